This is an optimization exercise on Yosys and OpenROAD, whose aim is small area, a short achievable clock period and few clock cycles, not a production implementation. Only simulation tests tie the RTL to the original design; equivalence was not proved. Order is by start time. A run may have started before the one above it ended, and the first run may already hold edits. The series may have gaps, and a smaller design here may also do less where the tests do not look. Power and IR drop assume default switching activity.

--- flow/config.mk ---
export PLATFORM = sky130hd
export DESIGN_NAME = pressure_temp_compensator
export DESIGN_NICKNAME = pressure_temp_compensator
export VERILOG_FILES = /design/flow/design.v
export SDC_FILE = /design/flow/constraint.sdc
export NUM_CORES = 4
export LEC_CHECK = 0
export CAP_MARGIN = 20
export CORE_MARGIN = 2
export CORE_UTILIZATION = 40
export PLACE_DENSITY = 0.6
export SLEW_MARGIN = 20
--- flow/constraint.sdc ---
create_clock -name core_clock -period 15.0 [get_ports {clk}]
set_input_delay 3.0000 -clock core_clock [delete_from_list [all_inputs] [get_ports {clk}]]
set_output_delay 3.0000 -clock core_clock [all_outputs]
set_load 0.01 [all_outputs]
--- flow/design.v ---
module f32_const_div (
    input  wire        clk,
    input  wire        rst,
    input  wire        start,       
    input  wire [31:0] v,           
    input  wire        sel_65535,   
    output wire        done,        
    output wire [31:0] result
);
    localparam NB = 48;             
    reg         busy;
    reg  [5:0]  cnt;
    reg         sign;
    reg  [4:0]  shamt;              
    reg  [15:0] divisor;
    reg  [NB-1:0] dividend;         
    reg  [NB-1:0] quot;
    reg  [16:0] rem;
    reg         zero;
    function [4:0] clz32(input [31:0] x);
        integer i;
        reg found;
        begin
            clz32 = 5'd0;
            found = 1'b0;
            for (i = 31; i >= 0; i = i - 1) begin
                if (!found && x[i]) begin
                    clz32 = 5'd31 - i[4:0];
                    found = 1'b1;
                end
            end
        end
    endfunction
    wire [31:0] mag = v[31] ? (~v + 32'd1) : v;
    wire [31:0] mag_norm = mag << clz32(mag);
    wire [16:0] rem_sh  = {rem[15:0], dividend[NB-1]};
    wire        q_bit   = (rem_sh >= {1'b0, divisor});
    wire [16:0] rem_nxt = q_bit ? (rem_sh - {1'b0, divisor}) : rem_sh;
    always @(posedge clk) begin
        if (rst) begin
            busy     <= 1'b0;
            cnt      <= 6'd0;
            sign     <= 1'b0;
            shamt    <= 5'd0;
            divisor  <= 16'd0;
            dividend <= {NB{1'b0}};
            quot     <= {NB{1'b0}};
            rem      <= 17'd0;
            zero     <= 1'b0;
        end else if (start) begin
            busy     <= 1'b1;
            cnt      <= NB;
            sign     <= v[31];
            zero     <= (v == 32'd0);
            shamt    <= clz32(mag);
            divisor  <= sel_65535 ? 16'd65535 : 16'd100;
            dividend <= {mag_norm, 16'd0};
            quot     <= {NB{1'b0}};
            rem      <= 17'd0;
        end else if (busy) begin
            if (cnt == 6'd0) begin
                busy <= 1'b0;
            end else begin
                rem      <= rem_nxt;
                quot     <= {quot[NB-2:0], q_bit};
                dividend <= {dividend[NB-2:0], 1'b0};
                cnt      <= cnt - 6'd1;
            end
        end
    end
    assign done = busy && (cnt == 6'd0);
    reg [5:0]  lead;
    reg [NB-1:0] qn;                
    reg [23:0] mant;
    reg        guard, sticky;
    reg [24:0] mant_r;
    reg [8:0]  expo;
    reg [31:0] res;
    integer j;
    always @(*) begin
        lead = 6'd0;
        for (j = 0; j < NB; j = j + 1)
            if (quot[j]) lead = j[5:0];
        qn     = quot << (NB - 1 - lead);
        mant   = qn[NB-1:NB-24];
        guard  = qn[NB-25];
        sticky = (qn[NB-26:0] != 0) || (rem != 17'd0);
        mant_r = {1'b0, mant} + ((guard && (sticky || mant[0])) ? 25'd1 : 25'd0);
        expo   = 9'd127 + {3'd0, lead} - 9'd16 - {4'd0, shamt};
        if (mant_r[24]) begin
            expo   = expo + 9'd1;
            mant_r = mant_r >> 1;
        end
        if (zero)
            res = 32'd0;
        else
            res = {sign, expo[7:0], mant_r[22:0]};
    end
    assign result = res;
endmodule
module pressure_temp_compensator (
    input  wire        clk,
    input  wire        rst,         
    input  wire        req_valid,
    input  wire        req_write,
    input  wire [5:0]  req_addr,    
    input  wire [31:0] req_wdata,
    output wire        req_ready,
    output wire [31:0] rdata
);
    localparam A_CMD = 6'd0, A_STATUS = 6'd1, A_CRC = 6'd2,
               A_COEF0 = 6'd4, A_COEF6 = 6'd10, A_D1 = 6'd12, A_D2 = 6'd13,
               A_FRAME0 = 6'd14, A_FRAME5 = 6'd19, A_BASELINE = 6'd20,
               A_TEMP_I = 6'd24, A_PRES_I = 6'd25, A_TEMP_F = 6'd26, A_PRES_F = 6'd27,
               A_HT_TEMP_N = 6'd28, A_HT_HUM_N = 6'd29, A_HT_TEMP_F = 6'd30,
               A_HT_HUM_F = 6'd31, A_ALT_F = 6'd32;
    localparam E_OK = 4'd0, E_CAL = 4'd1, E_CALINV = 4'd2, E_FRAME = 4'd3,
               E_BASE = 4'd4, E_NOPRES = 4'd5, E_ILLEGAL = 4'd6;
    localparam S_IDLE  = 4'd0,
               S_PT1   = 4'd1, S_PT2 = 4'd2, S_PT3 = 4'd3, S_PT4 = 4'd4,
               S_PT_CT = 4'd5, S_PT_CP = 4'd6,
               S_HT1   = 4'd7, S_HT_CT = 4'd8, S_HT_CH = 4'd9;
    reg [15:0] coef [0:6];
    reg [23:0] d1, d2;
    reg [7:0]  frame [0:5];
    reg [31:0] baseline;
    reg        cal_valid, pt_valid, ht_valid, alt_valid, t_crc_ok, h_crc_ok, wlock;
    reg [3:0]  err;
    reg [3:0]  crc4_calc, crc4_stored;
    reg [7:0]  crc8_t, crc8_h;
    reg [31:0] temp_i, pres_i, temp_f, pres_f;
    reg [31:0] ht_temp_n, ht_hum_n, ht_temp_f, ht_hum_f;
    reg [31:0] alt_f;
    reg [3:0]  state;
    function [3:0] crc4(input [15:0] c0, input [15:0] c1, input [15:0] c2,
                        input [15:0] c3, input [15:0] c4, input [15:0] c5,
                        input [15:0] c6);
        reg [127:0] stream;
        reg [15:0]  r;
        integer k, b;
        begin
            stream = {c0 & 16'h0FFF, c1, c2, c3, c4, c5, c6, 16'h0000};
            r = 16'h0000;
            for (k = 0; k < 16; k = k + 1) begin
                r = r ^ {8'h00, stream[127 - 8*k -: 8]};
                for (b = 0; b < 8; b = b + 1)
                    r = r[15] ? ((r << 1) ^ 16'h3000) : (r << 1);
            end
            crc4 = r[15:12];
        end
    endfunction
    function [7:0] crc8(input [7:0] b0, input [7:0] b1);
        reg [7:0] r;
        integer b;
        begin
            r = 8'hFF ^ b0;
            for (b = 0; b < 8; b = b + 1)
                r = r[7] ? ((r << 1) ^ 8'h31) : (r << 1);
            r = r ^ b1;
            for (b = 0; b < 8; b = b + 1)
                r = r[7] ? ((r << 1) ^ 8'h31) : (r << 1);
            crc8 = r;
        end
    endfunction
    wire [3:0] crc4_now  = crc4(coef[0], coef[1], coef[2], coef[3], coef[4], coef[5], coef[6]);
    wire [7:0] crc8_t_now = crc8(frame[0], frame[1]);
    wire [7:0] crc8_h_now = crc8(frame[3], frame[4]);
    wire       t_ok_now  = (crc8_t_now == frame[2]);
    wire       h_ok_now  = (crc8_h_now == frame[5]);
    wire base_ok = !baseline[31] && (baseline[30:23] != 8'hFF) && (baseline[30:0] != 31'd0);
    wire idle   = (state == S_IDLE);
    wire accept = req_valid && idle;
    wire wr     = accept && req_write;
    wire cmd_wr = wr && (req_addr == A_CMD);
    assign req_ready = idle;
    reg [31:0] rd_mux;
    always @(*) begin
        case (req_addr)
            A_STATUS:    rd_mux = {20'd0, err, 1'b0, wlock, h_crc_ok, t_crc_ok,
                                   alt_valid, ht_valid, pt_valid, cal_valid};
            A_CRC:       rd_mux = {8'd0, crc8_h, crc8_t, crc4_stored, crc4_calc};
            6'd4, 6'd5, 6'd6, 6'd7, 6'd8, 6'd9, 6'd10:
                         rd_mux = {16'd0, coef[req_addr - A_COEF0]};
            A_D1:        rd_mux = {8'd0, d1};
            A_D2:        rd_mux = {8'd0, d2};
            6'd14, 6'd15, 6'd16, 6'd17, 6'd18, 6'd19:
                         rd_mux = {24'd0, frame[req_addr - A_FRAME0]};
            A_BASELINE:  rd_mux = baseline;
            A_TEMP_I:    rd_mux = temp_i;
            A_PRES_I:    rd_mux = pres_i;
            A_TEMP_F:    rd_mux = temp_f;
            A_PRES_F:    rd_mux = pres_f;
            A_HT_TEMP_N: rd_mux = ht_temp_n;
            A_HT_HUM_N:  rd_mux = ht_hum_n;
            A_HT_TEMP_F: rd_mux = ht_temp_f;
            A_HT_HUM_F:  rd_mux = ht_hum_f;
            A_ALT_F:     rd_mux = alt_f;
            default:     rd_mux = 32'd0;
        endcase
    end
    assign rdata = rd_mux;
    reg  signed [25:0] dT;
    reg  signed [31:0] temp1, t2;
    reg  signed [39:0] off1, sens1;
    reg  signed [31:0] temp_c;
    reg  signed [39:0] off_c, sens_c;
    reg  signed [31:0] p_c;
    wire signed [16:0] c1s = {1'b0, coef[1]};
    wire signed [16:0] c2s = {1'b0, coef[2]};
    wire signed [16:0] c3s = {1'b0, coef[3]};
    wire signed [16:0] c4s = {1'b0, coef[4]};
    wire signed [16:0] c6s = {1'b0, coef[6]};
    wire signed [24:0] d1s = {1'b0, d1};
    wire signed [25:0] dT_nxt = $signed({2'b00, d2}) - $signed({2'b00, coef[5], 8'd0});
    wire signed [42:0] m_t = dT * c6s;
    wire signed [42:0] m_o = dT * c4s;
    wire signed [42:0] m_s = dT * c3s;
    wire signed [51:0] m_dd = dT * dT;
    wire signed [42:0] q_t = (m_t + (m_t[42] ? 43'sd8388607 : 43'sd0)) >>> 23;
    wire signed [42:0] q_o = (m_o + (m_o[42] ? 43'sd63 : 43'sd0)) >>> 6;
    wire signed [42:0] q_s = (m_s + (m_s[42] ? 43'sd127 : 43'sd0)) >>> 7;
    wire signed [31:0] temp1_nxt = 32'sd2000 + q_t[31:0];
    wire signed [39:0] off1_nxt  = $signed({c2s, 17'd0}) + q_o[39:0];
    wire signed [39:0] sens1_nxt = $signed({c1s, 16'd0}) + q_s[39:0];
    wire signed [31:0] t2_nxt    = m_dd[51:31];
    wire        low1 = (temp1 < 32'sd2000);
    wire        low2 = (temp1 < -32'sd1500);
    wire signed [19:0] ta = temp1 - 32'sd2000;
    wire signed [19:0] tb = temp1 + 32'sd1500;
    wire signed [39:0] sq_a = ta * ta;
    wire signed [39:0] sq_b = tb * tb;
    wire signed [39:0] off2_a  = (40'sd5 * sq_a) >>> 1;
    wire signed [39:0] sens2_a = (40'sd5 * sq_a) >>> 2;
    wire signed [39:0] off2_b  = 40'sd7 * sq_b;
    wire signed [39:0] sens2_b = (40'sd11 * sq_b) >>> 1;
    wire signed [39:0] off2    = low1 ? (off2_a  + (low2 ? off2_b  : 40'sd0)) : 40'sd0;
    wire signed [39:0] sens2   = low1 ? (sens2_a + (low2 ? sens2_b : 40'sd0)) : 40'sd0;
    wire signed [31:0] temp_c_nxt = low1 ? (temp1 - t2) : temp1;
    wire signed [39:0] off_c_nxt  = off1 - off2;
    wire signed [39:0] sens_c_nxt = sens1 - sens2;
    wire signed [63:0] m_p = d1s * sens_c;
    wire signed [63:0] p_diff = (m_p >>> 21) - off_c;
    wire signed [63:0] p_full = p_diff >>> 15;
    wire signed [31:0] p_nxt = p_full[31:0];
    wire [15:0] raw_t = {frame[0], frame[1]};
    wire [15:0] raw_h = {frame[3], frame[4]};
    wire signed [31:0] nt_nxt  = $signed(32'd175 * raw_t) - 32'sd2949075;
    wire signed [31:0] nh_lin  = $signed(32'd125 * raw_h) - 32'sd393210;
    wire signed [31:0] nh_nxt  = (nh_lin < 0) ? 32'sd0 :
                                 (nh_lin > 32'sd6553500) ? 32'sd6553500 : nh_lin;
    reg  signed [31:0] nt_r, nh_r;
    reg         cv_start;
    reg  [31:0] cv_v;
    reg         cv_sel;
    wire        cv_done;
    wire [31:0] cv_res;
    f32_const_div u_cvt (
        .clk(clk), .rst(rst), .start(cv_start), .v(cv_v), .sel_65535(cv_sel),
        .done(cv_done), .result(cv_res)
    );
    reg [31:0] f_first;             
    always @(posedge clk) begin
        if (rst) begin
            coef[0] <= 16'd0; coef[1] <= 16'd0; coef[2] <= 16'd0; coef[3] <= 16'd0;
            coef[4] <= 16'd0; coef[5] <= 16'd0; coef[6] <= 16'd0;
            d1 <= 24'd0; d2 <= 24'd0;
            frame[0] <= 8'd0; frame[1] <= 8'd0; frame[2] <= 8'd0;
            frame[3] <= 8'd0; frame[4] <= 8'd0; frame[5] <= 8'd0;
            baseline <= 32'd0;
            cal_valid <= 1'b0; pt_valid <= 1'b0; ht_valid <= 1'b0; alt_valid <= 1'b0;
            t_crc_ok <= 1'b0; h_crc_ok <= 1'b0; wlock <= 1'b0;
            err <= E_OK;
            crc4_calc <= 4'd0; crc4_stored <= 4'd0; crc8_t <= 8'd0; crc8_h <= 8'd0;
            temp_i <= 32'd0; pres_i <= 32'd0; temp_f <= 32'd0; pres_f <= 32'd0;
            ht_temp_n <= 32'd0; ht_hum_n <= 32'd0; ht_temp_f <= 32'd0; ht_hum_f <= 32'd0;
            alt_f <= 32'd0;
            state <= S_IDLE;
            dT <= 26'sd0; temp1 <= 32'sd0; t2 <= 32'sd0; off1 <= 40'sd0; sens1 <= 40'sd0;
            temp_c <= 32'sd0; off_c <= 40'sd0; sens_c <= 40'sd0; p_c <= 32'sd0;
            nt_r <= 32'sd0; nh_r <= 32'sd0;
            cv_start <= 1'b0; cv_v <= 32'd0; cv_sel <= 1'b0;
            f_first <= 32'd0;
        end else begin
            cv_start <= 1'b0;
            case (state)
            S_IDLE: begin
                if (wr) begin
                    case (req_addr)
                    A_CMD: begin
                        if (req_wdata == 32'd1) begin
                            crc4_calc   <= crc4_now;
                            crc4_stored <= coef[0][15:12];
                            if (crc4_now == coef[0][15:12]) begin
                                cal_valid <= 1'b1;
                                err <= E_OK;
                            end else begin
                                cal_valid <= 1'b0;
                                err <= E_CAL;
                            end
                        end else if (req_wdata == 32'd2) begin
                            if (!cal_valid) begin
                                pt_valid <= 1'b0;
                                err <= E_CALINV;
                            end else begin
                                state <= S_PT1;
                            end
                        end else if (req_wdata == 32'd3) begin
                            crc8_t   <= crc8_t_now;
                            crc8_h   <= crc8_h_now;
                            t_crc_ok <= t_ok_now;
                            h_crc_ok <= h_ok_now;
                            if (!(t_ok_now && h_ok_now)) begin
                                ht_valid <= 1'b0;
                                err <= E_FRAME;
                            end else begin
                                state <= S_HT1;
                            end
                        end else if (req_wdata == 32'd4) begin
                            if (!pt_valid) begin
                                alt_valid <= 1'b0;
                                err <= E_NOPRES;
                            end else if (!base_ok) begin
                                alt_valid <= 1'b0;
                                err <= E_BASE;
                            end else begin
                                alt_f <= 32'd0;
                                alt_valid <= 1'b1;
                                err <= E_OK;
                            end
                        end else begin
                            err <= E_ILLEGAL;
                        end
                    end
                    6'd4, 6'd5, 6'd6, 6'd7, 6'd8, 6'd9, 6'd10: begin
                        if (cal_valid)
                            wlock <= 1'b1;
                        else
                            coef[req_addr - A_COEF0] <= req_wdata[15:0];
                    end
                    A_D1: d1 <= req_wdata[23:0];
                    A_D2: d2 <= req_wdata[23:0];
                    6'd14, 6'd15, 6'd16, 6'd17, 6'd18, 6'd19:
                        frame[req_addr - A_FRAME0] <= req_wdata[7:0];
                    A_BASELINE: baseline <= req_wdata;
                    default: ;
                    endcase
                end
            end
            S_PT1: begin
                dT <= dT_nxt;
                state <= S_PT2;
            end
            S_PT2: begin
                temp1 <= temp1_nxt;
                off1  <= off1_nxt;
                sens1 <= sens1_nxt;
                t2    <= t2_nxt;
                state <= S_PT3;
            end
            S_PT3: begin
                temp_c <= temp_c_nxt;
                off_c  <= off_c_nxt;
                sens_c <= sens_c_nxt;
                state  <= S_PT4;
            end
            S_PT4: begin
                p_c      <= p_nxt;
                cv_start <= 1'b1;
                cv_v     <= temp_c;
                cv_sel   <= 1'b0;
                state    <= S_PT_CT;
            end
            S_PT_CT: begin
                if (cv_done) begin
                    f_first  <= cv_res;
                    cv_start <= 1'b1;
                    cv_v     <= p_c;
                    cv_sel   <= 1'b0;
                    state    <= S_PT_CP;
                end
            end
            S_PT_CP: begin
                if (cv_done) begin
                    temp_i   <= temp_c;
                    pres_i   <= p_c;
                    temp_f   <= f_first;
                    pres_f   <= cv_res;
                    pt_valid <= 1'b1;
                    err      <= E_OK;
                    state    <= S_IDLE;
                end
            end
            S_HT1: begin
                nt_r     <= nt_nxt;
                nh_r     <= nh_nxt;
                cv_start <= 1'b1;
                cv_v     <= nt_nxt;
                cv_sel   <= 1'b1;
                state    <= S_HT_CT;
            end
            S_HT_CT: begin
                if (cv_done) begin
                    f_first  <= cv_res;
                    cv_start <= 1'b1;
                    cv_v     <= nh_r;
                    cv_sel   <= 1'b1;
                    state    <= S_HT_CH;
                end
            end
            S_HT_CH: begin
                if (cv_done) begin
                    ht_temp_n <= nt_r;
                    ht_hum_n  <= nh_r;
                    ht_temp_f <= f_first;
                    ht_hum_f  <= cv_res;
                    ht_valid  <= 1'b1;
                    err       <= E_OK;
                    state     <= S_IDLE;
                end
            end
            default: state <= S_IDLE;
            endcase
        end
    end
endmodule
--- flow/run.sh ---
#!/bin/bash
# synth_recipe.tcl (not shown) runs the flow's synth.tcl, then flattens the netlist and writes it again
# the make line also repeats each setting of config.mk as NAME=value (left out here)
make -C /OpenROAD-flow-scripts/flow DESIGN_CONFIG=/design/flow/config.mk WORK_HOME=/design/flow/orfs CLKGATE_MAP_FILE= SYNTH_SCRIPT=/design/flow/synth_recipe.tcl finish
==> flow_metrics.env, run 1 <==
export IMPL_outcome="timing/DRC/antenna clean"
export IMPL_floorplan_initialDensity=0.4008
export IMPL_pin_count=75
export IMPL_clkSinkCount=1020
export IMPL_setup_viol_count_final=0
export IMPL_worst_skew_pair_late_latency_ps=910
export IMPL_multiInputGateArea_mm2=0.1564
export IMPL_die_x_um=709.3
export IMPL_synthSimpleGateAreaFrac=0.1561
export IMPL_detailroute_via_count=155000
export IMPL_critPathTopFamily="adder cells"
export IMPL_critPathRequiredTime_ps=15630
export IMPL_coreArea_mm2=0.4965
export IMPL_num_nets_final=27760
export IMPL_netlist_area_mm2=0.1990
export IMPL_drt_pre_antenna_iters=9
export IMPL_final_cell_mix="sky130_fd_sc_hd__inv_1 (4464), sky130_fd_sc_hd__fa_1 (3744), sky130_fd_sc_hd__nand2_1 (3214)"
export IMPL_synth_compound_gate_area_share=0.09520
export IMPL_area_delta_synth_final_pct=6.781
export IMPL_cts_max_path_buffers=4
export IMPL_clock_root_buffer="sky130_fd_sc_hd__clkbuf_16"
export IMPL_drv_cap=0
export IMPL_final_period_minus_worst_setup_slack_ps=14150
export IMPL_critical_path_slowest_cell="sky130_fd_sc_hd__dfxtp_1"
export IMPL_ys_seq_area_frac=0.1107
export IMPL_cts_tree="built"
export IMPL_synthDominantCellAreaShare=0.3768
export IMPL_tns_ps=0
export IMPL_rsz0062_at_grt="false"
export IMPL_register_area_mm2=0.02209
export IMPL_critical_path_startpoint="temp1[12]"
export IMPL_antenna_violations_before_repair=25
export IMPL_synth_largest_area_cell="sky130_fd_sc_hd__fa_1"
export IMPL_worst_path_largest_cell_delay_ps=880
export IMPL_critical_path_n_buffers_inverters=9
export IMPL_drt_wirelength_per_cell_um=21.62
export IMPL_routed_via_density=5.303
export IMPL_timing_hold_worst_start="temp_c[11]"
export IMPL_maxClockFrequency_ghz=0.07066
export IMPL_yosys_cell_types_count=110
export IMPL_post_synth_inst_count=22830
export IMPL_cts_htree_levels=3
export IMPL_worstHoldPathType="register to register"
export IMPL_postSynthAreaPerCell_um2=8.715
export IMPL_grt_overflow_total=0
export IMPL_detailed_place_hpwl_um=502000
export IMPL_worst_clock_skew_ps=141.6
export IMPL_crit_path_start_kind="register"
export IMPL_yosys_mux_area_fraction=0.01249
export IMPL_numPortBuffers=74
export IMPL_grt_first_pass_wirelength_um=980400
export IMPL_place_gp_congestion=0.9649
export IMPL_drive_above_1_share=0.04570
export IMPL_clock_pin_slew_on_the_worst_setup_and_hold_paths_ps=60
export IMPL_wirelength_um=632000
export IMPL_synth_seq_cells=1020
export IMPL_combinational_family_with_the_most_area_after_synthesis="adder cells"
export IMPL_worst_slew_margin_rel=0.1637
export IMPL_drtIter0Drc=12840
export IMPL_min_period_over_period=0.9435
export IMPL_hold_viol=0
export IMPL_grt_max_degree=134
export IMPL_critical_path_arrival_ps=14780
export IMPL_ant_nets=0
export IMPL_layout_filler_cells=49430
export IMPL_synth_flop_cell="sky130_fd_sc_hd__dfxtp_1"
export IMPL_finish_utilization=0.4280
export IMPL_die_ht_um=709.3
export IMPL_report_final_slew_viol_count=0
export IMPL_yosys_area_share_adder=0.4718
export IMPL_ys_async_sr_fraction=0
export IMPL_synth_edff_count=160
export IMPL_fp_dieArea_mm2=0.5031
export IMPL_synth_xor_xnor_area_share=0.04815
export IMPL_post_cts_hold_buffer_count=0
export IMPL_grt_usage=0.2536
export IMPL_reg2reg_from="temp1[12]"
export IMPL_drt_drc_violations_left=0
export IMPL_critical_path_peak_fanout=18
export IMPL_timing_critical_path_to_type="register"
export IMPL_actual_transition_at_the_worst_max_transition_pin_ps=1246
export IMPL_commonest_non_fill_non_tap_cell_in_the_layout="sky130_fd_sc_hd__inv_1"
export IMPL_synth_area_leaders="sky130_fd_sc_hd__fa_1 (38%), sky130_fd_sc_hd__ha_1 (9.5%), sky130_fd_sc_hd__dfxtp_1 (8.7%)"
export IMPL_rows=259
export IMPL_numCtsBuffers=123
export IMPL_synth_yosys_warnings=2
export IMPL_whs_ps=429.0
export IMPL_first_global_vias=160800
export IMPL_crit_type="register to register"
==> cell usage after synthesis, types with 30 or more instances <==
cell type / n
sky130_fd_sc_hd__a211o_1: 30
sky130_fd_sc_hd__a211oi_1: 187
sky130_fd_sc_hd__a21boi_0: 37
sky130_fd_sc_hd__a21o_1: 195
sky130_fd_sc_hd__a21oi_1: 1136
sky130_fd_sc_hd__a221oi_1: 70
sky130_fd_sc_hd__a22o_1: 75
sky130_fd_sc_hd__a22oi_1: 49
sky130_fd_sc_hd__a31oi_1: 60
sky130_fd_sc_hd__and2_1: 1183
sky130_fd_sc_hd__and3_1: 98
sky130_fd_sc_hd__buf_1: 62
sky130_fd_sc_hd__clkbuf_1: 1004
sky130_fd_sc_hd__dfxtp_1: 860
sky130_fd_sc_hd__edfxtp_1: 160
sky130_fd_sc_hd__fa_1: 3745
sky130_fd_sc_hd__ha_1: 1511
sky130_fd_sc_hd__inv_1: 4464
sky130_fd_sc_hd__mux2_2: 49
sky130_fd_sc_hd__mux2i_1: 114
sky130_fd_sc_hd__mux4_2: 34
sky130_fd_sc_hd__nand2_1: 3217
sky130_fd_sc_hd__nand2b_1: 131
sky130_fd_sc_hd__nand3_1: 238
sky130_fd_sc_hd__nand4_1: 66
sky130_fd_sc_hd__nor2_1: 1100
sky130_fd_sc_hd__nor2b_1: 120
sky130_fd_sc_hd__nor3_1: 272
sky130_fd_sc_hd__nor4_1: 83
sky130_fd_sc_hd__o211ai_1: 66
sky130_fd_sc_hd__o21a_1: 91
sky130_fd_sc_hd__o21ai_0: 445
sky130_fd_sc_hd__o21bai_1: 115
sky130_fd_sc_hd__o22ai_1: 54
sky130_fd_sc_hd__o31ai_1: 54
sky130_fd_sc_hd__or2_2: 47
sky130_fd_sc_hd__or3_1: 101
sky130_fd_sc_hd__xnor2_1: 717
sky130_fd_sc_hd__xor2_1: 302
==> cell families (layout without fill, tap and decap cells) <==
kind of cell             after synthesis  count (layout)
AND/OR/NAND/NOR                     6762            6762
buffers and inverters               5573            5279
adder cells (fa/ha/maj)             5257            5257
AO/OA/AOI/OAI                       2969            2969
XOR/XNOR                            1050            1050
flip-flops                          1020            1020
multiplexers                         198             198
other                                  2              36
==> routing by layer <==
metal	vias up	track usage	routed length, um
li1	70030	-	-
met1	78390	0.3379	261400
met2	5366	0.4122	290700
met3	1180	0.03214	44160
met4	8	0.1157	35620
met5	-	0	46
==> cell type report <==
type	instances	area share
diodes	13	0.0001531
flip-flops and latches	1020	0.1040
repair buffers	576	0.02165
clock inverters	68	0.003875
inverters	4481	0.07917
multi-input cells	16260	0.7363
well taps	6655	0.03919
clock buffers	154	0.01569
==> path summary, 6_finish.rpt <==
path / endpoint / slack (ps) / cells past startpoint
max: off_c[39] / 850 / 54
min: temp_i[11] / 430 / 2
max reg2reg: off_c[39] / 850 / 54
min reg2reg: temp_i[11] / 430 / 2
==> stage by stage <==
| stage | cells | instance area (um^2) | setup slack [ps] |
|---|---|---|---|
| floorplan | 22850 | 199100 | 354.4 |
| global placement | 28980 | 208000 | 143.9 |
| detailed placement | 28980 | 208000 | 161.8 |
| CTS | 29200 | 212200 | 63.10 |
| global route | 29220 | 212500 | 8.074 |
| finish | 29230 | 212500 | 847.0 |
==> flip-flops by register name, summed over array words and instances (netlist names), 32 cells and up <==
register and count:
ht_hum_f 32, sens_c 40, sens1 37, f_first 32, off1 38, u_cvt.dividend 32
baseline 32, temp_f 32, ht_temp_f 32, off_c 40, pres_f 32, frame 64
coef 112, u_cvt.quot 48
==> worst min-delay path, stage by stage, from the launching register on <==
cell and delay, ps:
sky130_fd_sc_hd__dfxtp_1 340, sky130_fd_sc_hd__nand2_1 70, sky130_fd_sc_hd__a21oi_1 50
==> timing repair <==
| item | in CTS | in global routing |
|---|---|---|
| setup buffers | 0 | 11 |
| gates resized for setup | 0 | 37 |
| setup endpoints to repair | 0 | 20 |
Testbench counts, summed over its fixed seeds: cycles 43,464.
Power of run 1 is left out: the tool's default activity adds up to more than one toggle a clock period on the data nets, which glitch-free logic cannot reach.
==> run 2: changes to the inputs <==
==> flow/design.v (replaced) <==
module ptc_cvt (
    input  wire        clk,
    input  wire        rst,
    input  wire        in_valid,
    input  wire [27:0] in_v,
    input  wire        in_sel,
    input  wire [1:0]  in_dest,
    output wire        out_valid,
    output wire [1:0]  out_dest,
    output wire [31:0] out_f
);
    wire        sgn0 = in_v[27];
    wire [27:0] mag0 = sgn0 ? (28'd0 - in_v) : in_v;
    function [4:0] clz28(input [27:0] x);
        integer i;
        reg found;
        begin
            clz28 = 5'd0;
            found = 1'b0;
            for (i = 27; i >= 0; i = i - 1)
                if (!found && x[i]) begin
                    clz28 = 5'd27 - i[4:0];
                    found = 1'b1;
                end
        end
    endfunction
    wire [4:0]  lz0 = clz28(mag0);
    wire [27:0] n0  = mag0 << lz0;
    reg         v1, sgn1, zero1, sel1;
    reg  [1:0]  dst1;
    reg  [4:0]  lz1;
    reg  [27:0] n1;
    wire [59:0] prod;
    ptc_recip u_recip (.n(n1), .p(prod));
    wire [16:0] cd   = {5'd0, n1[27:16]} + {1'b0, n1[15:0]};
    wire        k65  = (cd >= 17'd65535);
    wire        st65 = (cd != 17'd0) && (cd != 17'd65535) && (cd != 17'd131070);
    wire [28:0] q65  = {1'b0, n1} + {17'd0, n1[27:16]} + {28'd0, k65};
    wire [28:0] qq   = sel1 ? q65 : {prod[59:33], 2'b00};
    wire        stx  = sel1 ? st65 : (prod[32:28] != 5'd0);
    wire        hi   = qq[28];
    wire [23:0] mant = hi ? qq[28:5] : qq[27:4];
    wire        g    = hi ? qq[4] : qq[3];
    wire        st   = (hi ? (qq[3:0] != 4'd0) : (qq[2:0] != 3'd0)) | stx;
    wire [24:0] mr   = {1'b0, mant} + {24'd0, g & (st | mant[0])};
    wire [7:0]  e0   = (sel1 ? 8'd138 : 8'd147) - {3'd0, lz1} + {7'd0, hi} + {7'd0, mr[24]};
    assign out_valid = v1;
    assign out_dest  = dst1;
    assign out_f = zero1 ? 32'd0 : {sgn1, e0, mr[24] ? 23'd0 : mr[22:0]};
    always @(posedge clk) begin
        if (rst) v1 <= 1'b0;
        else     v1 <= in_valid;
        sgn1 <= sgn0; zero1 <= (mag0 == 28'd0); sel1 <= in_sel; dst1 <= in_dest;
        lz1 <= lz0; n1 <= n0;
    end
endmodule
module ptc_recip (
    input  wire [27:0] n,
    output wire [59:0] p
);
    wire [27:0] ni = ~n;
    wire [37:0] rr_0 = {31'd0, ni[27:21]};
    wire [37:0] rr_1 = {26'd0, n[27:16]};
    wire [37:0] rr_2 = {23'd0, n[27:13]};
    wire [37:0] rr_3 = {21'd0, n[27:11]};
    wire [37:0] rr_4 = {16'd0, ni[27:6]};
    wire [37:0] rr_5 = {13'd0, ni[27:3]};
    wire [37:0] rr_6 = {11'd0, ni[27:1]};
    wire [37:0] rr_7 = {6'd0, n[27:0], 4'd0};
    wire [37:0] rr_8 = {3'd0, n[27:0], 7'd0};
    wire [37:0] rr_9 = {1'd0, n[27:0], 9'd0};
    wire [37:0] rr_k = 38'h3ff5bfff87;
    wire [37:0] rc0_0_s = rr_0 ^ rr_1 ^ rr_2;
    wire [37:0] rc0_0_c = {(rr_0[36:0] & rr_1[36:0]) | (rr_0[36:0] & rr_2[36:0]) | (rr_1[36:0] & rr_2[36:0]), 1'b0};
    wire [37:0] rc0_3_s = rr_3 ^ rr_4 ^ rr_5;
    wire [37:0] rc0_3_c = {(rr_3[36:0] & rr_4[36:0]) | (rr_3[36:0] & rr_5[36:0]) | (rr_4[36:0] & rr_5[36:0]), 1'b0};
    wire [37:0] rc0_6_s = rr_6 ^ rr_7 ^ rr_8;
    wire [37:0] rc0_6_c = {(rr_6[36:0] & rr_7[36:0]) | (rr_6[36:0] & rr_8[36:0]) | (rr_7[36:0] & rr_8[36:0]), 1'b0};
    wire [37:0] rc1_0_s = rc0_0_s ^ rc0_0_c ^ rc0_3_s;
    wire [37:0] rc1_0_c = {(rc0_0_s[36:0] & rc0_0_c[36:0]) | (rc0_0_s[36:0] & rc0_3_s[36:0]) | (rc0_0_c[36:0] & rc0_3_s[36:0]), 1'b0};
    wire [37:0] rc1_3_s = rc0_3_c ^ rc0_6_s ^ rc0_6_c;
    wire [37:0] rc1_3_c = {(rc0_3_c[36:0] & rc0_6_s[36:0]) | (rc0_3_c[36:0] & rc0_6_c[36:0]) | (rc0_6_s[36:0] & rc0_6_c[36:0]), 1'b0};
    wire [37:0] rc2_0_s = rc1_0_s ^ rc1_0_c ^ rc1_3_s;
    wire [37:0] rc2_0_c = {(rc1_0_s[36:0] & rc1_0_c[36:0]) | (rc1_0_s[36:0] & rc1_3_s[36:0]) | (rc1_0_c[36:0] & rc1_3_s[36:0]), 1'b0};
    wire [37:0] rc2_3_s = rc1_3_c ^ rr_9 ^ rr_k;
    wire [37:0] rc2_3_c = {(rc1_3_c[36:0] & rr_9[36:0]) | (rc1_3_c[36:0] & rr_k[36:0]) | (rr_9[36:0] & rr_k[36:0]), 1'b0};
    wire [37:0] rc3_0_s = rc2_0_s ^ rc2_0_c ^ rc2_3_s;
    wire [37:0] rc3_0_c = {(rc2_0_s[36:0] & rc2_0_c[36:0]) | (rc2_0_s[36:0] & rc2_3_s[36:0]) | (rc2_0_c[36:0] & rc2_3_s[36:0]), 1'b0};
    wire [37:0] rc4_0_s = rc3_0_s ^ rc3_0_c ^ rc2_3_c;
    wire [37:0] rc4_0_c = {(rc3_0_s[36:0] & rc3_0_c[36:0]) | (rc3_0_s[36:0] & rc2_3_c[36:0]) | (rc3_0_c[36:0] & rc2_3_c[36:0]), 1'b0};
    wire [37:0] ph = rc4_0_s + rc4_0_c;
    assign p = {ph, 22'd0};
endmodule
module pressure_temp_compensator (
    input  wire        clk,
    input  wire        rst,         
    input  wire        req_valid,
    input  wire        req_write,
    input  wire [5:0]  req_addr,    
    input  wire [31:0] req_wdata,
    output wire        req_ready,
    output wire [31:0] rdata
);
    localparam A_CMD = 6'd0, A_STATUS = 6'd1, A_CRC = 6'd2,
               A_D1 = 6'd12, A_D2 = 6'd13, A_BASELINE = 6'd20,
               A_TEMP_I = 6'd24, A_PRES_I = 6'd25, A_TEMP_F = 6'd26, A_PRES_F = 6'd27,
               A_HT_TEMP_N = 6'd28, A_HT_HUM_N = 6'd29, A_HT_TEMP_F = 6'd30,
               A_HT_HUM_F = 6'd31;
    localparam E_OK = 4'd0, E_CAL = 4'd1, E_CALINV = 4'd2, E_FRAME = 4'd3,
               E_BASE = 4'd4, E_NOPRES = 4'd5, E_ILLEGAL = 4'd6;
    localparam W = 52;
    reg [15:0] coef0, coef1, coef2, coef3, coef4, coef5, coef6;
    reg [23:0] d1, d2;
    reg [7:0]  frame0, frame1, frame2, frame3, frame4, frame5;
    reg [31:0] baseline;
    reg        cal_valid, pt_valid, ht_valid, alt_valid, t_crc_ok, h_crc_ok, wlock;
    reg [3:0]  err;
    reg [3:0]  crc4_calc, crc4_stored;
    reg [7:0]  crc8_t, crc8_h;
    reg [19:0] temp_i;           
    reg [27:0] pres_i;           
    reg [31:0] temp_f, pres_f;
    reg [24:0] ht_temp_n;        
    reg [22:0] ht_hum_n;
    reg [31:0] ht_temp_f, ht_hum_f;
    reg        pt_pend, pend_ti, pend_pi, pend_tf, pend_pf, pend_htf, pend_hhf;
    reg        j_t, j_p, j_ht, j_hh;
    function [3:0] crc4(input [15:0] c0, input [15:0] c1, input [15:0] c2,
                        input [15:0] c3, input [15:0] c4, input [15:0] c5,
                        input [15:0] c6);
        reg [127:0] stream;
        reg [15:0]  r;
        integer k, b;
        begin
            stream = {c0 & 16'h0FFF, c1, c2, c3, c4, c5, c6, 16'h0000};
            r = 16'h0000;
            for (k = 0; k < 16; k = k + 1) begin
                r = r ^ {8'h00, stream[127 - 8*k -: 8]};
                for (b = 0; b < 8; b = b + 1)
                    r = r[15] ? ((r << 1) ^ 16'h3000) : (r << 1);
            end
            crc4 = r[15:12];
        end
    endfunction
    function [7:0] crc8(input [7:0] b0, input [7:0] b1);
        reg [7:0] r;
        integer b;
        begin
            r = 8'hFF ^ b0;
            for (b = 0; b < 8; b = b + 1)
                r = r[7] ? ((r << 1) ^ 8'h31) : (r << 1);
            r = r ^ b1;
            for (b = 0; b < 8; b = b + 1)
                r = r[7] ? ((r << 1) ^ 8'h31) : (r << 1);
            crc8 = r;
        end
    endfunction
    wire [3:0] crc4_now   = crc4(coef0, coef1, coef2, coef3, coef4, coef5, coef6);
    wire [7:0] crc8_t_now = crc8(frame0, frame1);
    wire [7:0] crc8_h_now = crc8(frame3, frame4);
    wire       t_ok_now   = (crc8_t_now == frame2);
    wire       h_ok_now   = (crc8_h_now == frame5);
    wire base_ok = !baseline[31] && (baseline[30:23] != 8'hFF) && (baseline[30:0] != 31'd0);
    wire busy = pt_pend | pend_tf | pend_pf | pend_htf | pend_hhf;
    reg  rd_block;
    always @(*) begin
        case (req_addr)
            A_TEMP_I:    rd_block = pend_ti;
            A_PRES_I:    rd_block = pend_pi;
            A_TEMP_F:    rd_block = pend_tf;
            A_PRES_F:    rd_block = pend_pf;
            A_HT_TEMP_F: rd_block = pend_htf;
            A_HT_HUM_F:  rd_block = pend_hhf;
            default:     rd_block = 1'b0;
        endcase
    end
    assign req_ready = req_write ? !busy : !rd_block;
    wire accept = req_valid && req_ready;
    wire wr     = accept && req_write;
    wire cmd_wr = wr && (req_addr == A_CMD);
    wire pt_go  = cmd_wr && (req_wdata == 32'd2) && cal_valid;
    wire ht_cmd = cmd_wr && (req_wdata == 32'd3);
    wire ht_go  = ht_cmd && t_ok_now && h_ok_now;
    reg [31:0] rd_mux;
    always @(*) begin
        case (req_addr)
            A_STATUS:    rd_mux = {20'd0, err, 1'b0, wlock, h_crc_ok, t_crc_ok,
                                   alt_valid, ht_valid, pt_valid, cal_valid};
            A_CRC:       rd_mux = {8'd0, crc8_h, crc8_t, crc4_stored, crc4_calc};
            6'd4:        rd_mux = {16'd0, coef0};
            6'd5:        rd_mux = {16'd0, coef1};
            6'd6:        rd_mux = {16'd0, coef2};
            6'd7:        rd_mux = {16'd0, coef3};
            6'd8:        rd_mux = {16'd0, coef4};
            6'd9:        rd_mux = {16'd0, coef5};
            6'd10:       rd_mux = {16'd0, coef6};
            A_D1:        rd_mux = {8'd0, d1};
            A_D2:        rd_mux = {8'd0, d2};
            6'd14:       rd_mux = {24'd0, frame0};
            6'd15:       rd_mux = {24'd0, frame1};
            6'd16:       rd_mux = {24'd0, frame2};
            6'd17:       rd_mux = {24'd0, frame3};
            6'd18:       rd_mux = {24'd0, frame4};
            6'd19:       rd_mux = {24'd0, frame5};
            A_BASELINE:  rd_mux = baseline;
            A_TEMP_I:    rd_mux = {{12{temp_i[19]}}, temp_i};
            A_PRES_I:    rd_mux = {{4{pres_i[27]}}, pres_i};
            A_TEMP_F:    rd_mux = temp_f;
            A_PRES_F:    rd_mux = pres_f;
            A_HT_TEMP_N: rd_mux = {{7{ht_temp_n[24]}}, ht_temp_n};
            A_HT_HUM_N:  rd_mux = {9'd0, ht_hum_n};
            A_HT_TEMP_F: rd_mux = ht_temp_f;
            A_HT_HUM_F:  rd_mux = ht_hum_f;
            default:     rd_mux = 32'd0;      
        endcase
    end
    assign rdata = rd_mux;
    wire        wr_d1   = wr && (req_addr == A_D1);
    wire        wr_d2   = wr && (req_addr == A_D2);
    wire        wr_coef = wr && (req_addr >= 6'd4) && (req_addr <= 6'd10);
    wire        wr_c5   = wr && (req_addr == 6'd9) && !cal_valid;
    wire [23:0] d2_nx   = wr_d2 ? req_wdata[23:0] : d2;
    wire [15:0] c5_nx   = wr_c5 ? req_wdata[15:0] : coef5;
    reg  [24:0] dT_r;
    reg  [3:0]  ph;              
    reg  [17:0] qt_r;            
    reg  [38:0] x_r;             
    reg  [38:0] s_r;             
    reg  [39:0] n_r;             
    wire low1 = qt_r[17];                        
    wire low2 = ($signed(qt_r) < -18'sd3500);    
    wire dT_neg = dT_r[24];
    wire dT_pos = !dT_r[24] && (dT_r != 25'd0);
    wire signed [22:0] ta23 = {{5{qt_r[17]}}, qt_r};
    wire signed [22:0] bs_nx = low2 ? ((ta23 <<< 4) + (ta23 <<< 3) + (ta23 <<< 1) + ta23 + 23'sd154000)
                                    : ((ta23 <<< 2) + ta23);
    wire signed [22:0] bo_nx = low2 ? ((ta23 <<< 4) + (ta23 <<< 1) + ta23 + 23'sd98000)
                                    : ((ta23 <<< 2) + ta23);
    reg  [24:0]  ma;
    reg  [25:0]  mb;
    reg          mneg;
    reg  [W-1:0] mz1, mz2, mk;
    wire [W-1:0] mr;
    always @(*) begin
        ma = dT_r; mb = 26'd0; mneg = 1'b0; mz1 = {W{1'b0}}; mz2 = {W{1'b0}}; mk = {W{1'b0}};
        case (ph)
        4'd0: begin      
            mb  = {10'd0, coef6};
            mz1 = dT_neg ? 52'd8388607 : 52'd0;
        end
        4'd1: begin      
            mb   = low1 ? {dT_r[24], dT_r} : 26'd0;
            mneg = 1'b1;
            mz1  = {{3{qt_r[17]}}, qt_r, 31'd0};
            mk   = {10'd0, 11'd2000, 31'd0} + (low1 ? 52'h7FFFFFFF : 52'd0);
        end
        4'd2: begin      
            ma  = {{2{x_r[22]}}, x_r[22:0]};
            mb  = {{8{qt_r[17]}}, qt_r};
            mz1 = low2 ? (52'd269500000 - {50'd0, qt_r[0], 1'b0}) : 52'd0;
        end
        4'd3: begin      
            mb  = {10'd0, coef3};
            mz1 = {13'd0, coef1, 23'd0} + (dT_neg ? 52'd127 : 52'd0) + {51'd0, low1};
            mz2 = low1 ? ~{7'd0, x_r[37:0], 7'd0} : 52'd0;
        end
        4'd4: begin      
            ma  = {{2{n_r[22]}}, n_r[22:0]};
            mb  = {{8{qt_r[17]}}, qt_r};
            mz1 = low2 ? 52'd171500000 : 52'd0;
        end
        4'd5: begin      
            mb   = {10'd0, coef4};
            mneg = 1'b1;
            mz1  = {7'd0, (low1 ? x_r : 39'd0), (dT_pos ? 6'd63 : 6'd0)};
            mz2  = ~{13'd0, coef2, 23'd0};
            mk   = 52'd1;
        end
        4'd6: begin      
            ma = {1'b0, d1};
            mb = {7'd0, s_r[18:0]};
        end
        default: begin   
            ma  = {1'b0, d1};
            mb  = {{6{s_r[38]}}, s_r[38:19]};
            mz1 = {27'd0, x_r[24:0]};
            mz2 = {{10{n_r[39]}}, n_r, 2'd0};
        end
        endcase
    end
    ptc_mul u_mul (.a(ma), .b(mb), .neg(mneg), .z1(mz1), .z2(mz2), .k(mk), .r(mr));
    wire [15:0] raw_t = {frame0, frame1};
    wire [15:0] raw_h = {frame3, frame4};
    wire signed [24:0] nt_nx  = $signed({9'd0, raw_t} * 25'd175) - 25'sd2949075;
    wire signed [24:0] nh_lin = $signed({9'd0, raw_h} * 25'd125) - 25'sd393210;
    wire [22:0] nh_nx = nh_lin[24] ? 23'd0 :
                        (nh_lin > 25'sd6553500) ? 23'd6553500 : nh_lin[22:0];
    wire        cv_in_valid = j_t | j_p | j_ht | j_hh;
    reg  [27:0] cv_in_v;
    reg  [1:0]  cv_in_dest;
    always @(*) begin
        if (j_t)       begin cv_in_v = {{8{temp_i[19]}}, temp_i};       cv_in_dest = 2'd0; end
        else if (j_p)  begin cv_in_v = pres_i;                          cv_in_dest = 2'd1; end
        else if (j_ht) begin cv_in_v = {{3{ht_temp_n[24]}}, ht_temp_n}; cv_in_dest = 2'd2; end
        else           begin cv_in_v = {5'd0, ht_hum_n};                cv_in_dest = 2'd3; end
    end
    wire        cv_out_valid;
    wire [1:0]  cv_out_dest;
    wire [31:0] cv_out_f;
    ptc_cvt u_cvt (
        .clk(clk), .rst(rst), .in_valid(cv_in_valid), .in_v(cv_in_v),
        .in_sel(cv_in_dest[1]), .in_dest(cv_in_dest),
        .out_valid(cv_out_valid), .out_dest(cv_out_dest), .out_f(cv_out_f)
    );
    reg  [3:0] ph_nx;
    always @(*) begin
        case (ph)
            4'd0:    ph_nx = mr[40] ? 4'd1 : 4'd3;
            4'd3:    ph_nx = low1 ? 4'd4 : 4'd5;
            default: ph_nx = ph + 4'd1;
        endcase
    end
    wire temp_step   = (ph == 4'd1) || (ph == 4'd3 && !low1);
    wire temp_commit = temp_step && (pt_pend || pt_go);
    wire [19:0] temp_val = (ph == 4'd1) ? mr[50:31] : ({{2{qt_r[17]}}, qt_r} + 20'd2000);
    wire pres_commit = (ph == 4'd7) && pt_pend;
    always @(posedge clk) begin
        dT_r <= rst ? 25'd0 : ({1'b0, d2_nx} - {1'b0, c5_nx, 8'd0});
        if (ph == 4'd0) qt_r <= mr[40:23];
        case (ph)
            4'd1: x_r <= {{16{bs_nx[22]}}, bs_nx};
            4'd2: x_r <= {1'b0, mr[39:2]};   
            4'd4: x_r <= mr[39:1];           
            4'd6: x_r <= {14'd0, mr[43:19]};
            default: ;
        endcase
        if (ph == 4'd3) s_r <= mr[45:7];
        case (ph)
            4'd1: n_r <= {{17{bo_nx[22]}}, bo_nx};
            4'd5: n_r <= mr[45:6];
            default: ;
        endcase
        if (rst) begin
            coef0 <= 16'd0; coef1 <= 16'd0; coef2 <= 16'd0; coef3 <= 16'd0;
            coef4 <= 16'd0; coef5 <= 16'd0; coef6 <= 16'd0;
            d1 <= 24'd0; d2 <= 24'd0;
            frame0 <= 8'd0; frame1 <= 8'd0; frame2 <= 8'd0;
            frame3 <= 8'd0; frame4 <= 8'd0; frame5 <= 8'd0;
            baseline <= 32'd0;
            cal_valid <= 1'b0; pt_valid <= 1'b0; ht_valid <= 1'b0; alt_valid <= 1'b0;
            t_crc_ok <= 1'b0; h_crc_ok <= 1'b0; wlock <= 1'b0;
            err <= E_OK;
            crc4_calc <= 4'd0; crc4_stored <= 4'd0; crc8_t <= 8'd0; crc8_h <= 8'd0;
            temp_i <= 20'd0; pres_i <= 28'd0; temp_f <= 32'd0; pres_f <= 32'd0;
            ht_temp_n <= 25'd0; ht_hum_n <= 23'd0; ht_temp_f <= 32'd0; ht_hum_f <= 32'd0;
            ph <= 4'd8;
            pt_pend <= 1'b0; pend_ti <= 1'b0; pend_pi <= 1'b0; pend_tf <= 1'b0;
            pend_pf <= 1'b0; pend_htf <= 1'b0; pend_hhf <= 1'b0;
            j_t <= 1'b0; j_p <= 1'b0; j_ht <= 1'b0; j_hh <= 1'b0;
        end else begin
            if (wr_d1 || wr_d2 || wr_coef)
                ph <= 4'd0;
            else if (pt_go)
                ph <= (ph <= 4'd1 || temp_step) ? ph_nx : 4'd0;
            else if (ph != 4'd8)
                ph <= ph_nx;
            if (j_t)       j_t  <= 1'b0;
            else if (j_p)  j_p  <= 1'b0;
            else if (j_ht) j_ht <= 1'b0;
            else if (j_hh) j_hh <= 1'b0;
            if (temp_commit) begin
                temp_i  <= temp_val;
                pend_ti <= 1'b0;
                j_t     <= 1'b1;
            end
            if (pres_commit) begin
                pres_i  <= mr[44:17];
                pt_pend <= 1'b0;
                pend_pi <= 1'b0;
                j_p     <= 1'b1;
            end
            if (cv_out_valid) begin
                case (cv_out_dest)
                    2'd0: begin temp_f    <= cv_out_f; pend_tf  <= 1'b0; end
                    2'd1: begin pres_f    <= cv_out_f; pend_pf  <= 1'b0; end
                    2'd2: begin ht_temp_f <= cv_out_f; pend_htf <= 1'b0; end
                    default: begin ht_hum_f <= cv_out_f; pend_hhf <= 1'b0; end
                endcase
            end
            if (wr) begin
                case (req_addr)
                A_CMD: begin
                    if (req_wdata == 32'd1) begin
                        crc4_calc   <= crc4_now;
                        crc4_stored <= coef0[15:12];
                        if (crc4_now == coef0[15:12]) begin
                            cal_valid <= 1'b1;
                            err <= E_OK;
                        end else begin
                            cal_valid <= 1'b0;
                            err <= E_CAL;
                        end
                    end else if (req_wdata == 32'd2) begin
                        if (!cal_valid) begin
                            pt_valid <= 1'b0;
                            err <= E_CALINV;
                        end else begin
                            pt_valid <= 1'b1;
                            err <= E_OK;
                            pt_pend <= 1'b1;
                            pend_ti <= !temp_step;
                            pend_pi <= 1'b1;
                            pend_tf <= 1'b1;
                            pend_pf <= 1'b1;
                        end
                    end else if (req_wdata == 32'd3) begin
                        crc8_t   <= crc8_t_now;
                        crc8_h   <= crc8_h_now;
                        t_crc_ok <= t_ok_now;
                        h_crc_ok <= h_ok_now;
                        if (!(t_ok_now && h_ok_now)) begin
                            ht_valid <= 1'b0;
                            err <= E_FRAME;
                        end else begin
                            ht_temp_n <= nt_nx;
                            ht_hum_n  <= nh_nx;
                            ht_valid  <= 1'b1;
                            err       <= E_OK;
                            pend_htf  <= 1'b1;
                            pend_hhf  <= 1'b1;
                            j_ht      <= 1'b1;
                            j_hh      <= 1'b1;
                        end
                    end else if (req_wdata == 32'd4) begin
                        if (!pt_valid) begin
                            alt_valid <= 1'b0;
                            err <= E_NOPRES;
                        end else if (!base_ok) begin
                            alt_valid <= 1'b0;
                            err <= E_BASE;
                        end else begin
                            alt_valid <= 1'b1;
                            err <= E_OK;
                        end
                    end else begin
                        err <= E_ILLEGAL;
                    end
                end
                6'd4:  if (cal_valid) wlock <= 1'b1; else coef0 <= req_wdata[15:0];
                6'd5:  if (cal_valid) wlock <= 1'b1; else coef1 <= req_wdata[15:0];
                6'd6:  if (cal_valid) wlock <= 1'b1; else coef2 <= req_wdata[15:0];
                6'd7:  if (cal_valid) wlock <= 1'b1; else coef3 <= req_wdata[15:0];
                6'd8:  if (cal_valid) wlock <= 1'b1; else coef4 <= req_wdata[15:0];
                6'd9:  if (cal_valid) wlock <= 1'b1; else coef5 <= req_wdata[15:0];
                6'd10: if (cal_valid) wlock <= 1'b1; else coef6 <= req_wdata[15:0];
                A_D1: d1 <= req_wdata[23:0];
                A_D2: d2 <= req_wdata[23:0];
                6'd14: frame0 <= req_wdata[7:0];
                6'd15: frame1 <= req_wdata[7:0];
                6'd16: frame2 <= req_wdata[7:0];
                6'd17: frame3 <= req_wdata[7:0];
                6'd18: frame4 <= req_wdata[7:0];
                6'd19: frame5 <= req_wdata[7:0];
                A_BASELINE: baseline <= req_wdata;
                default: ;
                endcase
            end
        end
    end
endmodule
module ptc_mul (
    input  wire [24:0] a,
    input  wire [25:0] b,
    input  wire        neg,
    input  wire [51:0] z1,
    input  wire [51:0] z2,
    input  wire [51:0] k,
    output wire [51:0] r
);
    wire [26:0] ax = {a[24], a, 1'b0};
    wire [26:0] bx = {b[25], b};
    wire a2_0 = ax[2], a1_0 = ax[1], a0_0 = ax[0];
    wire one_0 = a1_0 ^ a0_0;
    wire two_0 = (a2_0 & ~a1_0 & ~a0_0) | (~a2_0 & a1_0 & a0_0);
    wire s_0 = a2_0 ^ neg;
    wire [26:0] pp_0 = ({27{one_0}} & bx | {27{two_0}} & {bx[25:0], 1'b0}) ^ {27{s_0}};
    wire [51:0] row_0 = {25'd0, ~pp_0[26], pp_0[25:0]};
    wire a2_1 = ax[4], a1_1 = ax[3], a0_1 = ax[2];
    wire one_1 = a1_1 ^ a0_1;
    wire two_1 = (a2_1 & ~a1_1 & ~a0_1) | (~a2_1 & a1_1 & a0_1);
    wire s_1 = a2_1 ^ neg;
    wire [26:0] pp_1 = ({27{one_1}} & bx | {27{two_1}} & {bx[25:0], 1'b0}) ^ {27{s_1}};
    wire [51:0] row_1 = {23'd0, ~pp_1[26], pp_1[25:0], 2'd0};
    wire a2_2 = ax[6], a1_2 = ax[5], a0_2 = ax[4];
    wire one_2 = a1_2 ^ a0_2;
    wire two_2 = (a2_2 & ~a1_2 & ~a0_2) | (~a2_2 & a1_2 & a0_2);
    wire s_2 = a2_2 ^ neg;
    wire [26:0] pp_2 = ({27{one_2}} & bx | {27{two_2}} & {bx[25:0], 1'b0}) ^ {27{s_2}};
    wire [51:0] row_2 = {21'd0, ~pp_2[26], pp_2[25:0], 4'd0};
    wire a2_3 = ax[8], a1_3 = ax[7], a0_3 = ax[6];
    wire one_3 = a1_3 ^ a0_3;
    wire two_3 = (a2_3 & ~a1_3 & ~a0_3) | (~a2_3 & a1_3 & a0_3);
    wire s_3 = a2_3 ^ neg;
    wire [26:0] pp_3 = ({27{one_3}} & bx | {27{two_3}} & {bx[25:0], 1'b0}) ^ {27{s_3}};
    wire [51:0] row_3 = {19'd0, ~pp_3[26], pp_3[25:0], 6'd0};
    wire a2_4 = ax[10], a1_4 = ax[9], a0_4 = ax[8];
    wire one_4 = a1_4 ^ a0_4;
    wire two_4 = (a2_4 & ~a1_4 & ~a0_4) | (~a2_4 & a1_4 & a0_4);
    wire s_4 = a2_4 ^ neg;
    wire [26:0] pp_4 = ({27{one_4}} & bx | {27{two_4}} & {bx[25:0], 1'b0}) ^ {27{s_4}};
    wire [51:0] row_4 = {17'd0, ~pp_4[26], pp_4[25:0], 8'd0};
    wire a2_5 = ax[12], a1_5 = ax[11], a0_5 = ax[10];
    wire one_5 = a1_5 ^ a0_5;
    wire two_5 = (a2_5 & ~a1_5 & ~a0_5) | (~a2_5 & a1_5 & a0_5);
    wire s_5 = a2_5 ^ neg;
    wire [26:0] pp_5 = ({27{one_5}} & bx | {27{two_5}} & {bx[25:0], 1'b0}) ^ {27{s_5}};
    wire [51:0] row_5 = {15'd0, ~pp_5[26], pp_5[25:0], 10'd0};
    wire a2_6 = ax[14], a1_6 = ax[13], a0_6 = ax[12];
    wire one_6 = a1_6 ^ a0_6;
    wire two_6 = (a2_6 & ~a1_6 & ~a0_6) | (~a2_6 & a1_6 & a0_6);
    wire s_6 = a2_6 ^ neg;
    wire [26:0] pp_6 = ({27{one_6}} & bx | {27{two_6}} & {bx[25:0], 1'b0}) ^ {27{s_6}};
    wire [51:0] row_6 = {13'd0, ~pp_6[26], pp_6[25:0], 12'd0};
    wire a2_7 = ax[16], a1_7 = ax[15], a0_7 = ax[14];
    wire one_7 = a1_7 ^ a0_7;
    wire two_7 = (a2_7 & ~a1_7 & ~a0_7) | (~a2_7 & a1_7 & a0_7);
    wire s_7 = a2_7 ^ neg;
    wire [26:0] pp_7 = ({27{one_7}} & bx | {27{two_7}} & {bx[25:0], 1'b0}) ^ {27{s_7}};
    wire [51:0] row_7 = {11'd0, ~pp_7[26], pp_7[25:0], 14'd0};
    wire a2_8 = ax[18], a1_8 = ax[17], a0_8 = ax[16];
    wire one_8 = a1_8 ^ a0_8;
    wire two_8 = (a2_8 & ~a1_8 & ~a0_8) | (~a2_8 & a1_8 & a0_8);
    wire s_8 = a2_8 ^ neg;
    wire [26:0] pp_8 = ({27{one_8}} & bx | {27{two_8}} & {bx[25:0], 1'b0}) ^ {27{s_8}};
    wire [51:0] row_8 = {9'd0, ~pp_8[26], pp_8[25:0], 16'd0};
    wire a2_9 = ax[20], a1_9 = ax[19], a0_9 = ax[18];
    wire one_9 = a1_9 ^ a0_9;
    wire two_9 = (a2_9 & ~a1_9 & ~a0_9) | (~a2_9 & a1_9 & a0_9);
    wire s_9 = a2_9 ^ neg;
    wire [26:0] pp_9 = ({27{one_9}} & bx | {27{two_9}} & {bx[25:0], 1'b0}) ^ {27{s_9}};
    wire [51:0] row_9 = {7'd0, ~pp_9[26], pp_9[25:0], 18'd0};
    wire a2_10 = ax[22], a1_10 = ax[21], a0_10 = ax[20];
    wire one_10 = a1_10 ^ a0_10;
    wire two_10 = (a2_10 & ~a1_10 & ~a0_10) | (~a2_10 & a1_10 & a0_10);
    wire s_10 = a2_10 ^ neg;
    wire [26:0] pp_10 = ({27{one_10}} & bx | {27{two_10}} & {bx[25:0], 1'b0}) ^ {27{s_10}};
    wire [51:0] row_10 = {5'd0, ~pp_10[26], pp_10[25:0], 20'd0};
    wire a2_11 = ax[24], a1_11 = ax[23], a0_11 = ax[22];
    wire one_11 = a1_11 ^ a0_11;
    wire two_11 = (a2_11 & ~a1_11 & ~a0_11) | (~a2_11 & a1_11 & a0_11);
    wire s_11 = a2_11 ^ neg;
    wire [26:0] pp_11 = ({27{one_11}} & bx | {27{two_11}} & {bx[25:0], 1'b0}) ^ {27{s_11}};
    wire [51:0] row_11 = {3'd0, ~pp_11[26], pp_11[25:0], 22'd0};
    wire a2_12 = ax[26], a1_12 = ax[25], a0_12 = ax[24];
    wire one_12 = a1_12 ^ a0_12;
    wire two_12 = (a2_12 & ~a1_12 & ~a0_12) | (~a2_12 & a1_12 & a0_12);
    wire s_12 = a2_12 ^ neg;
    wire [26:0] pp_12 = ({27{one_12}} & bx | {27{two_12}} & {bx[25:0], 1'b0}) ^ {27{s_12}};
    wire [51:0] row_12 = {1'd0, ~pp_12[26], pp_12[25:0], 24'd0};
    wire [51:0] srow = {1'b0, 1'b0, 1'b0, 1'b0, 1'b0, 1'b0, 1'b0, 1'b0, 1'b0, 1'b0, 1'b0, 1'b0, 1'b0, 1'b0, 1'b0, 1'b0, 1'b0, 1'b0, 1'b0, 1'b0, 1'b0, 1'b0, 1'b0, 1'b0, 1'b0, 1'b0, 1'b0, s_12, 1'b0, s_11, 1'b0, s_10, 1'b0, s_9, 1'b0, s_8, 1'b0, s_7, 1'b0, s_6, 1'b0, s_5, 1'b0, s_4, 1'b0, s_3, 1'b0, s_2, 1'b0, s_1, 1'b0, s_0};
    wire [51:0] krow = k + 52'haaaaaac000000;
    wire [51:0] cs0_0_s = row_0 ^ row_1 ^ row_2;
    wire [51:0] cs0_0_c = {(row_0[50:0] & row_1[50:0]) | (row_0[50:0] & row_2[50:0]) | (row_1[50:0] & row_2[50:0]), 1'b0};
    wire [51:0] cs0_3_s = row_3 ^ row_4 ^ row_5;
    wire [51:0] cs0_3_c = {(row_3[50:0] & row_4[50:0]) | (row_3[50:0] & row_5[50:0]) | (row_4[50:0] & row_5[50:0]), 1'b0};
    wire [51:0] cs0_6_s = row_6 ^ row_7 ^ row_8;
    wire [51:0] cs0_6_c = {(row_6[50:0] & row_7[50:0]) | (row_6[50:0] & row_8[50:0]) | (row_7[50:0] & row_8[50:0]), 1'b0};
    wire [51:0] cs0_9_s = row_9 ^ row_10 ^ row_11;
    wire [51:0] cs0_9_c = {(row_9[50:0] & row_10[50:0]) | (row_9[50:0] & row_11[50:0]) | (row_10[50:0] & row_11[50:0]), 1'b0};
    wire [51:0] cs0_12_s = row_12 ^ srow ^ z1;
    wire [51:0] cs0_12_c = {(row_12[50:0] & srow[50:0]) | (row_12[50:0] & z1[50:0]) | (srow[50:0] & z1[50:0]), 1'b0};
    wire [51:0] cs1_0_s = cs0_0_s ^ cs0_0_c ^ cs0_3_s;
    wire [51:0] cs1_0_c = {(cs0_0_s[50:0] & cs0_0_c[50:0]) | (cs0_0_s[50:0] & cs0_3_s[50:0]) | (cs0_0_c[50:0] & cs0_3_s[50:0]), 1'b0};
    wire [51:0] cs1_3_s = cs0_3_c ^ cs0_6_s ^ cs0_6_c;
    wire [51:0] cs1_3_c = {(cs0_3_c[50:0] & cs0_6_s[50:0]) | (cs0_3_c[50:0] & cs0_6_c[50:0]) | (cs0_6_s[50:0] & cs0_6_c[50:0]), 1'b0};
    wire [51:0] cs1_6_s = cs0_9_s ^ cs0_9_c ^ cs0_12_s;
    wire [51:0] cs1_6_c = {(cs0_9_s[50:0] & cs0_9_c[50:0]) | (cs0_9_s[50:0] & cs0_12_s[50:0]) | (cs0_9_c[50:0] & cs0_12_s[50:0]), 1'b0};
    wire [51:0] cs1_9_s = cs0_12_c ^ z2 ^ krow;
    wire [51:0] cs1_9_c = {(cs0_12_c[50:0] & z2[50:0]) | (cs0_12_c[50:0] & krow[50:0]) | (z2[50:0] & krow[50:0]), 1'b0};
    wire [51:0] cs2_0_s = cs1_0_s ^ cs1_0_c ^ cs1_3_s;
    wire [51:0] cs2_0_c = {(cs1_0_s[50:0] & cs1_0_c[50:0]) | (cs1_0_s[50:0] & cs1_3_s[50:0]) | (cs1_0_c[50:0] & cs1_3_s[50:0]), 1'b0};
    wire [51:0] cs2_3_s = cs1_3_c ^ cs1_6_s ^ cs1_6_c;
    wire [51:0] cs2_3_c = {(cs1_3_c[50:0] & cs1_6_s[50:0]) | (cs1_3_c[50:0] & cs1_6_c[50:0]) | (cs1_6_s[50:0] & cs1_6_c[50:0]), 1'b0};
    wire [51:0] cs3_0_s = cs2_0_s ^ cs2_0_c ^ cs2_3_s;
    wire [51:0] cs3_0_c = {(cs2_0_s[50:0] & cs2_0_c[50:0]) | (cs2_0_s[50:0] & cs2_3_s[50:0]) | (cs2_0_c[50:0] & cs2_3_s[50:0]), 1'b0};
    wire [51:0] cs3_3_s = cs2_3_c ^ cs1_9_s ^ cs1_9_c;
    wire [51:0] cs3_3_c = {(cs2_3_c[50:0] & cs1_9_s[50:0]) | (cs2_3_c[50:0] & cs1_9_c[50:0]) | (cs1_9_s[50:0] & cs1_9_c[50:0]), 1'b0};
    wire [51:0] cs4_0_s = cs3_0_s ^ cs3_0_c ^ cs3_3_s;
    wire [51:0] cs4_0_c = {(cs3_0_s[50:0] & cs3_0_c[50:0]) | (cs3_0_s[50:0] & cs3_3_s[50:0]) | (cs3_0_c[50:0] & cs3_3_s[50:0]), 1'b0};
    wire [51:0] cs5_0_s = cs4_0_s ^ cs4_0_c ^ cs3_3_c;
    wire [51:0] cs5_0_c = {(cs4_0_s[50:0] & cs4_0_c[50:0]) | (cs4_0_s[50:0] & cs3_3_c[50:0]) | (cs4_0_c[50:0] & cs3_3_c[50:0]), 1'b0};
    assign r = cs5_0_s + cs5_0_c;
endmodule
--- a/flow/config.mk
+++ b/flow/config.mk
@@ -9,4 +9,5 @@
 export CORE_MARGIN = 2
 export CORE_UTILIZATION = 40
 export PLACE_DENSITY = 0.6
+export SETUP_SLACK_MARGIN = 5
 export SLEW_MARGIN = 20
==> run 2 against run 1 <==
Against the previous run:
- via count is 55% lower
- cell count down 61%
- register-to-register slack improved by 4300 ps
- highest routed layer unchanged
==> flow_metrics.env, run 2 <==
export IMPL_crit_top_cell="sky130_fd_sc_hd__clkdlybuf4s50_1"
export IMPL_largest_reg_flops=40
export IMPL_critPathTopFamily="simple AND/OR/NAND/NOR gates"
export IMPL_ant_nets=0
export IMPL_synthTopCellsByCount="sky130_fd_sc_hd__nand2_1 (1092), sky130_fd_sc_hd__inv_1 (1030), sky130_fd_sc_hd__fa_1 (679)"
export IMPL_gr_max_usage_layer="met2"
export IMPL_clock_root_buffer="sky130_fd_sc_hd__clkbuf_16"
export IMPL_setup_viol_count_final=0
export IMPL_cts_tree="built"
export IMPL_pin_count=75
export IMPL_synth_yosys_warnings=2
export IMPL_synth_area_leaders="sky130_fd_sc_hd__fa_1 (18%), sky130_fd_sc_hd__dfxtp_1 (15%), sky130_fd_sc_hd__ha_1 (10%)"
export IMPL_final_cell_mix="sky130_fd_sc_hd__nand2_1 (1079), sky130_fd_sc_hd__inv_1 (1016), sky130_fd_sc_hd__fa_1 (674)"
export IMPL_clock_pin_slew_on_the_worst_setup_and_hold_paths_ps=60
export IMPL_finish_utilization=0.4543
export IMPL_crit_type="input pin to output port"
export IMPL_post_cts_hold_buffer_count=0
export IMPL_tns_ps=0
export IMPL_commonest_non_fill_non_tap_cell_in_the_layout="sky130_fd_sc_hd__nand2_1"
export IMPL_crit_path_start_kind="input pin"
export IMPL_numPortBuffers=74
export IMPL_place_gp_congestion=1.040
export IMPL_worst_slew_margin_rel=0.1708
export IMPL_ys_async_sr_fraction=0
export IMPL_routed_via_density=6.080
export IMPL_cts_htree_levels=3
export IMPL_drt_pre_antenna_iters=6
export IMPL_drtIter0Drc=9662
export IMPL_area_delta_synth_final_pct=12.54
export IMPL_outcome="timing/DRC/antenna clean"
export IMPL_critical_path_peak_fanout=8
export IMPL_synth_edff_count=136
export IMPL_coreArea_mm2=0.1882
export IMPL_worst_skew_pair_late_latency_ps=710
export IMPL_leakagePower_uw=0.03449
export IMPL_critical_path_slowest_cell="sky130_fd_sc_hd__nor3_1"
export IMPL_critPathRequiredTime_ps=12000
export IMPL_drv_cap=0
export IMPL_die_ht_um=439.8
export IMPL_worst_path_largest_cell_delay_ps=790
export IMPL_yosys_cell_types_count=94
export IMPL_worstHoldPathType="register to register"
export IMPL_wirelength_um=326900
export IMPL_regMostFlops="n_r"
export IMPL_met1_usage=0.4514
export IMPL_critical_path_startpoint="req_addr[1]"
export IMPL_timing_critical_path_to_type="output port"
export IMPL_die_x_um=439.8
export IMPL_drt_drc_violations_left=0
export IMPL_globalRouteMet2Util=0.4856
export IMPL_clkSinkCount=712
export IMPL_detailed_place_hpwl_um=244800
export IMPL_yosys_cell_count_top_type="sky130_fd_sc_hd__nand2_1"
export IMPL_numCtsBuffers=84
export IMPL_num_nets_final=10190
export IMPL_use_met3=0.07654
export IMPL_first_global_vias=67390
export IMPL_min_period_over_period=0.6609
export IMPL_cellPowerDensity_mw_per_mm2=151.7
export IMPL_final_period_minus_worst_setup_slack_ps=9913
export IMPL_critical_path_cell_chain="clkdlybuf4s50_1, nand2b_1, or2_2, nor3_1, buf_4, a22o_1, a221oi_1, nand3_1, nor2_1, nand4_1, clkdlybuf4s50_1"
export IMPL_grt_max_degree=156
export IMPL_detailroute_via_count=69530
export IMPL_drive_above_1_share=0.09217
export IMPL_timing_hold_worst_start="ht_hum_f[24]"
export IMPL_synthDominantCellAreaShare=0.1789
export IMPL_synth_largest_area_cell="sky130_fd_sc_hd__fa_1"
export IMPL_report_final_slew_viol_count=0
export IMPL_actual_transition_at_the_worst_max_transition_pin_ps=1224
export IMPL_multiInputGateArea_mm2=0.05625
export IMPL_post_synth_inst_count=8876
export IMPL_antenna_violations_before_repair=21
export IMPL_synth_seq_cells=712
export IMPL_floorplan_initialDensity=0.4037
export IMPL_whs_ps=456.7
export IMPL_maxClockFrequency_ghz=0.1009
export IMPL_postSynthAreaPerCell_um2=8.559
export IMPL_grt_usage=0.3305
export IMPL_rsz0062_at_grt="true"
export IMPL_worst_clock_skew_ps=30.03
export IMPL_total_power_uw=12970
export IMPL_vdd_drop_max_uv=478.0
export IMPL_netlist_area_mm2=0.07597
export IMPL_grt_overflow_total=0
export IMPL_register_area_mm2=0.01566
export IMPL_hold_viol=0
export IMPL_cts_max_path_buffers=3
export IMPL_synth_flop_cell="sky130_fd_sc_hd__dfxtp_1"
export IMPL_drt_wirelength_per_cell_um=28.59
export IMPL_reg_largest_list="n_r (40), s_r (39), x_r (39)"
export IMPL_critical_path_n_buffers_inverters=3
export IMPL_fp_dieArea_mm2=0.1934
export IMPL_reg2reg_from="ph[0]"
export IMPL_ys_seq_area_frac=0.2055
export IMPL_layout_filler_cells=18480
export IMPL_critical_path_arrival_ps=6910
export IMPL_grt_first_pass_wirelength_um=471500
export IMPL_rows=159
==> run 2: changes by cell type in the layout (fill, tap and decap cells not counted), moves of 202 or more <==
cell / before / now
sky130_fd_sc_hd__a21oi_1: 1129 / 641
sky130_fd_sc_hd__a22oi_1: 49 / 447
sky130_fd_sc_hd__and2_1: 1184 / 27
sky130_fd_sc_hd__buf_4: 493 / 245
sky130_fd_sc_hd__dfxtp_1: 811 / 555
sky130_fd_sc_hd__fa_1: 3744 / 674
sky130_fd_sc_hd__ha_1: 1510 / 604
sky130_fd_sc_hd__inv_1: 4464 / 1016
sky130_fd_sc_hd__nand2_1: 3214 / 1079
sky130_fd_sc_hd__nor2_1: 1083 / 488
sky130_fd_sc_hd__o21ai_0: 439 / 237
==> run 2: routing by layer <==
layer / part of all wire / vias to the layer above
met1: 0.40 / 34230
met2: 0.42 / 4211
met5: 0.00046 / -
li1: - / 30170
met3: 0.12 / 911
met4: 0.065 / 10
==> run 2: worst paths after layout <==
check / endpoint / slack [ps] / cells after the start
min: ht_hum_f[24] / 460 / 2
max: rdata[4] / 5090 / 11
min reg2reg: ht_hum_f[24] / 460 / 2
max reg2reg: x_r[37] / 5190 / 32
==> run 2: cell type report <==
class                      instances  area share
inverter                        1037     0.04594
timing repair buffer             382     0.04147
clock inverter                    37    0.004478
sequential                       712      0.1832
timing repair inverter             3   0.0002049
antenna                           12   0.0003512
tap                             2495     0.03651
clock buffer                     119     0.02990
multi-input combinational       6639      0.6580
==> run 2: what timing repair did <==
action                     in CTS  in global routing
gates resized for setup       160                155
setup endpoints to repair     280                131
setup buffers                  52                 55
cloned                          8                  6
pin swaps                      24                 46
==> run 2: power by group <==
| part | leakage (uW) | total (uW) | internal [uW] | switching (uW) |
|---|---|---|---|---|
| combinational | 0.0272 | 8490 | 2670 | 5820 |
| sequential | 0.00588 | 2280 | 2250 | 26.3 |
| clock | 0.00145 | 2210 | 1270 | 939 |
==> run 2: stage by stage <==
stage,cells,worst slack (ps),instance area [um^2]
CTS,11360,5018,84260
floorplan,8876,5061,75980
finish,11440,5087,85500
global placement,11140,2491,80060
global route,11430,4902,85480
detailed placement,11140,2763,80140
==> run 2: cell families (layout without fill, tap and decap cells) <==
group | count (synthesis) | count (layout) | synth area share
compound gates | 2064 | 2066 | 0.1792
xor+xnor | 855 | 859 | 0.1052
fa+ha+maj | 1290 | 1290 | 0.2795
buf+inv | 1532 | 1578 | 0.07616
flops | 712 | 712 | 0.2055
mux | 176 | 176 | 0.02390
other cells | 1 | 13 | 0.00004936
simple gates | 2246 | 2247 | 0.1304
==> run 2: tightest hold or removal path, cell delays in order, from the launching register on <==
cell                      delay (ps)
sky130_fd_sc_hd__dfxtp_1         310
sky130_fd_sc_hd__nand2_1          50
sky130_fd_sc_hd__a21oi_1          50
Testbench counts for the RTL of run 2, summed over its fixed seeds: cycles 4,839.
==> run 3: changes to the inputs <==
--- a/flow/design.v
+++ b/flow/design.v
@@ -123,7 +123,7 @@
     reg [24:0] ht_temp_n;        
     reg [22:0] ht_hum_n;
     reg [31:0] ht_temp_f, ht_hum_f;
-    reg        pt_pend, pend_ti, pend_pi, pend_tf, pend_pf, pend_htf, pend_hhf;
+    reg        pt_pend, pend_ti, pend_pi, pend_tf, pend_pf, pend_htn, pend_hhn, pend_htf, pend_hhf;
     reg        j_t, j_p, j_ht, j_hh;
     function [3:0] crc4(input [15:0] c0, input [15:0] c1, input [15:0] c2,
                         input [15:0] c3, input [15:0] c4, input [15:0] c5,
@@ -169,6 +169,8 @@
             A_PRES_I:    rd_block = pend_pi;
             A_TEMP_F:    rd_block = pend_tf;
             A_PRES_F:    rd_block = pend_pf;
+            A_HT_TEMP_N: rd_block = pend_htn;
+            A_HT_HUM_N:  rd_block = pend_hhn;
             A_HT_TEMP_F: rd_block = pend_htf;
             A_HT_HUM_F:  rd_block = pend_hhf;
             default:     rd_block = 1'b0;
@@ -232,10 +234,10 @@
     wire dT_neg = dT_r[24];
     wire dT_pos = !dT_r[24] && (dT_r != 25'd0);
     wire signed [22:0] ta23 = {{5{qt_r[17]}}, qt_r};
-    wire signed [22:0] bs_nx = low2 ? ((ta23 <<< 4) + (ta23 <<< 3) + (ta23 <<< 1) + ta23 + 23'sd154000)
-                                    : ((ta23 <<< 2) + ta23);
-    wire signed [22:0] bo_nx = low2 ? ((ta23 <<< 4) + (ta23 <<< 1) + ta23 + 23'sd98000)
-                                    : ((ta23 <<< 2) + ta23);
+    wire        bsel  = (ph == 4'd1);
+    wire signed [22:0] bx_nx = (low2 ? (ta23 <<< 4) : 23'sd0) + ((low2 && bsel) ? (ta23 <<< 3) : 23'sd0)
+                             + (low2 ? 23'sd0 : (ta23 <<< 2)) + (low2 ? (ta23 <<< 1) : 23'sd0) + ta23
+                             + (low2 ? (bsel ? 23'sd154000 : 23'sd98000) : 23'sd0);
     reg  [24:0]  ma;
     reg  [25:0]  mb;
     reg          mneg;
@@ -280,21 +282,28 @@
             ma = {1'b0, d1};
             mb = {7'd0, s_r[18:0]};
         end
-        default: begin   
+        4'd7: begin      
             ma  = {1'b0, d1};
             mb  = {{6{s_r[38]}}, s_r[38:19]};
             mz1 = {27'd0, x_r[24:0]};
             mz2 = {{10{n_r[39]}}, n_r, 2'd0};
         end
+        4'd9: begin      
+            ma  = {9'd0, frame0, frame1};
+            mb  = 26'd175;
+            mz1 = -52'sd2949075;
+        end
+        4'd10: begin     
+            ma  = {9'd0, frame3, frame4};
+            mb  = 26'd125;
+            mz1 = -52'sd393210;
+        end
+        default: ;
         endcase
     end
     ptc_mul u_mul (.a(ma), .b(mb), .neg(mneg), .z1(mz1), .z2(mz2), .k(mk), .r(mr));
-    wire [15:0] raw_t = {frame0, frame1};
-    wire [15:0] raw_h = {frame3, frame4};
-    wire signed [24:0] nt_nx  = $signed({9'd0, raw_t} * 25'd175) - 25'sd2949075;
-    wire signed [24:0] nh_lin = $signed({9'd0, raw_h} * 25'd125) - 25'sd393210;
-    wire [22:0] nh_nx = nh_lin[24] ? 23'd0 :
-                        (nh_lin > 25'sd6553500) ? 23'd6553500 : nh_lin[22:0];
+    wire [22:0] nh_nx = mr[W-1] ? 23'd0 :
+                        (mr[24:0] > 25'd6553500) ? 23'd6553500 : mr[22:0];
     wire        cv_in_valid = j_t | j_p | j_ht | j_hh;
     reg  [27:0] cv_in_v;
     reg  [1:0]  cv_in_dest;
@@ -317,6 +326,7 @@
         case (ph)
             4'd0:    ph_nx = mr[40] ? 4'd1 : 4'd3;
             4'd3:    ph_nx = low1 ? 4'd4 : 4'd5;
+            4'd10:   ph_nx = 4'd8;
             default: ph_nx = ph + 4'd1;
         endcase
     end
@@ -328,7 +338,7 @@
         dT_r <= rst ? 25'd0 : ({1'b0, d2_nx} - {1'b0, c5_nx, 8'd0});
         if (ph == 4'd0) qt_r <= mr[40:23];
         case (ph)
-            4'd1: x_r <= {{16{bs_nx[22]}}, bs_nx};
+            4'd1: x_r <= {{16{bx_nx[22]}}, bx_nx};
             4'd2: x_r <= {1'b0, mr[39:2]};   
             4'd4: x_r <= mr[39:1];           
             4'd6: x_r <= {14'd0, mr[43:19]};
@@ -336,7 +346,7 @@
         endcase
         if (ph == 4'd3) s_r <= mr[45:7];
         case (ph)
-            4'd1: n_r <= {{17{bo_nx[22]}}, bo_nx};
+            4'd2: n_r <= {{17{bx_nx[22]}}, bx_nx};
             4'd5: n_r <= mr[45:6];
             default: ;
         endcase
@@ -355,11 +365,13 @@
             ht_temp_n <= 25'd0; ht_hum_n <= 23'd0; ht_temp_f <= 32'd0; ht_hum_f <= 32'd0;
             ph <= 4'd8;
             pt_pend <= 1'b0; pend_ti <= 1'b0; pend_pi <= 1'b0; pend_tf <= 1'b0;
-            pend_pf <= 1'b0; pend_htf <= 1'b0; pend_hhf <= 1'b0;
+            pend_pf <= 1'b0; pend_htn <= 1'b0; pend_hhn <= 1'b0; pend_htf <= 1'b0; pend_hhf <= 1'b0;
             j_t <= 1'b0; j_p <= 1'b0; j_ht <= 1'b0; j_hh <= 1'b0;
         end else begin
             if (wr_d1 || wr_d2 || wr_coef)
                 ph <= 4'd0;
+            else if (ht_go)
+                ph <= 4'd9;
             else if (pt_go)
                 ph <= (ph <= 4'd1 || temp_step) ? ph_nx : 4'd0;
             else if (ph != 4'd8)
@@ -373,6 +385,16 @@
                 pend_ti <= 1'b0;
                 j_t     <= 1'b1;
             end
+            if (ph == 4'd9) begin
+                ht_temp_n <= mr[24:0];
+                pend_htn  <= 1'b0;
+                j_ht      <= 1'b1;
+            end
+            if (ph == 4'd10) begin
+                ht_hum_n  <= nh_nx;
+                pend_hhn  <= 1'b0;
+                j_hh      <= 1'b1;
+            end
             if (pres_commit) begin
                 pres_i  <= mr[44:17];
                 pt_pend <= 1'b0;
@@ -422,14 +444,12 @@
                             ht_valid <= 1'b0;
                             err <= E_FRAME;
                         end else begin
-                            ht_temp_n <= nt_nx;
-                            ht_hum_n  <= nh_nx;
+                            pend_htn  <= 1'b1;
+                            pend_hhn  <= 1'b1;
                             ht_valid  <= 1'b1;
                             err       <= E_OK;
                             pend_htf  <= 1'b1;
                             pend_hhf  <= 1'b1;
-                            j_ht      <= 1'b1;
-                            j_hh      <= 1'b1;
                         end
                     end else if (req_wdata == 32'd4) begin
                         if (!pt_valid) begin
==> run 3 against run 2 <==
Against the previous run:
- still clean on timing, DRC and antenna
- non-clock buffer count decreased by 6
- worst hold slack got worse by 2.4 ps
- clock-buffer cell count decreased by 8
- synthesized cell count decreased by 6.6%
- design area decreased by 8.1%
==> flow_metrics.env, run 3 <==
export IMPL_outcome="timing/DRC/antenna clean"
export IMPL_first_global_vias=62220
export IMPL_place_gp_congestion=1.060
export IMPL_actual_transition_at_the_worst_max_transition_pin_ps=1384
export IMPL_worst_clock_skew_ps=72.88
export IMPL_post_synth_inst_count=8287
export IMPL_regMostFlops="n_r"
export IMPL_cts_tree="built"
export IMPL_num_nets_final=9261
export IMPL_detailed_place_hpwl_um=238000
export IMPL_final_cell_mix="sky130_fd_sc_hd__nand2_1 (1106), sky130_fd_sc_hd__inv_1 (877), sky130_fd_sc_hd__a21oi_1 (603)"
export IMPL_drt_pre_antenna_iters=14
export IMPL_floorplan_initialDensity=0.4035
export IMPL_crit_path_start_kind="register"
export IMPL_worst_r2r_cell_count=38
export IMPL_synth_largest_area_cell="sky130_fd_sc_hd__fa_1"
export IMPL_ys_seq_area_frac=0.2257
export IMPL_clkSinkCount=714
export IMPL_setup_viol_count_final=0
export IMPL_synth_edff_count=136
export IMPL_clock_root_buffer="sky130_fd_sc_hd__clkbuf_16"
export IMPL_detailroute_via_count=66100
export IMPL_globalRouteMet2Util=0.5143
export IMPL_grt_usage=0.3503
export IMPL_use_met3=0.1127
export IMPL_antenna_violations_before_repair=37
export IMPL_maxClockFrequency_ghz=0.1003
export IMPL_report_final_slew_viol_count=0
export IMPL_drt_drc_violations_left=0
export IMPL_die_ht_um=420.5
export IMPL_rrSetupSlack_ps=5030
export IMPL_area_delta_synth_final_pct=13.28
export IMPL_layout_filler_cells=16910
export IMPL_drive_above_1_share=0.09630
export IMPL_clock_pin_slew_on_the_worst_setup_and_hold_paths_ps=60
export IMPL_final_period_minus_worst_setup_slack_ps=9970
export IMPL_timing_critical_path_to_type="register"
export IMPL_grt_overflow_total=0
export IMPL_numCtsBuffers=80
export IMPL_reg_largest_list="n_r (40), s_r (39), x_r (39)"
export IMPL_synth_seq_cells=714
export IMPL_grt_max_degree=92
export IMPL_worst_slew_margin_rel=0.07706
export IMPL_critical_path_arrival_ps=10430
export IMPL_crit_top_cell="sky130_fd_sc_hd__fa_1"
export IMPL_largest_reg_flops=40
export IMPL_drv_cap=0
export IMPL_drt_wirelength_per_cell_um=30.01
export IMPL_cts_max_path_buffers=3
export IMPL_pin_count=75
export IMPL_worst_skew_pair_late_latency_ps=730
export IMPL_synth_yosys_warnings=2
export IMPL_rows=152
export IMPL_die_x_um=420.5
export IMPL_yosys_cell_count_top_type="sky130_fd_sc_hd__nand2_1"
export IMPL_postSynthAreaPerCell_um2=8.371
export IMPL_netlist_area_mm2=0.06937
export IMPL_worst_path_largest_cell_delay_ps=890
export IMPL_wirelength_um=318600
export IMPL_synth_area_leaders="sky130_fd_sc_hd__fa_1 (17%), sky130_fd_sc_hd__dfxtp_1 (17%), sky130_fd_sc_hd__ha_1 (7.5%)"
export IMPL_coreArea_mm2=0.1719
export IMPL_yosys_cell_types_count=110
export IMPL_critical_path_n_buffers_inverters=9
export IMPL_ant_nets=0
export IMPL_routed_via_density=6.226
export IMPL_numPortBuffers=74
export IMPL_tns_ps=0
export IMPL_gr_max_usage_layer="met2"
export IMPL_synth_flop_cell="sky130_fd_sc_hd__dfxtp_1"
export IMPL_critPathTopFamily="adder cells"
export IMPL_critPathRequiredTime_ps=15470
export IMPL_drtIter0Drc=10140
export IMPL_met1_usage=0.4468
export IMPL_critical_path_peak_fanout=26
export IMPL_synthDominantCellAreaShare=0.1682
export IMPL_min_period_over_period=0.6646
export IMPL_rsz0062_at_grt="true"
export IMPL_fp_dieArea_mm2=0.1768
export IMPL_critical_path_slowest_cell="sky130_fd_sc_hd__xnor2_2"
export IMPL_whs_path_depth=2
export IMPL_worstHoldPathType="register to register"
export IMPL_synthTopCellsByCount="sky130_fd_sc_hd__nand2_1 (1124), sky130_fd_sc_hd__inv_1 (892), sky130_fd_sc_hd__a21oi_1 (640)"
export IMPL_ys_async_sr_fraction=0
export IMPL_crit_type="register to register"
export IMPL_hold_viol=0
export IMPL_cts_htree_levels=3
export IMPL_worstSetupPathDepth=38
export IMPL_grt_first_pass_wirelength_um=449600
export IMPL_commonest_non_fill_non_tap_cell_in_the_layout="sky130_fd_sc_hd__nand2_1"
==> run 3: changes by cell type in the layout (fill, tap and decap cells not counted), moves of 42 or more <==
| cell | delta |
|---|---|
| sky130_fd_sc_hd__a22oi_1 | -309 |
| sky130_fd_sc_hd__fa_1 | -95 |
| sky130_fd_sc_hd__ha_1 | -202 |
| sky130_fd_sc_hd__inv_1 | -139 |
| sky130_fd_sc_hd__nor2_1 | -62 |
| sky130_fd_sc_hd__o21ai_0 | -42 |
| sky130_fd_sc_hd__o22ai_1 | +272 |
| sky130_fd_sc_hd__xnor2_1 | -86 |
| sky130_fd_sc_hd__xor2_1 | +71 |
==> run 3: repair_timing <==
item | in CTS | in global routing
setup buffers | 22 | 63
hold buffers | 0 | 0
setup endpoints to repair | 301 | 157
pin swaps | 9 | 38
gates resized for setup | 172 | 199
gates cloned | 1 | 10
==> run 3: layer usage <==
layer | wire length, um | share of wire | vias to the layer above
li1 | - | - | 28190
met2 | 133500 | 0.42 | 4514
met1 | 119400 | 0.37 | 32220
met4 | 24270 | 0.076 | 36
met3 | 41150 | 0.13 | 1136
met5 | 306 | 0.00096 | -
==> run 3: logic make-up after synthesis <==
kind of cell	synth area share
other	0.00005405
AO/OA/AOI/OAI	0.1901
adder cells (fa/ha/maj)	0.2429
XOR/XNOR	0.1047
multiplexers	0.01804
AND/OR/NAND/NOR	0.1408
flip-flops	0.2257
buffers and inverters	0.07775
==> run 3: stage by stage <==
step	instance area, um^2	std cells	hold slack, ps	utilization	setup slack [ps]
6_report	78590	10620	454.3	0.4571	5030
5_1_grt	78540	10600	467.4	0.4568	4819
4_1_cts	76890	10520	454.0	0.4472	5009
3_5_place_dp	73070	10350	446.5	0.4250	2744
3_3_place_gp	72950	10350	438.6	0.4243	2264
2_1_floorplan	69370	8287	431.6	-	5164
==> run 3: final cells by class <==
class / count / area (um^2) / share of cell area
tap: 2310 / 2890 / 0.03678
timing repair buffer: 376 / 3716 / 0.04729
sequential: 714 / 15720 / 0.2000
multi-input combinational: 6152 / 49890 / 0.6349
antenna: 20 / 50.05 / 0.0006369
inverter: 898 / 3420 / 0.04351
clock buffer: 111 / 2312 / 0.02942
clock inverter: 36 / 585.6 / 0.007451
==> run 3: worst reg2reg max path, delay by kind of cell (launching register included) <==
| family | cells | cell delay, ps |
|---|---|---|
| AND/OR/NAND/NOR | 9 | 1580 |
| AO/OA/AOI/OAI | 10 | 2010 |
| flip-flops | 1 | 400 |
| buffers and inverters | 9 | 1330 |
| adder cells (fa/ha/maj) | 8 | 3410 |
| XOR/XNOR | 2 | 1000 |
==> run 3: worst paths after layout <==
path | to | start
setup / recovery | x_r[12] | ph[1]
hold / removal | ht_temp_f[25] | ht_temp_f[25]
setup reg to reg | x_r[12] | ph[1]
hold reg to reg | ht_temp_f[25] | ht_temp_f[25]
Testbench counts for the RTL of run 3, summed over its fixed seeds: cycles 4,839.
Power of run 3 is not shown: default switching activity piles up to over one toggle a cycle in this logic, so the estimate is an artifact.
==> run 4: changes to the inputs <==
--- a/flow/design.v
+++ b/flow/design.v
@@ -2,74 +2,74 @@
     input  wire        clk,
     input  wire        rst,
     input  wire        in_valid,
-    input  wire [27:0] in_v,
+    input  wire [25:0] in_v,
     input  wire        in_sel,
     input  wire [1:0]  in_dest,
     output wire        out_valid,
     output wire [1:0]  out_dest,
     output wire [31:0] out_f
 );
-    wire        sgn0 = in_v[27];
-    wire [27:0] mag0 = sgn0 ? (28'd0 - in_v) : in_v;
-    function [4:0] clz28(input [27:0] x);
+    wire        sgn0 = in_v[25];
+    wire [24:0] mag0 = sgn0 ? (25'd0 - in_v[24:0]) : in_v[24:0];
+    function [4:0] clz25(input [24:0] x);
         integer i;
         reg found;
         begin
-            clz28 = 5'd0;
+            clz25 = 5'd0;
             found = 1'b0;
-            for (i = 27; i >= 0; i = i - 1)
+            for (i = 24; i >= 0; i = i - 1)
                 if (!found && x[i]) begin
-                    clz28 = 5'd27 - i[4:0];
+                    clz25 = 5'd24 - i[4:0];
                     found = 1'b1;
                 end
         end
     endfunction
-    wire [4:0]  lz0 = clz28(mag0);
-    wire [27:0] n0  = mag0 << lz0;
+    wire [4:0]  lz0 = clz25(mag0);
+    wire [24:0] n0  = mag0 << lz0;
     reg         v1, sgn1, zero1, sel1;
     reg  [1:0]  dst1;
     reg  [4:0]  lz1;
-    reg  [27:0] n1;
-    wire [59:0] prod;
+    reg  [24:0] n1;
+    wire [56:0] prod;
     ptc_recip u_recip (.n(n1), .p(prod));
-    wire [16:0] cd   = {5'd0, n1[27:16]} + {1'b0, n1[15:0]};
+    wire [16:0] cd   = {8'd0, n1[24:16]} + {1'b0, n1[15:0]};
     wire        k65  = (cd >= 17'd65535);
     wire        st65 = (cd != 17'd0) && (cd != 17'd65535) && (cd != 17'd131070);
-    wire [28:0] q65  = {1'b0, n1} + {17'd0, n1[27:16]} + {28'd0, k65};
-    wire [28:0] qq   = sel1 ? q65 : {prod[59:33], 2'b00};
-    wire        stx  = sel1 ? st65 : (prod[32:28] != 5'd0);
+    wire [25:0] q65  = {1'b0, n1} + {17'd0, n1[24:16]} + {25'd0, k65};
+    wire [28:0] qq   = sel1 ? {q65, 3'b000} : {prod[56:30], 2'b00};
+    wire        stx  = sel1 ? st65 : (prod[29:25] != 5'd0);
     wire        hi   = qq[28];
     wire [23:0] mant = hi ? qq[28:5] : qq[27:4];
     wire        g    = hi ? qq[4] : qq[3];
     wire        st   = (hi ? (qq[3:0] != 4'd0) : (qq[2:0] != 3'd0)) | stx;
     wire [24:0] mr   = {1'b0, mant} + {24'd0, g & (st | mant[0])};
-    wire [7:0]  e0   = (sel1 ? 8'd138 : 8'd147) - {3'd0, lz1} + {7'd0, hi} + {7'd0, mr[24]};
+    wire [7:0]  e0   = (sel1 ? 8'd135 : 8'd144) - {3'd0, lz1} + {7'd0, hi} + {7'd0, mr[24]};
     assign out_valid = v1;
     assign out_dest  = dst1;
     assign out_f = zero1 ? 32'd0 : {sgn1, e0, mr[24] ? 23'd0 : mr[22:0]};
     always @(posedge clk) begin
         if (rst) v1 <= 1'b0;
         else     v1 <= in_valid;
-        sgn1 <= sgn0; zero1 <= (mag0 == 28'd0); sel1 <= in_sel; dst1 <= in_dest;
+        sgn1 <= sgn0; zero1 <= (mag0 == 25'd0); sel1 <= in_sel; dst1 <= in_dest;
         lz1 <= lz0; n1 <= n0;
     end
 endmodule
 module ptc_recip (
-    input  wire [27:0] n,
-    output wire [59:0] p
+    input  wire [24:0] n,
+    output wire [56:0] p
 );
-    wire [27:0] ni = ~n;
-    wire [37:0] rr_0 = {31'd0, ni[27:21]};
-    wire [37:0] rr_1 = {26'd0, n[27:16]};
-    wire [37:0] rr_2 = {23'd0, n[27:13]};
-    wire [37:0] rr_3 = {21'd0, n[27:11]};
-    wire [37:0] rr_4 = {16'd0, ni[27:6]};
-    wire [37:0] rr_5 = {13'd0, ni[27:3]};
-    wire [37:0] rr_6 = {11'd0, ni[27:1]};
-    wire [37:0] rr_7 = {6'd0, n[27:0], 4'd0};
-    wire [37:0] rr_8 = {3'd0, n[27:0], 7'd0};
-    wire [37:0] rr_9 = {1'd0, n[27:0], 9'd0};
-    wire [37:0] rr_k = 38'h3ff5bfff87;
+    wire [24:0] ni = ~n;
+    wire [37:0] rr_0 = {31'd0, ni[24:18]};
+    wire [37:0] rr_1 = {26'd0, n[24:13]};
+    wire [37:0] rr_2 = {23'd0, n[24:10]};
+    wire [37:0] rr_3 = {21'd0, n[24:8]};
+    wire [37:0] rr_4 = {16'd0, ni[24:3]};
+    wire [37:0] rr_5 = {13'd0, ni[24:0]};
+    wire [37:0] rr_6 = {11'd0, ni[24:0], 2'd0};
+    wire [37:0] rr_7 = {6'd0, n[24:0], 7'd0};
+    wire [37:0] rr_8 = {3'd0, n[24:0], 10'd0};
+    wire [37:0] rr_9 = {1'd0, n[24:0], 12'd0};
+    wire [37:0] rr_k = 38'h3ff5bfff8a;
     wire [37:0] rc0_0_s = rr_0 ^ rr_1 ^ rr_2;
     wire [37:0] rc0_0_c = {(rr_0[36:0] & rr_1[36:0]) | (rr_0[36:0] & rr_2[36:0]) | (rr_1[36:0] & rr_2[36:0]), 1'b0};
     wire [37:0] rc0_3_s = rr_3 ^ rr_4 ^ rr_5;
@@ -89,7 +89,7 @@
     wire [37:0] rc4_0_s = rc3_0_s ^ rc3_0_c ^ rc2_3_c;
     wire [37:0] rc4_0_c = {(rc3_0_s[36:0] & rc3_0_c[36:0]) | (rc3_0_s[36:0] & rc2_3_c[36:0]) | (rc3_0_c[36:0] & rc2_3_c[36:0]), 1'b0};
     wire [37:0] ph = rc4_0_s + rc4_0_c;
-    assign p = {ph, 22'd0};
+    assign p = {ph, 19'd0};
 endmodule
 module pressure_temp_compensator (
     input  wire        clk,
@@ -118,7 +118,7 @@
     reg [3:0]  crc4_calc, crc4_stored;
     reg [7:0]  crc8_t, crc8_h;
     reg [19:0] temp_i;           
-    reg [27:0] pres_i;           
+    reg [25:0] pres_i;           
     reg [31:0] temp_f, pres_f;
     reg [24:0] ht_temp_n;        
     reg [22:0] ht_hum_n;
@@ -206,7 +206,7 @@
             6'd19:       rd_mux = {24'd0, frame5};
             A_BASELINE:  rd_mux = baseline;
             A_TEMP_I:    rd_mux = {{12{temp_i[19]}}, temp_i};
-            A_PRES_I:    rd_mux = {{4{pres_i[27]}}, pres_i};
+            A_PRES_I:    rd_mux = {{6{pres_i[25]}}, pres_i};
             A_TEMP_F:    rd_mux = temp_f;
             A_PRES_F:    rd_mux = pres_f;
             A_HT_TEMP_N: rd_mux = {{7{ht_temp_n[24]}}, ht_temp_n};
@@ -305,13 +305,13 @@
     wire [22:0] nh_nx = mr[W-1] ? 23'd0 :
                         (mr[24:0] > 25'd6553500) ? 23'd6553500 : mr[22:0];
     wire        cv_in_valid = j_t | j_p | j_ht | j_hh;
-    reg  [27:0] cv_in_v;
+    reg  [25:0] cv_in_v;
     reg  [1:0]  cv_in_dest;
     always @(*) begin
-        if (j_t)       begin cv_in_v = {{8{temp_i[19]}}, temp_i};       cv_in_dest = 2'd0; end
+        if (j_t)       begin cv_in_v = {{6{temp_i[19]}}, temp_i};       cv_in_dest = 2'd0; end
         else if (j_p)  begin cv_in_v = pres_i;                          cv_in_dest = 2'd1; end
-        else if (j_ht) begin cv_in_v = {{3{ht_temp_n[24]}}, ht_temp_n}; cv_in_dest = 2'd2; end
-        else           begin cv_in_v = {5'd0, ht_hum_n};                cv_in_dest = 2'd3; end
+        else if (j_ht) begin cv_in_v = {ht_temp_n[24], ht_temp_n};       cv_in_dest = 2'd2; end
+        else           begin cv_in_v = {3'd0, ht_hum_n};                cv_in_dest = 2'd3; end
     end
     wire        cv_out_valid;
     wire [1:0]  cv_out_dest;
@@ -361,7 +361,7 @@
             t_crc_ok <= 1'b0; h_crc_ok <= 1'b0; wlock <= 1'b0;
             err <= E_OK;
             crc4_calc <= 4'd0; crc4_stored <= 4'd0; crc8_t <= 8'd0; crc8_h <= 8'd0;
-            temp_i <= 20'd0; pres_i <= 28'd0; temp_f <= 32'd0; pres_f <= 32'd0;
+            temp_i <= 20'd0; pres_i <= 26'd0; temp_f <= 32'd0; pres_f <= 32'd0;
             ht_temp_n <= 25'd0; ht_hum_n <= 23'd0; ht_temp_f <= 32'd0; ht_hum_f <= 32'd0;
             ph <= 4'd8;
             pt_pend <= 1'b0; pend_ti <= 1'b0; pend_pi <= 1'b0; pend_tf <= 1'b0;
@@ -396,7 +396,7 @@
                 j_hh      <= 1'b1;
             end
             if (pres_commit) begin
-                pres_i  <= mr[44:17];
+                pres_i  <= mr[42:17];
                 pt_pend <= 1'b0;
                 pend_pi <= 1'b0;
                 j_p     <= 1'b1;
==> run 4 against run 3 <==
Against the previous run:
- sequential share of layout area is 0.25 points lower
- first-iteration DRC count fell by 2.1%
- register-to-register slack gained 100 ps
- cell count grew 0.42%
- routed wire length shrank 0.69%
- clock-buffer cell count up 5
- via count rose by 0.16%
- synthesized cell count fell by 0.60%
- clock skew fell by 21 ps
- utilization increased by 0.40 points
==> flow_metrics.env, run 4 <==
export IMPL_outcome="timing/DRC/antenna clean"
export IMPL_timing_rr_end="x_r[21]"
export IMPL_postSynthAreaPerCell_um2=8.356
export IMPL_timing_critical_path_to_type="output port"
export IMPL_critical_path_slowest_cell="sky130_fd_sc_hd__nor2_2"
export IMPL_layout_filler_cells=16620
export IMPL_setup_viol_count_final=0
export IMPL_clock_root_buffer="sky130_fd_sc_hd__clkbuf_16"
export IMPL_multiInputGateArea_mm2=0.05024
export IMPL_floorplan_initialDensity=0.4017
export IMPL_worst_slew_margin_rel=0.1893
export IMPL_maxClockFrequency_ghz=0.1003
export IMPL_actual_transition_at_the_worst_max_transition_pin_ps=1207
export IMPL_place_gp_congestion=1.060
export IMPL_drtIter0Drc=9928
export IMPL_synthTopCellsByCount="sky130_fd_sc_hd__nand2_1 (1158), sky130_fd_sc_hd__inv_1 (885), sky130_fd_sc_hd__xnor2_1 (645)"
export IMPL_drt_drc_violations_left=0
export IMPL_area_delta_synth_final_pct=14.80
export IMPL_grt_max_degree=94
export IMPL_grt_overflow_total=0
export IMPL_ys_async_sr_fraction=0
export IMPL_clkSinkCount=709
export IMPL_synth_largest_area_cell="sky130_fd_sc_hd__fa_1"
export IMPL_post_synth_inst_count=8237
export IMPL_register_area_mm2=0.01561
export IMPL_setup_ws_ps=5034
export IMPL_rrSetupSlack_ps=5130
export IMPL_netlist_area_mm2=0.06883
export IMPL_worstHoldEndpoint="ht_temp_f[29]"
export IMPL_first_global_vias=62190
export IMPL_drt_wirelength_per_cell_um=29.68
export IMPL_reg2reg_from="ph[1]"
export IMPL_worst_r2r_cell_count=34
export IMPL_synth_flop_cell="sky130_fd_sc_hd__dfxtp_1"
export IMPL_whs_path_depth=2
export IMPL_critPathTopFamily="simple AND/OR/NAND/NOR gates"
export IMPL_final_cell_mix="sky130_fd_sc_hd__nand2_1 (1138), sky130_fd_sc_hd__inv_1 (872), sky130_fd_sc_hd__xnor2_1 (616)"
export IMPL_detailed_place_area_mm2=0.07243
export IMPL_synth_area_leaders="sky130_fd_sc_hd__fa_1 (17%), sky130_fd_sc_hd__dfxtp_1 (17%), sky130_fd_sc_hd__xnor2_1 (8.2%)"
export IMPL_die_x_um=418.8
export IMPL_detailroute_via_count=66210
export IMPL_coreArea_mm2=0.1714
export IMPL_grt_usage=0.3502
export IMPL_pin_count=75
export IMPL_routed_via_density=6.209
export IMPL_regMostFlops="n_r"
export IMPL_drive_above_1_share=0.1096
export IMPL_critPathRequiredTime_ps=12000
export IMPL_rsz0062_at_grt="false"
export IMPL_dp_slack_ps=1981
export IMPL_clock_pin_slew_on_the_worst_setup_and_hold_paths_ps=60
export IMPL_wirelength_um=316400
export IMPL_worst_clock_skew_ps=51.43
export IMPL_largest_reg_flops=40
export IMPL_crit_path_start_kind="input pin"
export IMPL_cts_htree_levels=3
export IMPL_die_ht_um=418.8
export IMPL_timing_hold_worst_start="ht_temp_f[29]"
export IMPL_rows=152
export IMPL_report_final_slew_viol_count=0
export IMPL_final_design_area_no_fill_mm2=0.07901
export IMPL_commonest_non_fill_non_tap_cell_in_the_layout="sky130_fd_sc_hd__nand2_1"
export IMPL_detailed_place_hpwl_um=238800
export IMPL_final_period_minus_worst_setup_slack_ps=9966
export IMPL_ant_nets=0
export IMPL_worstHoldPathType="register to register"
export IMPL_critical_path_n_buffers_inverters=3
export IMPL_yosys_cell_count_top_type="sky130_fd_sc_hd__nand2_1"
export IMPL_cts_tree="built"
export IMPL_reg_largest_list="n_r (40), s_r (39), x_r (39)"
export IMPL_min_period_over_period=0.6644
export IMPL_fp_dieArea_mm2=0.1754
export IMPL_worst_path_largest_cell_delay_ps=860
export IMPL_drt_pre_antenna_iters=8
export IMPL_worst_skew_pair_late_latency_ps=720
export IMPL_num_nets_final=9294
export IMPL_synthDominantCellAreaShare=0.1672
export IMPL_numPortBuffers=74
export IMPL_synth_seq_cells=709
export IMPL_tns_ps=0
export IMPL_critical_path_arrival_ps=6970
export IMPL_ys_seq_area_frac=0.2260
export IMPL_numCtsBuffers=82
export IMPL_hold_viol=0
export IMPL_cts_max_path_buffers=3
export IMPL_crit_type="input pin to output port"
export IMPL_critical_path_cell_chain="clkdlybuf4s50_1, nor2b_1, nand3_1, nor2_2, buf_4, a22oi_1, nand3_1, nor2_1, nand4_1, clkdlybuf4s50_1"
export IMPL_grt_first_pass_wirelength_um=447400
export IMPL_drv_cap=0
export IMPL_yosys_cell_types_count=99
export IMPL_synth_edff_count=136
export IMPL_synth_yosys_warnings=2
export IMPL_antenna_violations_before_repair=28
export IMPL_critical_path_peak_fanout=22
run 4: worst reg2reg max path: cells and delay by family (launching register included):
kind	cells	cell delay, ps
adders and majority gates	8	3590
AOI/OAI and AO/OA	15	3370
and+or+nand+nor	4	1140
buffers and inverters	6	930
DFF	1	390
xor gates and xnor gates	1	190
run 4: kinds of logic after synthesis:
family	synth area share
flops	0.2260
simple gates	0.1446
xor+xnor	0.1024
mux	0.02109
fa+ha+maj	0.2412
compound gates	0.1882
buf+inv	0.07641
run 4: what timing repair did:
action	CTS	global route
resized for setup	228	225
setup buffers	57	103
gates cloned	4	7
pin swaps	32	80
hold buffers	0	0
endpoints found under the setup margin	271	123
run 4: how the worst max path moves through the flow:
stage | to | start | slack [ps] | cells after the start
after floorplan | ht_hum_n[19] | ph[3] | 5050 | 40
after global placement | ht_hum_n[5] | ph[1] | 2260 | 37
after detailed placement | ht_hum_n[20] | ph[1] | 1980 | 37
final | rdata[0] | req_addr[4] | 5030 | 10
after CTS | ht_hum_n[10] | ph[1] | 5000 | 38
after global routing | x_r[21] | ph[0] | 4960 | 37
run 4: area by class of cell:
type                       count  area share
clock buffer                 116     0.03012
multi-input combinational   6144      0.6359
clock inverter                38    0.005606
tap                         2310     0.03658
timing repair inverter         1  0.00006334
inverter                     897     0.04336
timing repair buffer         435     0.05050
antenna                       12   0.0003801
sequential                   709      0.1975
run 4: layer usage:
| metal | wire length [um] | vias up | global-route usage |
|---|---|---|---|
| met1 | 119300 | 32310 | 0.4509 |
| met5 | 199 | - | 0.001389 |
| met2 | 130400 | 4453 | 0.5017 |
| li1 | - | 28310 | - |
| met3 | 41560 | 1103 | 0.1162 |
| met4 | 24990 | 26 | 0.2208 |
run 4: through the flow:
stage	instances	hold WS [ps]	utilization
floorplan	8237	431.6	-
global placement	10330	441.2	0.4227
detailed placement	10330	446.5	0.4227
CTS	10540	453.0	0.4488
global route	10650	472.2	0.4609
finish	10660	457.6	0.4611
Testbench counts for the RTL of run 4, summed over its fixed seeds: cycles 4,839.
Power of run 4 is left out for the same reason.
==> run 5: changes to the inputs <==
==> flow/design.v: back to that of run 3 <==
--- a/flow/config.mk
+++ b/flow/config.mk
@@ -7,7 +7,7 @@
 export LEC_CHECK = 0
 export CAP_MARGIN = 20
 export CORE_MARGIN = 2
-export CORE_UTILIZATION = 40
-export PLACE_DENSITY = 0.6
+export CORE_UTILIZATION = 50
+export PLACE_DENSITY = 0.68
 export SETUP_SLACK_MARGIN = 5
 export SLEW_MARGIN = 20
==> run 5 against run 4 <==
Against the previous run:
- worst hold slack lost 3.6 ps
- non-clock buffer count shrank 11
- largest cell class unchanged
- still clean
- critical path depth grew 25
- clock-buffer cell count shrank 8
- synthesized area grew 0.79%
- via count grew 1.9%
- register-to-register slack lost 100 ps
- worst setup slack lost 6.7 ps
- utilization grew 11 points
- design area shrank 0.78%
- clock skew grew 9.4 ps
==> flow_metrics.env, run 5 <==
export IMPL_rows=136
export IMPL_drt_wirelength_per_cell_um=30.92
export IMPL_tns_ps=0
export IMPL_cts_htree_levels=3
export IMPL_drv_cap=0
export IMPL_timing_hold_worst_start="ht_temp_f[24]"
export IMPL_wirelength_um=313900
export IMPL_synthDominantCellAreaShare=0.1682
export IMPL_netlist_area_mm2=0.06937
export IMPL_min_period_over_period=0.6648
export IMPL_pin_count=75
export IMPL_worst_skew_pair_late_latency_ps=720
export IMPL_regMostFlops="n_r"
export IMPL_setup_viol_count_final=0
export IMPL_synthTopCellsByCount="sky130_fd_sc_hd__nand2_1 (1124), sky130_fd_sc_hd__inv_1 (892), sky130_fd_sc_hd__a21oi_1 (640)"
export IMPL_ys_seq_area_frac=0.2257
export IMPL_die_ht_um=376.5
export IMPL_cts_tree="built"
export IMPL_coreArea_mm2=0.1377
export IMPL_synth_area_leaders="sky130_fd_sc_hd__fa_1 (17%), sky130_fd_sc_hd__dfxtp_1 (17%), sky130_fd_sc_hd__ha_1 (7.5%)"
export IMPL_outcome="timing/DRC/antenna clean"
export IMPL_numPortBuffers=74
export IMPL_routed_via_density=6.644
export IMPL_hold_viol=0
export IMPL_floorplan_initialDensity=0.5039
export IMPL_largest_reg_flops=40
export IMPL_synth_yosys_warnings=2
export IMPL_first_global_vias=62920
export IMPL_post_cts_hold_buffer_count=0
export IMPL_drt_pre_antenna_iters=11
export IMPL_rrSetupSlack_ps=5030
export IMPL_fp_dieArea_mm2=0.1417
export IMPL_clock_pin_slew_on_the_worst_setup_and_hold_paths_ps=70
export IMPL_whs_path_depth=2
export IMPL_critical_path_peak_fanout=43
export IMPL_combinational_family_with_the_most_area_after_synthesis="adder cells"
export IMPL_num_nets_final=9317
export IMPL_rsz0062_at_grt="false"
export IMPL_multiInputGateArea_mm2=0.05021
export IMPL_clkSinkCount=714
export IMPL_yosys_mux_area_fraction=0.01804
export IMPL_critPathRequiredTime_ps=15650
export IMPL_area_delta_synth_final_pct=13.01
export IMPL_ant_nets=0
export IMPL_synth_flop_cell="sky130_fd_sc_hd__dfxtp_1"
export IMPL_crit_type="register to register"
export IMPL_maxClockFrequency_ghz=0.1003
export IMPL_detailroute_via_count=67450
export IMPL_synth_edff_count=136
export IMPL_worst_slew_margin_rel=0.1698
export IMPL_worst_clock_skew_ps=60.80
export IMPL_postSynthAreaPerCell_um2=8.371
export IMPL_reg_largest_list="n_r (40), s_r (39), x_r (39)"
export IMPL_commonest_non_fill_non_tap_cell_in_the_layout="sky130_fd_sc_hd__nand2_1"
export IMPL_synthSimpleGateAreaFrac=0.1408
export IMPL_numCtsBuffers=77
export IMPL_yosys_area_share_adder=0.2429
export IMPL_yosys_cell_types_count=110
export IMPL_worst_r2r_cell_count=35
export IMPL_drt_drc_violations_left=0
export IMPL_synth_compound_gate_area_share=0.1901
export IMPL_worstHoldPathType="register to register"
export IMPL_critical_path_slowest_cell="sky130_fd_sc_hd__fa_1"
export IMPL_timing_critical_path_to_type="register"
export IMPL_clock_root_buffer="sky130_fd_sc_hd__clkbuf_16"
export IMPL_crit_top_cell="sky130_fd_sc_hd__fa_1"
export IMPL_final_period_minus_worst_setup_slack_ps=9973
export IMPL_critical_path_arrival_ps=10620
export IMPL_detailed_place_hpwl_um=233700
export IMPL_timing_rr_end="temp_i[19]"
export IMPL_synth_seq_cells=714
export IMPL_grt_max_degree=186
export IMPL_yosys_cell_count_top_type="sky130_fd_sc_hd__nand2_1"
export IMPL_grt_first_pass_wirelength_um=445100
export IMPL_synth_xor_xnor_area_share=0.1047
export IMPL_cts_max_path_buffers=3
export IMPL_worst_path_largest_cell_delay_ps=590
export IMPL_reg2reg_from="ph[0]"
export IMPL_register_area_mm2=0.01572
export IMPL_grt_overflow_total=0
export IMPL_report_final_slew_viol_count=0
export IMPL_grt_usage=0.4306
export IMPL_crit_path_start_kind="register"
export IMPL_actual_transition_at_the_worst_max_transition_pin_ps=1236
export IMPL_layout_filler_cells=12400
export IMPL_die_x_um=376.5
export IMPL_antenna_violations_before_repair=30
export IMPL_synth_largest_area_cell="sky130_fd_sc_hd__fa_1"
export IMPL_post_synth_inst_count=8287
export IMPL_worstHoldEndpoint="ht_temp_f[24]"
export IMPL_final_cell_mix="sky130_fd_sc_hd__nand2_1 (1100), sky130_fd_sc_hd__inv_1 (878), sky130_fd_sc_hd__a21oi_1 (596)"
export IMPL_place_gp_congestion=1.073
export IMPL_ys_async_sr_fraction=0
export IMPL_drtIter0Drc=11060
export IMPL_drive_above_1_share=0.1020
run 5: cell count changes after synthesis, sizes merged, moves of 23 or more:
cell	previous run	this run
xor2	152	224
a211oi	35	64
xnor2	645	575
nor2	412	457
a22oi	261	139
clkbuf	421	463
nand2	1158	1125
o22ai	193	285
a21oi	620	643
a22o	77	101
run 5: worst max-delay path, delay by kind of cell, from the launching register on:
kind / cells / cell delay, ps
buffers and inverters: 6 / 1160
adder cells (fa/ha/maj): 8 / 3600
AND/OR/NAND/NOR: 3 / 600
flip-flops: 1 / 380
XOR/XNOR: 2 / 500
AO/OA/AOI/OAI: 16 / 3560
run 5: logic make-up after synthesis:
logic type / Yosys count
AOI/OAI and AO/OA: 2004
xor gates and xnor gates: 810
adders and majority gates: 997
buffers and inverters: 1421
DFF: 714
muxes: 122
other: 1
and+or+nand+nor: 2218
run 5: what timing repair did:
| item | 4_1_cts | 5_1_grt |
|---|---|---|
| setup endpoints to repair | 331 | 170 |
| cloned | 11 | 8 |
| resized for setup | 186 | 214 |
| pin swaps | 21 | 44 |
| setup buffers | 64 | 68 |
run 5: cell type report:
| class | instances | area share |
|---|---|---|
| Antenna cell | 17 | 0.0005426 |
| Clock buffer | 108 | 0.02803 |
| Clock inverter | 33 | 0.005522 |
| Inverter | 898 | 0.04355 |
| Multi-Input combinational cell | 6163 | 0.6405 |
| Sequential cell | 714 | 0.2005 |
| Tap cell | 1794 | 0.02863 |
| Timing Repair Buffer | 424 | 0.05278 |
run 5: per-layer routing:
layer  vias to the layer above  track usage  wire length [um]
met5                         -     0.001715               194
met4                        28       0.2465             23980
met3                      1212       0.1519             46060
met2                      5119       0.6120            127300
met1                     32770       0.5645            116300
li1                      28320            -                 -
run 5: worst max-delay path by stage:
stage / startpoint / to / slack, ps / cells after the start
floorplan: u_cvt.n1[12] / ht_hum_f[29] / 5160 / 42
global placement: ph[2] / ht_hum_n[5] / 2700 / 36
detailed placement: ph[2] / ht_hum_n[6] / 2440 / 36
CTS: ph[1] / ht_hum_n[5] / 5000 / 38
global route: ph[0] / ht_hum_n[5] / 4890 / 39
finish: ph[0] / temp_i[19] / 5030 / 35
run 5: through the flow:
stage	hold slack, ps	cells	setup slack, ps	util	instance area [um^2]
6_report	454.0	10150	5027	0.5695	78400
5_1_grt	473.1	10140	4890	0.5692	78360
4_1_cts	453.4	10060	5002	0.5571	76700
3_5_place_dp	444.7	9842	2444	0.5261	72430
3_3_place_gp	438.9	9842	2699	0.5260	72400
2_1_floorplan	431.6	8287	5164	-	69370
Testbench counts for the RTL of run 5, summed over its fixed seeds: cycles 4,839.
Power of run 5 is left out for the same reason.

==> afterwards: timing with drivers on the ports <==
How much do the figures lean on ideal ports? The routed layouts below were timed once more, with nothing changed but the port constraints. Step 1 (the two cells are an assumption about what drives the block):
set clk [get_ports {clk}]
set_driving_cell -lib_cell sky130_fd_sc_hd__clkbuf_16 $clk
set_driving_cell -lib_cell sky130_fd_sc_hd__buf_2 [delete_from_list [all_inputs] $clk]
Step 2, shift: input delay + t, output delay - t, t = (earliest + latest rising clock arrival at the registers) / 2. This alone moves slack from input paths to output paths. Slacks: ideal / step 1 / step 2; pairs: ideal / step 1.
run | shift t [ns] | setup WS [ns] | pins driven straight from the clock port
run 1 | 0.937 | 0.847 / 0.847 / 0.847 | 1
run 2 | 0.778 | 5.087 / 5.066 / 4.752 | 1
run 3 | 0.762 | 5.030 / 5.030 / 5.030 | 1
run 4 | 0.756 | 5.034 / 4.979 / 4.771 | 1
run 5 | 0.758 | 5.027 / 5.027 / 5.015 | 1
After both steps setup and hold are still met in every run listed. The setup slack of run 2, which loses most, moves by -0.021 ns with the drivers and by -0.335 ns with both steps.
